Source: an optimization exercise on an open RTL-to-GDS flow (aim: small area, a short achievable clock period and few clock cycles). Production flows keep margins and buffers that such runs may drop. The RTL was checked by simulation tests, not by an equivalence proof against the original design. The runs stand in the order in which they began. Some may have run side by side, so a run need not build on the results above it, and the first need not be the original design. Not every run is shown, and edits may drop behaviour that the tests do not exercise. Power and IR drop assume default switching activity.

==> flow/design.v <==
module ring_view_ctrl (
    input  wire        clk,
    input  wire        rst,           
    input  wire        cmd_valid,
    output wire        cmd_ready,
    input  wire [31:0] cmd_data,
    output wire        rsp_valid,
    input  wire        rsp_ready,
    output wire [31:0] rsp_data,
    output wire        rsp_last
);
    localparam N_RING = 8;
    reg        dev_ready;
    reg  [7:0] vv;                    
    reg  [7:0] cf;                    
    reg  [7:0] hv, tv;                
    reg [20:0] head_ptr [0:N_RING-1];
    reg [20:0] tail_ptr [0:N_RING-1];
    reg [63:0] v_base  [0:N_RING-1];
    reg [19:0] v_depth [0:N_RING-1];
    reg [15:0] v_wpd   [0:N_RING-1];
    reg        v_lock  [0:N_RING-1];
    reg [20:0] v_head  [0:N_RING-1];
    reg [20:0] v_tail  [0:N_RING-1];
    reg [63:0] v_desc  [0:N_RING-1];
    reg        rv;                    
    reg        rl;                    
    reg [31:0] rd;                    
    reg  [3:0] ridx;                  
    reg  [2:0] wcnt;                  
    reg        k_rd, k_wr, k_cfg, k_upd, k_used, k_dump;
    reg        dev_ok;                
    reg        ring_ok;               
    reg  [2:0] r;                     
    reg [31:0] x1, x2;                
    reg [19:0] x3;                    
    reg        x3_big;                
    reg [16:0] x4;                    
    reg        a_ok;                  
    reg  [2:0] a_ring;
    reg        a_tail;
    reg [20:0] wv;                    
    reg        wr_go;                 
    reg        cfg_go;                
    reg        init_go;               
    reg        upd_go;                
    reg        busy;                  
    reg  [4:0] dcnt;
    reg [20:0] rem;
    wire cr     = ~(rv | busy);
    wire hs_cmd = cmd_valid & cr;
    wire hs_rsp = rv & rsp_ready;
    wire [5:0] in_op   = cmd_data[31:26];
    wire in_hi0  = (cmd_data[25:24] == 2'b00);
    wire in_lo0  = (cmd_data[11:0] == 12'd0);
    wire in_rg0  = (cmd_data[17:12] == 6'd0);
    wire in_ds0  = (cmd_data[23:18] == 6'd0);
    wire in_rd   = (in_op == 6'h01) & in_hi0 & in_lo0 & in_rg0;
    wire in_wr   = (in_op == 6'h02) & in_hi0 & in_lo0 & in_rg0;
    wire in_init = (in_op == 6'h03) & in_hi0 & in_lo0 & in_rg0 & (cmd_data[19:18] == 2'b00);
    wire in_ring = (in_op[5:2] == 4'b0010) & in_hi0 & in_lo0;
    wire in_cfg  = in_ring & (in_op[1:0] == 2'd0);
    wire in_upd  = in_ring & (in_op[1:0] == 2'd1);
    wire in_used = in_ring & (in_op[1:0] == 2'd2);
    wire in_dump = in_ring & (in_op[1:0] == 2'd3);
    wire in_ringok = in_ds0 & (cmd_data[17:15] == 3'd0);
    wire in_devz   = (cmd_data[23:20] == 4'd0);
    wire in_aok  = (cmd_data[31:6] == 26'h80) & (cmd_data[1:0] == 2'b00);
    wire [19:0] depth  = v_depth[r];
    wire [20:0] cur_h  = v_head[r];
    wire [20:0] cur_t  = v_tail[r];
    wire [63:0] cur_d  = v_desc[r];
    wire [20:0] new_h  = hv[r] ? head_ptr[r] : 21'd0;
    wire [20:0] new_t  = tv[r] ? tail_ptr[r] : 21'd0;
    wire [21:0] occ_cur = (cur_t[20] == cur_h[20])
                        ? ({2'b00, cur_t[19:0]} - {2'b00, cur_h[19:0]})
                        : ({2'b00, depth} - {2'b00, cur_h[19:0]} + {2'b00, cur_t[19:0]});
    wire [20:0] pos_old = (cur_h[20] ? {1'b0, depth} : 21'd0) + {1'b0, cur_h[19:0]};
    wire [20:0] pos_new = (new_h[20] ? {1'b0, depth} : 21'd0) + {1'b0, new_h[19:0]};
    wire [20:0] two_d   = {depth, 1'b0};
    wire        neg     = pos_new < pos_old;
    wire [20:0] mag     = neg ? (pos_old - pos_new) : (pos_new - pos_old);
    wire        fast_ok = neg ? (mag <= two_d) : (mag < two_d);
    wire [21:0] dtry    = {rem, mag[dcnt]};
    wire [21:0] dsub    = dtry - {1'b0, two_d};
    wire [20:0] rem_nx  = dsub[21] ? dtry[20:0] : dsub[20:0];
    wire [20:0] m       = busy ? rem_nx : mag;
    wire [20:0] delta   = (neg && m != 21'd0) ? (two_d - m) : m;
    wire upd_act  = upd_go & dev_ready & cf[r];
    wire upd_slow = upd_act & ~fast_ok;
    wire upd_wr   = (upd_act & fast_ok) | (busy & (dcnt == 5'd0));
    wire [20:0] ptr_rd = a_tail ? (tv[a_ring] ? tail_ptr[a_ring] : 21'd0)
                                : (hv[a_ring] ? head_ptr[a_ring] : 21'd0);
    reg [31:0] dump_nx;               
    always @(*) begin
        case (ridx)
            4'd0:    dump_nx = {11'd0, cur_h};
            4'd1:    dump_nx = {11'd0, cur_t};
            4'd2:    dump_nx = {12'd0, depth};
            4'd3:    dump_nx = {16'd0, v_wpd[r]};
            4'd4:    dump_nx = {31'd0, v_lock[r]};
            4'd7:    dump_nx = v_base[r][31:0];
            4'd8:    dump_nx = v_base[r][63:32];
            4'd9:    dump_nx = {{10{occ_cur[21]}}, occ_cur};
            4'd11:   dump_nx = cur_d[31:0];
            4'd12:   dump_nx = cur_d[63:32];
            default: dump_nx = 32'd0;
        endcase
        if (!vv[r]) dump_nx = 32'd0;
        if (ridx == 4'd10) dump_nx = {29'd0, r};
    end
    wire [31:0] rsp_nx = k_dump ? dump_nx :
                         k_used ? (cf[r] ? {{10{occ_cur[21]}}, occ_cur} : 32'd0) :
                                  {11'd0, ptr_rd};
    assign cmd_ready = cr;
    assign rsp_valid = rv;
    assign rsp_data  = rd;
    assign rsp_last  = rl;
    integer i;
    always @(posedge clk) begin
        if (rst) begin
            rv        <= 1'b0;
            rl        <= 1'b0;
            rd        <= 32'd0;
            ridx      <= 4'd0;
            wcnt      <= 3'd0;
            k_rd      <= 1'b0;
            k_wr      <= 1'b0;
            k_cfg     <= 1'b0;
            k_upd     <= 1'b0;
            k_used    <= 1'b0;
            k_dump    <= 1'b0;
            wr_go     <= 1'b0;
            cfg_go    <= 1'b0;
            init_go   <= 1'b0;
            upd_go    <= 1'b0;
            busy      <= 1'b0;
            dev_ready <= 1'b0;
            vv        <= 8'd0;
            cf        <= 8'd0;
            hv        <= 8'd0;
            tv        <= 8'd0;
        end else begin
            wr_go   <= 1'b0;
            cfg_go  <= 1'b0;
            init_go <= 1'b0;
            upd_go  <= 1'b0;
            if (hs_cmd) begin
                if (wcnt == 3'd0) begin
                    k_rd    <= in_rd;
                    k_wr    <= in_wr;
                    k_cfg   <= in_cfg;
                    k_upd   <= in_upd;
                    k_used  <= in_used;
                    k_dump  <= in_dump;
                    dev_ok  <= in_ds0;
                    ring_ok <= in_ringok;
                    r       <= cmd_data[14:12];
                    ridx    <= 4'd0;
                    if (in_rd | in_wr | in_cfg) begin
                        wcnt <= 3'd1;
                    end else begin
                        rv <= 1'b1;
                        if (!(in_init | in_ring)) begin
                            rd <= 32'd3;
                            rl <= 1'b1;
                        end else if (in_init) begin
                            rd <= {31'd0, ~in_devz};
                            rl <= 1'b1;
                            init_go <= in_devz;
                        end else begin
                            rd <= {31'd0, ~in_ringok};
                            rl <= ~in_ringok | in_upd;
                            upd_go <= in_upd & in_ringok;
                        end
                    end
                end else begin
                    wcnt <= wcnt + 3'd1;
                    case (wcnt)
                        3'd1: begin
                            x1     <= cmd_data;
                            a_ok   <= in_aok;
                            a_ring <= cmd_data[5:3];
                            a_tail <= cmd_data[2];
                        end
                        3'd2: x2 <= cmd_data;
                        3'd3: begin
                            x3     <= cmd_data[19:0];
                            x3_big <= (cmd_data[31:20] != 12'd0);
                        end
                        default: x4 <= cmd_data[16:0];
                    endcase
                    wv <= cmd_data[20:0];
                    if (k_rd) begin
                        wcnt <= 3'd0;
                        rv   <= 1'b1;
                        rd   <= {31'd0, ~(dev_ok & in_aok)};
                        rl   <= ~(dev_ok & in_aok);
                    end else if (k_wr & (wcnt == 3'd2)) begin
                        wcnt  <= 3'd0;
                        rv    <= 1'b1;
                        rd    <= {31'd0, ~(dev_ok & a_ok)};
                        rl    <= 1'b1;
                        wr_go <= dev_ok & a_ok;
                    end else if (k_cfg & (wcnt == 3'd4)) begin
                        wcnt <= 3'd0;
                        rv   <= 1'b1;
                        rl   <= 1'b1;
                        if (!ring_ok)
                            rd <= 32'd1;
                        else if (!dev_ready)
                            rd <= 32'd0;
                        else if (cf[r] | x3_big)
                            rd <= 32'd1;
                        else begin
                            rd <= 32'd0;
                            cfg_go <= 1'b1;
                        end
                    end
                end
            end
            if (hs_rsp) begin
                ridx <= ridx + 4'd1;
                if (rl) begin
                    rv <= 1'b0;
                    rl <= 1'b0;
                end else begin
                    rd <= rsp_nx;
                    rl <= k_dump ? (ridx == 4'd12) : 1'b1;
                end
            end
            if (wr_go) begin
                if (a_tail) tv[a_ring] <= 1'b1;
                else        hv[a_ring] <= 1'b1;
            end
            if (cfg_go) begin
                vv[r] <= 1'b1;
                cf[r] <= (x3 != 20'd0) && ({x2, x1} != 64'd0);
            end
            if (init_go) begin
                dev_ready <= 1'b1;
                vv <= 8'd0;
                cf <= 8'd0;
            end
            if (upd_slow) begin
                busy <= 1'b1;
                dcnt <= 5'd20;
                rem  <= 21'd0;
            end else if (busy) begin
                rem  <= rem_nx;
                dcnt <= dcnt - 5'd1;
                if (dcnt == 5'd0)
                    busy <= 1'b0;
            end
        end
    end
    always @(posedge clk) begin
        begin
            if (wr_go) begin
                if (a_tail) tail_ptr[a_ring] <= wv;
                else        head_ptr[a_ring] <= wv;
            end
            if (cfg_go) begin
                v_base[r]  <= {x2, x1};
                v_depth[r] <= x3;
                v_wpd[r]   <= x4[15:0];
                v_lock[r]  <= x4[16];
                v_head[r]  <= 21'd0;
                v_tail[r]  <= 21'd0;
                v_desc[r]  <= 64'd0;
            end
            if (upd_wr) begin
                v_head[r] <= new_h;
                v_tail[r] <= new_t;
                v_desc[r] <= cur_d + {43'd0, delta};
            end
        end
    end
endmodule
==> flow/run.sh <==
#!/bin/bash
# synth_recipe.tcl (not shown) runs the flow's synth.tcl, then flattens the netlist and writes it again
# the make line also repeats each setting of config.mk as NAME=value (left out here)
make -C /OpenROAD-flow-scripts/flow DESIGN_CONFIG=/design/flow/config.mk WORK_HOME=/design/flow/orfs CLKGATE_MAP_FILE= SYNTH_SCRIPT=/design/flow/synth_recipe.tcl finish
==> flow/config.mk <==
export PLATFORM = sky130hd
export DESIGN_NAME = ring_view_ctrl
export DESIGN_NICKNAME = ring_view_ctrl
export VERILOG_FILES = /design/flow/design.v
export SDC_FILE = /design/flow/constraint.sdc
export NUM_CORES = 4
export LEC_CHECK = 0
export CAP_MARGIN = 20
export CORE_MARGIN = 2
export CORE_UTILIZATION = 40
export SLEW_MARGIN = 20
==> flow/constraint.sdc <==
create_clock -name core_clock -period 55.0 [get_ports {clk}]
set_input_delay 11.0000 -clock core_clock [delete_from_list [all_inputs] [get_ports {clk}]]
set_output_delay 11.0000 -clock core_clock [all_outputs]
set_load 0.01 [all_outputs]
==> results.yml, run 1 <==
setup_path:
  start_kind: "flip-flop"
  path_class: "flip-flop to flip-flop"
  reg2reg_slack_ns: 37.12
  cpMaxStageDelayCell: "dfxtp_4"
  critPathMaxStageDelay_ns: 0.80
  r2r-end: "v_desc[3][32]"
  required_ns: 55.65
  crit_top_cell: "a21oi_1"
  cp_max_fo: 38
  crit_arrival_ns: 18.53
  crit_end: "v_desc[3][32]"
  reg2reg_depth: 58
  endpoint_kind: "flip-flop"
synth:
  synth_top_area_share_pct: 64.30
  synthTopCellsByCount: "2147 x edfxtp_1, 581 x mux4_2, 392 x nor2_1"
  synth-edff-count: 2147
  synthArstFlopShare_pct: 0
  synth_most_common_cell: "edfxtp_1"
  avgSynthCellArea_um2: 16.74
  synthCells: 5989
  syn_area_um2: 100300
  synthTopCellsByArea: "edfxtp_1 64%, mux4_2 13%, ha_1 3.0%, mux2i_1 2.7%, dfxtp_1 1.8%"
  yosys.area.top_type: "edfxtp_1"
  syn_nets: 6273
  ys_warn_count: 1
  seq_area_frac_synth_pct: 66.10
  synth_cell_types: 88
  ys_ff_latch: 2237
  ys.flop_type: "edfxtp_1"
sta:
  setup_slack_ns: 37.12
  slew_headroom_pct: 23.27
  post-route-period-util_pct: 32.52
  fin_setup_tns_ns: 0
  hold_violations: 0
  rsz0062_at_grt: "no"
  setup_viol: 0
  timing.hold.ws_ns: 0.4569
  fin_skew_ns: 0.1348
  max_freq_ghz: 0.05591
  slew_violations: 0
  worst_pin_slew_ns: 1.139
  layout_min_cycle_time_ns: 17.88
global_route:
  antenna_found_initial: 22
  met3_usage_pct: 3.460
  grt_pass1_wl_um: 406800
  grt_max_degree: 126
  globalRouteOverflowTotal: 0
  grt_use_met1_pct: 30.30
  grt_usage_pct: 21.95
  grt_util_met2_pct: 34.79
  grt_pass1_vias: 56691
  busiest_layer: "met2"
clock_tree:
  cts_tree: "built"
  cts_resized: 0
  ctsRootBufferMaster: "clkbuf_16"
  post_cts_buffers: 0
  numCtsBuffers: 219
  hold_buffers: 0
  cts.sinks: 2237
  clk-insertion-delay-late_ns: 0.94
  clk_pin_slew_ns: 0.06
  h-tree-depth: 4
  clk_path_buf_depth: 3
drt:
  drc: 0
  drt-initial-drc-count: 6525
  drt-pass1-iter-count: 6
  antenna_left: 0
  vias: 57177
  via_per_inst: 5.898
  drt-total-wl_um: 283900
  wl_per_cell_um: 29.28
final_layout:
  nets: 6444
  stdcell_count: 9694
  drive_above_1_share_pct: 19.52
  stdcell_area_um2: 113000
  syn_to_final_growth_pct: 12.71
  fillers: 21278
placed_design:
  dp.cells: 9268
  io_buffers: 70
  dp_slack_ns: 37.46
  hpwlAfterDp_um: 180300
  placed_area_um2: 105700
  gp_congestion: 0.9307
hold_path:
  holdPathStages: 2
  min_path_type: "flip-flop to flip-flop"
floorplanning:
  die_y_um: 504.7
  initial_core_util_pct: 40.28
  io-pin-count: 71
  rows: 183
  die_area_um2: 254700
  die_w_um: 504.7
  core_um2: 248900
pwr:
  clockPowerShare_pct: 42.4
  seqPwrFrac_pct: 51.8
  p_per_area_nw_per_um2: 31.55
  p_int_mw: 2.770
  p_sw_share_pct: 22.30
  combPwrFrac_pct: 5.8
  vdd_ir_drop_max_mv: 0.03179
  p_leak_nw: 37.11
  p_sw_mw: 0.7951
run_status:
  status: "no timing/DRC/antenna violations"
run:
  maxCapViolations: 0
[power by group through the flow]
stage               combinational [mW]  sequential [mW]  clock [mW]
floorplan                        0.138             1.88           0
global placement                 0.207             1.88           0
detailed placement               0.207             1.88           0
CTS                              0.208             1.85        1.54
global route                     0.220             1.85        1.60
finish                           0.208             1.85        1.51
[flip-flops by register name, summed over array words and instances, names as in the netlist, 17 cells and up, named ones only]
name,count
x2,32
wv,21
v_head,168
head_ptr,168
tail_ptr,168
x1,32
rem,21
v_depth,160
v_base,512
x4,17
v_tail,168
x3,20
v_desc,512
v_wpd,128
rd,32
[how the worst min path moves through the flow]
stage                        from        end
final                        k_wr       k_wr
after global routing        k_cfg      k_cfg
after CTS                    k_wr       k_wr
after detailed placement     k_wr       k_wr
after global placement      k_cfg      k_cfg
after floorplan           init_go  dev_ready
[worst max-delay path: cells and delay by family (launching register included)]
kind,cells,cell delay [ns]
AOI/OAI and AO/OA,30,7.15
and+or+nand+nor,12,3.39
buffers and inverters,5,2.35
adders and majority gates,4,1.65
muxes,3,1.45
DFF,1,0.80
xor gates and xnor gates,4,0.75
[cell usage in the layout (no fill, tap or decap), drive strengths merged, types with 32 or more instances in the layout]
| cell type | instances |
|---|---|
| edfxtp | 2147 |
| mux4 | 587 |
| nor2 | 392 |
| clkbuf | 278 |
| mux2i | 274 |
| a21oi | 253 |
| ha | 238 |
| nand2 | 219 |
| inv | 192 |
| buf | 164 |
| o21ai | 154 |
| xnor2 | 118 |
| clkinv | 109 |
| nor3 | 95 |
| dfxtp | 90 |
| o22ai | 75 |
| nand3 | 74 |
| xor2 | 69 |
| clkdlybuf4s50 | 69 |
| mux2 | 63 |
| a21o | 61 |
| nand2b | 55 |
| nor2b | 46 |
| nor4 | 46 |
| a211oi | 33 |
| a31oi | 32 |
| or3 | 32 |
[metal layers]
metal  vias up  part of all wire, %
met5         -                0.018
met4        10                  4.4
met3       518                  7.3
met2      2316                   47
met1     29952                   41
li1      24381                    -
[stage by stage]
| step | util [%] | power (mW) |
|---|---|---|
| global placement | 42.46 | 2.090 |
| CTS | 45.39 | 3.591 |
| finish | 45.41 | 3.565 |
| detailed placement | 42.46 | 2.090 |
| floorplan | - | 2.017 |
| global route | 45.40 | 3.667 |
[area by class of cell]
cell class	instances	area, um^2	area share, %
sequential	2237	66290	58.66
multi-input combinational	3281	32440	28.70
clock buffer	278	5773	5.109
tap	3330	4167	3.687
timing repair buffer	233	2085	1.845
clock inverter	140	1528	1.352
inverter	188	705.7	0.6244
antenna	7	17.52	0.01550
[kinds of logic (layout without fill, tap and decap cells)]
logic type / count (synthesis) / in the layout / synth area share (%)
adders and majority gates: 248 / 248 / 3.170
and+or+nand+nor: 1094 / 1094 / 5.311
DFF: 2237 / 2237 / 66.10
other: 0 / 7 / 0
xor gates and xnor gates: 187 / 187 / 1.634
muxes: 924 / 924 / 16.65
buffers and inverters: 471 / 839 / 1.886
AOI/OAI and AO/OA: 828 / 828 / 5.249
Testbench counts, summed over its fixed seeds: cycles 40,688.
==> inputs of run 2 (changes only) <==
==> flow/design.v (replaced) <==
module ring_view_ctrl (
    input  wire        clk,
    input  wire        rst,           
    input  wire        cmd_valid,
    output wire        cmd_ready,
    input  wire [31:0] cmd_data,
    output wire        rsp_valid,
    input  wire        rsp_ready,
    output wire [31:0] rsp_data,
    output wire        rsp_last
);
    localparam N_RING = 8;
    reg        dev_ready;
    reg  [7:0] vv;                    
    reg  [7:0] cf;                    
    reg  [7:0] hv, tv;                
    reg [20:0] head_ptr [0:N_RING-1];
    reg [20:0] tail_ptr [0:N_RING-1];
    reg [63:0] rb [0:N_RING-1];       
    reg [39:0] rh [0:N_RING-1];       
    reg  [2:0] ph;                    
    reg  [7:0] cy;                    
    reg [19:0] v_depth [0:N_RING-1];
    reg [16:0] rw [0:N_RING-1];       
    reg [20:0] v_head  [0:N_RING-1];
    reg [20:0] v_tail  [0:N_RING-1];
    reg [23:0] v_cl    [0:N_RING-1];   
    reg        rv;                    
    reg        rl;                    
    reg [31:0] rd;                    
    reg  [3:0] ridx;                  
    reg  [4:0] wp;                    
    reg        k_rd, k_wr, k_cfg, k_upd, k_used, k_dump, k_init;
    reg        f_hi0;                 
    reg        f_lo0;                 
    reg        f_rg0;                 
    reg        f_sub0;                
    reg        f_devz;                
    reg        f_ds0;                 
    reg        f_rhi0;                
    reg        cw1;                   
    reg  [2:0] r;                     
    reg [31:0] x1, x2;                
    reg [19:0] x3;                    
    reg        x3_big;                
    reg [16:0] x4;                    
    reg        a_ok;                  
    reg        a_tail;
    reg [20:0] wv;                    
    reg        bpend;                 
    reg  [2:0] br;                    
    reg        wt;                    
    reg        cpend;                 
    reg        wpend;                 
    reg        wr_go;                 
    reg        cfg_go;                
    reg        busy;                  
    reg        sb;                    
    reg        sb_slow;               
    reg [22:0] d2;                    
    reg        div;                   
    reg        fin;                   
    reg        neg2;
    reg  [4:0] dcnt;
    reg        cr;                    
    reg        lastw;                 
    wire hs_cmd = cmd_valid & cr;
    wire hs_rsp = rv & rsp_ready;
    wire [5:0] in_op   = cmd_data[31:26];
    wire in_hi0  = (cmd_data[25:24] == 2'b00);
    wire in_lo0  = (cmd_data[11:0] == 12'd0);
    wire in_rg0  = (cmd_data[17:12] == 6'd0);
    wire in_ds0  = (cmd_data[23:18] == 6'd0);
    wire in_rd   = (in_op == 6'h01) & in_hi0 & in_lo0 & in_rg0;
    wire in_wr   = (in_op == 6'h02) & in_hi0 & in_lo0 & in_rg0;
    wire in_init = (in_op == 6'h03) & in_hi0 & in_lo0 & in_rg0 & (cmd_data[19:18] == 2'b00);
    wire in_ring = (in_op[5:2] == 4'b0010) & in_hi0 & in_lo0;
    wire in_cfg  = in_ring & (in_op[1:0] == 2'd0);
    wire in_upd  = in_ring & (in_op[1:0] == 2'd1);
    wire in_used = in_ring & (in_op[1:0] == 2'd2);
    wire in_dump = in_ring & (in_op[1:0] == 2'd3);
    wire in_ringok = in_ds0 & (cmd_data[17:15] == 3'd0);
    wire in_devz   = (cmd_data[23:20] == 4'd0);
    wire in_multi  = (in_op == 6'h01) | (in_op == 6'h02) | (in_op == 6'h08);
    wire in_usedok = in_used & in_ringok;
    wire in_dumpok = in_dump & in_ringok;
    wire [1:0] in_st = (in_init | in_ring) ? {1'b0, in_init ? ~in_devz : ~in_ringok} : 2'd3;
    wire dev_ok   = f_ds0;
    wire ring_ok  = f_ds0 & f_rhi0;
    wire k_multi  = k_rd | k_wr | k_cfg;
    wire bad_cw   = cw1 & k_multi & ~(f_hi0 & f_lo0 & (f_rg0 | k_cfg));
    wire init_go  = cw1 & k_init & f_hi0 & f_lo0 & f_rg0 & f_sub0 & f_devz;
    wire upd_go   = cw1 & k_upd & f_hi0 & f_lo0 & ring_ok;
    wire in_aok  = (cmd_data[31:6] == 26'h80) & (cmd_data[1:0] == 2'b00);
    wire [19:0] depth  = v_depth[r];
    wire [20:0] cur_h  = v_head[r];
    wire [20:0] cur_t  = v_tail[r];
    wire [23:0] cur_l  = v_cl[r];
    wire [20:0] new_h  = hv[r] ? head_ptr[r] : 21'd0;
    wire [20:0] new_t  = tv[r] ? tail_ptr[r] : 21'd0;
    wire [21:0] occ_cur = {2'b00, cur_t[19:0]} - {2'b00, cur_h[19:0]}
                        + ((cur_t[20] != cur_h[20]) ? {2'b00, depth} : 22'd0);
    wire [22:0] d_a = {3'd0, new_h[19:0]} - {3'd0, cur_h[19:0]}
                    + ((new_h[20] & ~cur_h[20]) ? {3'd0, depth} : 23'd0)
                    - ((cur_h[20] & ~new_h[20]) ? {3'd0, depth} : 23'd0);
    wire        slow_a = ({1'b0, new_h[19:0]} >= {1'b0, depth}) | ({1'b0, cur_h[19:0]} >= {1'b0, depth});
    wire        upd_act = upd_go & dev_ready & cf[r];
    wire [20:0] td2   = {depth, 1'b0};
    wire [24:0] l_sum = {1'b0, cur_l} + {{2{d2[22]}}, d2} + (d2[22] ? {4'd0, td2} : 25'd0);
    wire [20:0] mag = x1[20:0];
    wire [20:0] rem = x2[20:0];
    wire        upd_wr = sb & ~sb_slow;
    wire        busy_n = (busy & ~upd_wr) | (upd_act & slow_a);
    wire [21:0] dtry   = {rem, mag[dcnt]};
    wire [21:0] dsub   = dtry - {1'b0, td2};
    wire [20:0] rem_nx = dsub[21] ? dtry[20:0] : dsub[20:0];
    wire        at_r   = (ph == r);
    wire        b_wr   = bpend & (ph == br);
    wire        c_now  = cpend & at_r & ~bpend;
    wire        w_now7 = wpend & at_r & ~bpend;
    wire        w_now3 = wpend & ((ph ^ 3'd4) == r) & ~bpend;
    wire [16:0] w_tap  = w_now7 ? rw[7] : rw[3];
    wire [16:0] wl_cur = (w_now7 | w_now3) ? w_tap : x4;
    wire        bpend_n = bpend & ~b_wr;
    wire        cfg_ok = ring_ok & dev_ready & ~cf[r] & ~x3_big;
    wire        cfg_st = ~ring_ok | (dev_ready & (cf[r] | x3_big));
    wire [39:0] rh_in  = (b_wr ? 40'd0 : rh[7]) + {39'd0, cy[ph]};
    wire        nx_rdy = (ridx == 4'd3) ? (~wpend | w_now7 | w_now3) :
                         (ridx == 4'd7) ? (~cpend | c_now) : 1'b1;
    wire [20:0] ptr_rd = a_tail ? new_t : new_h;
    reg [31:0] dump_nx;               
    always @(*) begin
        case (ridx)
            4'd0:    dump_nx = {11'd0, cur_h};
            4'd1:    dump_nx = {11'd0, cur_t};
            4'd2:    dump_nx = {12'd0, depth};
            4'd3:    dump_nx = {16'd0, wl_cur[15:0]};
            4'd4:    dump_nx = {31'd0, x4[16]};
            4'd7:    dump_nx = c_now ? rb[7][31:0] : x1;
            4'd8:    dump_nx = x2;
            4'd9:    dump_nx = {{10{occ_cur[21]}}, occ_cur};
            4'd11:   dump_nx = {x3[7:0], cur_l};
            4'd12:   dump_nx = {wv[19:0], x3[19:8]};
            default: dump_nx = 32'd0;
        endcase
        if (!vv[r]) dump_nx = 32'd0;
        if (ridx == 4'd10) dump_nx = {29'd0, r};
    end
    wire [31:0] rsp_nx = k_dump ? dump_nx :
                         k_used ? (cf[r] ? {{10{occ_cur[21]}}, occ_cur} : 32'd0) :
                                  {11'd0, ptr_rd};
    assign cmd_ready = cr;
    assign rsp_valid = rv;
    assign rsp_data  = rd;
    assign rsp_last  = rl;
    integer i;
    always @(posedge clk) begin
        if (rst) begin
            rv        <= 1'b0;
            rl        <= 1'b0;
            rd        <= 32'd0;
            wt        <= 1'b0;
            cw1       <= 1'b0;
            ridx      <= 4'd0;
            wp        <= 5'b00001;
            k_rd      <= 1'b0;
            k_wr      <= 1'b0;
            k_cfg     <= 1'b0;
            k_upd     <= 1'b0;
            k_used    <= 1'b0;
            k_dump    <= 1'b0;
            k_init    <= 1'b0;
            wr_go     <= 1'b0;
            cfg_go    <= 1'b0;
            busy      <= 1'b0;
            cr        <= 1'b1;
            lastw     <= 1'b0;
            sb        <= 1'b0;
            div       <= 1'b0;
            fin       <= 1'b0;
            bpend     <= 1'b0;
            cpend     <= 1'b0;
            wpend     <= 1'b0;
            ph        <= 3'd0;
            cy        <= 8'd0;
            dev_ready <= 1'b0;
            vv        <= 8'd0;
            cf        <= 8'd0;
            hv        <= 8'd0;
            tv        <= 8'd0;
        end else begin
            wr_go   <= 1'b0;
            cfg_go  <= 1'b0;
            cw1     <= hs_cmd & wp[0];
            ph      <= ph + 3'd1;
            if (hs_cmd) begin
                rd[31:2] <= 30'd0;
                if (wp[0]) begin
                    k_rd    <= (in_op == 6'h01);
                    k_wr    <= (in_op == 6'h02);
                    k_cfg   <= (in_op == 6'h08);
                    k_upd   <= (in_op == 6'h09);
                    k_used  <= (in_op == 6'h0A);
                    k_dump  <= (in_op == 6'h0B);
                    k_init  <= (in_op == 6'h03);
                    f_hi0   <= in_hi0;
                    f_lo0   <= in_lo0;
                    f_rg0   <= in_rg0;
                    f_sub0  <= (cmd_data[19:18] == 2'b00);
                    f_devz  <= in_devz;
                    f_ds0   <= in_ds0;
                    f_rhi0  <= (cmd_data[17:15] == 3'd0);
                    r       <= cmd_data[14:12];
                    ridx    <= 4'd0;
                    lastw   <= in_rd;
                    wp      <= in_multi ? 5'b00010 : 5'b00001;
                    rv      <= ~in_multi;
                    rd[1:0] <= in_st;
                    rl      <= ~(in_usedok | in_dumpok);
                    cpend   <= (in_op == 6'h0B);
                    wpend   <= (in_op == 6'h0B);
                end else begin
                    wp    <= lastw ? 5'b00001 : {wp[3:0], 1'b0};
                    lastw <= (k_wr & wp[1]) | (k_cfg & wp[3]);
                    rv    <= lastw;
                    if (wp[1]) begin
                        if (k_cfg) x1 <= cmd_data;
                        else       r  <= cmd_data[5:3];
                        a_ok   <= in_aok;
                        a_tail <= cmd_data[2];
                    end
                    if (wp[2] & k_cfg) x2 <= cmd_data;
                    if (wp[3]) begin
                        x3     <= cmd_data[19:0];
                        x3_big <= (cmd_data[31:20] != 12'd0);
                    end
                    if (wp[4]) x4 <= cmd_data[16:0];
                    wv <= cmd_data[20:0];
                    rl <= ~(k_rd & dev_ok & in_aok);
                    if (k_rd)
                        rd[1:0] <= {1'b0, ~(dev_ok & in_aok)};
                    else if (k_wr)
                        rd[1:0] <= {1'b0, ~(dev_ok & a_ok)};
                    else
                        rd[1:0] <= {1'b0, cfg_st};
                    wr_go  <= lastw & k_wr & dev_ok & a_ok;
                    cfg_go <= lastw & k_cfg & cfg_ok;
                    if (lastw & k_cfg & cfg_ok) begin
                        bpend <= 1'b1;
                        br    <= r;
                    end
                end
            end
            if (bad_cw) begin
                wp      <= 5'b00001;
                rv      <= 1'b1;
                rl      <= 1'b1;
                rd[1:0] <= 2'd3;
            end
            cr <= hs_cmd ? (wp[0] ? (in_multi & ~((in_op == 6'h08) & bpend_n)) : ~lastw)
                         : ~((rv & ~(rsp_ready & rl)) | bad_cw | busy_n | wt |
                             (bpend_n & k_cfg & wp[1]));
            if (hs_rsp) begin
                if (rl) begin
                    rv <= 1'b0;
                    rl <= 1'b0;
                end else if (!nx_rdy) begin
                    rv <= 1'b0;
                    wt <= 1'b1;
                end else begin
                    ridx <= ridx + 4'd1;
                    rd <= rsp_nx;
                    rl <= k_dump ? (ridx == 4'd12) : 1'b1;
                end
            end
            if (wt & nx_rdy) begin
                wt   <= 1'b0;
                rv   <= 1'b1;
                ridx <= ridx + 4'd1;
                rd   <= rsp_nx;
                rl   <= ridx == 4'd12;
            end
            if (wr_go) begin
                if (a_tail) tv[r] <= 1'b1;
                else        hv[r] <= 1'b1;
            end
            if (cy[ph])
                cy[ph] <= 1'b0;
            if (upd_wr & l_sum[24])
                cy[r] <= 1'b1;
            if (b_wr)
                bpend <= 1'b0;
            if (w_now7 | w_now3) begin
                if (!(hs_cmd & wp[0])) wpend <= 1'b0;
                x4    <= w_tap;
            end
            if (c_now) begin
                if (!(hs_cmd & wp[0])) cpend <= 1'b0;
                x1 <= rb[7][31:0];
                x2 <= rb[7][63:32];
                x3 <= rh_in[19:0];
                wv <= {1'b0, rh_in[39:20]};
            end
            if (cfg_go) begin
                cy[r] <= 1'b0;
                vv[r] <= 1'b1;
                cf[r] <= (x3 != 20'd0) && ({x2, x1} != 64'd0);
            end
            if (init_go) begin
                dev_ready <= 1'b1;
                vv <= 8'd0;
                cf <= 8'd0;
            end
            sb  <= 1'b0;
            fin <= 1'b0;
            if (upd_act) begin
                sb      <= 1'b1;
                sb_slow <= slow_a;
                busy    <= slow_a;
                d2      <= d_a;
            end
            if (sb & sb_slow & bpend)
                sb <= 1'b1;          
            if (sb & sb_slow & ~bpend) begin
                div  <= 1'b1;
                neg2 <= d2[22];
                x1[20:0] <= d2[22] ? (21'd0 - d2[20:0]) : d2[20:0];
                x2[20:0] <= 21'd0;
                dcnt <= 5'd20;
            end
            if (div) begin
                x2[20:0] <= rem_nx;
                dcnt <= dcnt - 5'd1;
                if (dcnt == 5'd0) begin
                    div <= 1'b0;
                    fin <= 1'b1;
                end
            end
            if (fin) begin
                sb      <= 1'b1;
                sb_slow <= 1'b0;
                d2      <= neg2 ? (23'd0 - {2'd0, rem}) : {2'd0, rem};
            end
            if (upd_wr)
                busy <= 1'b0;
        end
    end
    always @(posedge clk) begin
        begin
            if (wr_go) begin
                if (a_tail) tail_ptr[r] <= wv;
                else        head_ptr[r] <= wv;
            end
            if (cfg_go) begin
                v_depth[r] <= x3;
                v_head[r]  <= 21'd0;
                v_tail[r]  <= 21'd0;
                v_cl[r]    <= 24'd0;
            end
            if (upd_act) begin
                v_head[r] <= new_h;
                v_tail[r] <= new_t;
            end
            if (upd_wr)
                v_cl[r] <= l_sum[23:0];
            for (i = 1; i < N_RING; i = i + 1) begin
                rb[i] <= rb[i-1];
                rh[i] <= rh[i-1];
            end
            rb[0] <= b_wr ? {x2, x1} : rb[7];   
            for (i = 1; i < N_RING; i = i + 1)
                rw[i] <= rw[i-1];
            rw[0] <= b_wr ? x4 : rw[7];
            rh[0] <= rh_in;
        end
    end
endmodule
==> flow/flow/run.sh (new file) <==
#!/bin/bash
# The standard layout (standard synthesis, floorplan, placement, CTS, routing) with two changes:
# the port buffers that buffer_ports inserts are plain buf_4 cells instead of its default
# delay cells, and the resizer's timing repair aims for 43 ns of setup slack at the design's
# 55 ns clock (so it also works on paths that already meet 55 ns). The SDC is the standard flow's, unchanged.
set -euo pipefail
export BUFFER_PORTS_ARGS="-buffer_cell sky130_fd_sc_hd__buf_4"
export SETUP_SLACK_MARGIN=43
bash standard.sh finish > standard_flow.log 2>&1
==> flow/standard.sh (new file) <==
#!/bin/bash
# synth_recipe.tcl (not shown) runs the flow's synth.tcl, then flattens the netlist and writes it again
# the make line also repeats each setting of config.mk as NAME=value (left out here)
make -C /OpenROAD-flow-scripts/flow DESIGN_CONFIG=/design/flow/config.mk WORK_HOME=/design/flow/orfs CLKGATE_MAP_FILE= SYNTH_SCRIPT=/design/flow/synth_recipe.tcl "${@:-finish}"
--- a/flow/config.mk
+++ b/flow/config.mk
@@ -8,4 +8,6 @@
 export CAP_MARGIN = 20
 export CORE_MARGIN = 2
 export CORE_UTILIZATION = 40
+export CTS_CLUSTER_DIAMETER = 80
+export CTS_CLUSTER_SIZE = 24
 export SLEW_MARGIN = 20
removed: flow/run.sh
==> run 2 against run 1 <==
Compared with the run above:
- wire length is 13% lower
- sequential share of layout area is 3.4 points higher
- clock skew is 0.032 ns lower
- via count is 14% lower
- core utilization is 1.1 points lower
- maximum frequency is 44% higher
- clock power is 36% lower
- still clean on timing, DRC and antenna
- first-iteration DRC count is 16% lower
- critical path depth is 57 lower
- die area is 16% lower
- worst hold slack worse by 0.21 ns
- largest power group unchanged
==> results.yml, run 2 <==
run_status:
  status: "no timing/DRC/antenna violations"
sta:
  timing.hold.ws_ns: 0.2493
  hold_violations: 0
  fin_setup_tns_ns: 0
  rsz0062_at_grt: "yes"
  setup_viol: 0
  max_freq_ghz: 0.08073
  layout_min_cycle_time_ns: 12.39
  post-route-period-util_pct: 22.52
  setup_slack_ns: 42.61
  fin_skew_ns: 0.1028
  worst_pin_slew_ns: 1.186
  slew_headroom_pct: 20.94
  slew_violations: 0
setup_path:
  start_kind: "flip-flop"
  critPathTopFamily: "flip-flops"
  endpoint_kind: "output port"
  path_cells: "buf_6"
  critPathMaxStageDelay_ns: 0.41
  cp_max_fo: 2
  crit_arrival_ns: 1.39
  path_class: "flip-flop to output port"
  crit_start: "rd[4]"
  cpMaxStageDelayCell: "dfxtp_4"
  required_ns: 44.00
  cp_num_buf_inv: 1
drt:
  drt-pass1-iter-count: 7
  via_per_inst: 5.596
  drc: 0
  drt-total-wl_um: 245800
  wl_per_cell_um: 27.93
  drt-initial-drc-count: 5476
  antenna_left: 0
  vias: 49253
synth:
  ys_warn_count: 4
  syn_area_um2: 84000
  synth-edff-count: 1192
  seq_area_frac_synth_pct: 68.30
  synth_most_common_cell: "edfxtp_1"
  ys.flop_type: "edfxtp_1"
  ys_ff_latch: 2270
  synthCells: 5864
  yosys.area.top_type: "edfxtp_1"
  synth_comb_area_leader: "multiplexers"
  synthTopCellsByArea: "edfxtp_1 43%, dfxtp_1 26%, mux4_2 7.1%, nand2_1 3.0%, ha_1 2.8%"
  synthArstFlopShare_pct: 0
  synth-simple-area-share_pct: 8.322
  synth_compound_area_share_pct: 6.478
  synth_cell_types: 89
  synthTopCellsByCount: "1192 x edfxtp_1, 1078 x dfxtp_1, 672 x nand2_1"
  avgSynthCellArea_um2: 14.33
  syn_nets: 6130
  synth_top_area_share_pct: 42.61
  yosys.area_share.adder_pct: 3.828
  synthMuxAreaShare_pct: 9.285
  synth_xor_area_share_pct: 1.908
clock_tree:
  numCtsBuffers: 114
  clk_pin_slew_ns: 0.10
  clk-insertion-delay-late_ns: 0.87
  cts.sinks: 2270
  ctsRootBufferMaster: "clkbuf_16"
  hold_buffers: 0
  clk_path_buf_depth: 3
  cts_tree: "built"
  h-tree-depth: 3
hold_path:
  min_path_type: "flip-flop to flip-flop"
  min_from: "rb[6][52]"
final_layout:
  regMostFlops: "rb"
  final_core_util_pct: 44.32
  drive_above_1_share_pct: 14.46
  mostFrequentLayoutCells: "1192 x edfxtp_1, 1040 x dfxtp_1, 668 x nand2_1, 326 x nor2_1, 266 x mux4_2"
  nets: 6194
  fillers: 18618
  largestRegisters: "rb: 512 flops, rh: 320 flops, v_cl: 192 flops"
  mostFrequentLayoutCell: "edfxtp_1"
  largest_reg_flops: 512
  seq_area_um2: 57510
  syn_to_final_growth_pct: 10.36
  stdcell_count: 8801
  stdcell_area_um2: 92700
  multi_input_area_um2: 25820
floorplanning:
  die_y_um: 462.3
  core_um2: 209200
  io-pin-count: 71
  initial_core_util_pct: 40.16
  die_area_um2: 213700
  rows: 168
  die_w_um: 462.3
pwr:
  vdd_ir_drop_max_mv: 0.03368
  p_per_area_nw_per_um2: 32.93
  total_power_mw: 3.053
  p_leak_nw: 33.13
run:
  maxCapViolations: 0
global_route:
  antenna_found_initial: 7
  globalRouteOverflowTotal: 0
  grt_pass1_wl_um: 347500
  grt_max_degree: 97
  grt_usage_pct: 22.67
  grt_pass1_vias: 46709
placed_design:
  placed_area_um2: 88300
  hpwlAfterDp_um: 170500
  gp_congestion: 0.9522
  dp_slack_ns: 41.50
  dp.cells: 8586
  io_buffers: 70
-- run 2: cell count changes after synthesis, moves of 23 or more --
cell / delta
dfxtp_1: +988
mux2i_1: -174
inv_1: -91
a21oi_1: -37
nand2_1: +453
ha_1: -53
nand2b_1: -23
o21ai_0: -41
fa_1: +35
mux4_2: -315
o22ai_1: -67
o21ai_1: +47
edfxtp_1: -955
-- run 2: kinds of logic after synthesis --
logic type	after synthesis
buffers and inverters	365
xor gates and xnor gates	183
DFF	2270
adders and majority gates	230
AOI/OAI and AO/OA	824
muxes	436
and+or+nand+nor	1556
-- run 2: cell type report --
type	instances	share of cell area, %
multi-input cells	3232	27.85
repair buffers	209	2.003
clock inverters	35	0.6182
clock buffers	144	3.277
diodes	5	0.01350
inverters	101	0.4090
flip-flops and latches	2270	62.04
well taps	2805	3.786
-- run 2: path summary, 6_finish.rpt --
check / endpoint / slack, ns / cells past startpoint
min: rb[7][52] / 0.25 / 0
min reg2reg: rb[7][52] / 0.25 / 0
max reg2reg: d2[21] / 45.48 / 25
max: rsp_data[4] / 42.61 / 1
-- run 2: power breakdown --
part / leakage (nW) / total [mW] / internal, mW / switching (mW)
logic: 11.3 / 0.301 / 0.116 / 0.185
registers: 20.1 / 1.79 / 1.77 / 0.0112
clock network: 1.74 / 0.966 / 0.417 / 0.550
total: 33.1 / 3.05 / 2.31 / 0.746
-- run 2: repair_timing --
item	4_1_cts	5_1_grt
gates resized for setup	124	22
hold endpoints to repair	0	0
cloned	2	1
setup endpoints to repair	159	98
setup buffers	19	7
pin swaps	12	14
-- run 2: metal layers --
layer	global-route usage, %	part of all wire [%]	routed length (um)	vias up
met2	34.55	44	108900	2032
met4	8.999	4.7	11540	4
met1	32.33	44	107300	25114
li1	-	-	-	21658
met3	3.764	7.3	18010	445
met5	0	0.010	25	-
Testbench counts for the RTL of run 2, summed over its fixed seeds: cycles 40,688.
==> inputs of run 3 (changes only) <==
--- a/flow/config.mk
+++ b/flow/config.mk
@@ -8,6 +8,4 @@
 export CAP_MARGIN = 20
 export CORE_MARGIN = 2
 export CORE_UTILIZATION = 40
-export CTS_CLUSTER_DIAMETER = 80
-export CTS_CLUSTER_SIZE = 24
 export SLEW_MARGIN = 20
==> run 3 against run 2 <==
Compared with the run above:
- largest cell class unchanged
- worst setup slack worse by 0.043 ns
- flip-flop and latch count stayed put
- maximum frequency is 0.34% lower
- largest power group unchanged
- worst hold slack better by 0.038 ns
- still clean
- core utilization is 1.8 points higher
==> results.yml, run 3 <==
setup_path:
  path_class: "flip-flop to output port"
  required_ns: 44.00
  critPathTopFamily: "flip-flops"
  crit_arrival_ns: 1.43
  cp_num_buf_inv: 1
  cpMaxStageDelayCell: "dfxtp_4"
  cp_max_fo: 2
  endpoint_kind: "output port"
  path_cells: "buf_6"
  critPathMaxStageDelay_ns: 0.41
  start_kind: "flip-flop"
sta:
  fin_setup_tns_ns: 0
  worst_pin_slew_ns: 1.187
  slew_violations: 0
  slew_headroom_pct: 20.85
  setup_viol: 0
  timing.hold.ws_ns: 0.2869
  hold_violations: 0
  fin_skew_ns: 0.09661
  max_freq_ghz: 0.08045
  rsz0062_at_grt: "yes"
  post-route-period-util_pct: 22.60
  layout_min_cycle_time_ns: 12.43
synth:
  synthTopCellsByCount: "1192 x edfxtp_1, 1078 x dfxtp_1, 672 x nand2_1"
  synthCells: 5864
  synth_xor_area_share_pct: 1.908
  yosys.area_share.adder_pct: 3.828
  syn_nets: 6130
  avgSynthCellArea_um2: 14.33
  ys_ff_latch: 2270
  syn_area_um2: 84000
  synth_compound_area_share_pct: 6.478
  ys.flop_type: "edfxtp_1"
  synth_top_area_share_pct: 42.61
  yosys.area.top_type: "edfxtp_1"
  synth_cell_types: 89
  synthTopCellsByArea: "edfxtp_1 43%, dfxtp_1 26%, mux4_2 7.1%, nand2_1 3.0%, ha_1 2.8%"
  synthMuxAreaShare_pct: 9.285
  seq_area_frac_synth_pct: 68.30
  ys_warn_count: 4
  synth-edff-count: 1192
  synth_most_common_cell: "edfxtp_1"
  synth-simple-area-share_pct: 8.322
  synthArstFlopShare_pct: 0
  synth_comb_area_leader: "multiplexers"
final_layout:
  stdcell_area_um2: 96420
  final_core_util_pct: 46.10
  mostFrequentLayoutCells: "1192 x edfxtp_1, 1040 x dfxtp_1, 668 x nand2_1, 326 x nor2_1, 266 x mux4_2"
  regMostFlops: "rb"
  drive_above_1_share_pct: 16.90
  mostFrequentLayoutCell: "edfxtp_1"
  nets: 6292
  syn_to_final_growth_pct: 14.79
  largestRegisters: "rb: 512 flops, rh: 320 flops, v_cl: 192 flops"
  largest_reg_flops: 512
global_route:
  grt_pass1_wl_um: 351900
  grt_pass1_vias: 47948
  globalRouteOverflowTotal: 0
  antenna_found_initial: 7
  grt_max_degree: 97
  grt_usage_pct: 22.97
run_status:
  status: "no timing/DRC/antenna violations"
clock_tree:
  h-tree-depth: 4
  cts_tree: "built"
  clk-insertion-delay-late_ns: 0.91
  numCtsBuffers: 213
  clk_path_buf_depth: 3
  clk_pin_slew_ns: 0.07
  ctsRootBufferMaster: "clkbuf_16"
  hold_buffers: 0
  cts.sinks: 2270
drt:
  via_per_inst: 5.551
  wl_per_cell_um: 27.48
  drt-pass1-iter-count: 6
  drc: 0
  vias: 50046
  antenna_left: 0
  drt-total-wl_um: 247700
  drt-initial-drc-count: 5589
floorplanning:
  rows: 168
  initial_core_util_pct: 40.16
  die_w_um: 462.3
  io-pin-count: 71
  die_y_um: 462.3
  die_area_um2: 213700
  core_um2: 209200
hold_path:
  min_path_type: "flip-flop to flip-flop"
pwr:
  total_power_mw: 3.587
  vdd_ir_drop_max_mv: 0.04566
  p_leak_nw: 34.94
  p_per_area_nw_per_um2: 37.20
run:
  maxCapViolations: 0
placed_design:
  placed_area_um2: 88300
  hpwlAfterDp_um: 170500
  gp_congestion: 0.9522
  io_buffers: 70
[run 3: layout make-up]
type / count / area, um^2
diodes: 2 / 5.005
clock buffers: 282 / 5978
clock inverters: 115 / 1329
fillers: 18189 / 112700
inverters: 101 / 379.1
multi-input cells: 3231 / 25810
flip-flops and latches: 2270 / 57510
well taps: 2805 / 3510
repair buffers: 209 / 1896
[run 3: metal layers]
metal | GRT usage, % | vias up | share of wire [%]
met1 | 32.47 | 25461 | 43
met4 | 9.915 | 4 | 4.6
met5 | 0 | - | 0.010
met3 | 4.260 | 472 | 7.9
li1 | - | 22000 | -
met2 | 34.66 | 2109 | 44
[run 3: what timing repair did]
action / CTS / global route
setup buffers: 18 / 8
resized for setup: 122 / 26
gates cloned: 2 / 0
pin swaps: 13 / 13
setup endpoints to repair: 153 / 121
[run 3: logic make-up (layout without fill, tap and decap cells)]
| kind of cell | Yosys count | count (layout) |
|---|---|---|
| adder cells (fa/ha/maj) | 230 | 230 |
| multiplexers | 436 | 436 |
| flip-flops | 2270 | 2270 |
| AO/OA/AOI/OAI | 824 | 826 |
| XOR/XNOR | 183 | 183 |
| buffers and inverters | 365 | 707 |
| other | 0 | 2 |
| AND/OR/NAND/NOR | 1556 | 1556 |
[run 3: through the flow]
step | setup WS [ns] | std cells
floorplan | 42.42 | 5864
global placement | 41.52 | 8586
detailed placement | 41.50 | 8586
CTS | 42.51 | 9003
global route | 42.54 | 9013
finish | 42.57 | 9015
[run 3: final timing paths]
kind	startpoint	to	slack [ns]	cells past startpoint
setup / recovery	rd[20]	rsp_data[20]	42.57	1
hold reg to reg	rb[2][48]	rb[3][48]	0.29	0
hold / removal	rb[2][48]	rb[3][48]	0.29	0
setup reg to reg	flip-flop	d2[21]	45.41	25
[run 3: where the power goes]
group	switching (mW)	internal [mW]	total [mW]	leakage (nW)
combinational	0.184	0.116	0.300	11.3
clock	0.658	0.841	1.50	3.54
sequential	0.0113	1.78	1.79	20.1
total	0.853	2.73	3.59	34.9
==> inputs of run 4 (changes only) <==
--- a/flow/design.v
+++ b/flow/design.v
@@ -14,16 +14,19 @@
     reg  [7:0] vv;                    
     reg  [7:0] cf;                    
     reg  [7:0] hv, tv;                
-    reg [20:0] head_ptr [0:N_RING-1];
-    reg [20:0] tail_ptr [0:N_RING-1];
+    reg [20:0] hps [0:N_RING-1];      
+    reg [20:0] tps [0:N_RING-1];      
+    reg [19:0] vds [0:N_RING-1];      
+    reg [20:0] vhs [0:N_RING-1];      
+    reg [20:0] vts [0:N_RING-1];      
+    reg        pp;                    
+    reg        vpu;                   
+    reg        vpc;                   
     reg [63:0] rb [0:N_RING-1];       
     reg [39:0] rh [0:N_RING-1];       
     reg  [2:0] ph;                    
     reg  [7:0] cy;                    
-    reg [19:0] v_depth [0:N_RING-1];
     reg [16:0] rw [0:N_RING-1];       
-    reg [20:0] v_head  [0:N_RING-1];
-    reg [20:0] v_tail  [0:N_RING-1];
     reg [23:0] v_cl    [0:N_RING-1];   
     reg        rv;                    
     reg        rl;                    
@@ -92,12 +95,13 @@
     wire init_go  = cw1 & k_init & f_hi0 & f_lo0 & f_rg0 & f_sub0 & f_devz;
     wire upd_go   = cw1 & k_upd & f_hi0 & f_lo0 & ring_ok;
     wire in_aok  = (cmd_data[31:6] == 26'h80) & (cmd_data[1:0] == 2'b00);
-    wire [19:0] depth  = v_depth[r];
-    wire [20:0] cur_h  = v_head[r];
-    wire [20:0] cur_t  = v_tail[r];
+    wire  [2:0] rs     = ph - 3'd1 - r;
+    wire [19:0] depth  = vds[rs];
+    wire [20:0] cur_h  = vhs[rs];
+    wire [20:0] cur_t  = vts[rs];
     wire [23:0] cur_l  = v_cl[r];
-    wire [20:0] new_h  = hv[r] ? head_ptr[r] : 21'd0;
-    wire [20:0] new_t  = tv[r] ? tail_ptr[r] : 21'd0;
+    wire [20:0] new_h  = hv[r] ? hps[rs] : 21'd0;
+    wire [20:0] new_t  = tv[r] ? tps[rs] : 21'd0;
     wire [21:0] occ_cur = {2'b00, cur_t[19:0]} - {2'b00, cur_h[19:0]}
                         + ((cur_t[20] != cur_h[20]) ? {2'b00, depth} : 22'd0);
     wire [22:0] d_a = {3'd0, new_h[19:0]} - {3'd0, cur_h[19:0]}
@@ -128,6 +132,17 @@
     wire        nx_rdy = (ridx == 4'd3) ? (~wpend | w_now7 | w_now3) :
                          (ridx == 4'd7) ? (~cpend | c_now) : 1'b1;
     wire [20:0] ptr_rd = a_tail ? new_t : new_h;
+    wire        wok    = (ph[0] == r[0]);
+    wire  [2:0] ws     = ph - r;
+    wire        p_go   = wr_go | pp;
+    wire        vu_go  = upd_act | vpu;
+    wire        vc_go  = cfg_go | vpc;
+    wire        hp_wr  = p_go & ~a_tail & wok;
+    wire        tp_wr  = p_go & a_tail & wok;
+    wire        vd_wr  = vc_go & wok;
+    wire        vh_wr  = (vu_go | vc_go) & wok;
+    wire [20:0] vh_in  = vc_go ? 21'd0 : new_h;
+    wire [20:0] vt_in  = vc_go ? 21'd0 : new_t;
     reg [31:0] dump_nx;               
     always @(*) begin
         case (ridx)
@@ -160,6 +175,9 @@
             rl        <= 1'b0;
             rd        <= 32'd0;
             wt        <= 1'b0;
+            pp        <= 1'b0;
+            vpu       <= 1'b0;
+            vpc       <= 1'b0;
             cw1       <= 1'b0;
             ridx      <= 4'd0;
             wp        <= 5'b00001;
@@ -192,6 +210,9 @@
             wr_go   <= 1'b0;
             cfg_go  <= 1'b0;
             cw1     <= hs_cmd & wp[0];
+            pp      <= p_go & ~wok;
+            vpu     <= vu_go & ~wok;
+            vpc     <= vc_go & ~wok;
             ph      <= ph + 3'd1;
             if (hs_cmd) begin
                 rd[31:2] <= 30'd0;
@@ -347,19 +368,22 @@
     end
     always @(posedge clk) begin
         begin
-            if (wr_go) begin
-                if (a_tail) tail_ptr[r] <= wv;
-                else        head_ptr[r] <= wv;
-            end
-            if (cfg_go) begin
-                v_depth[r] <= x3;
-                v_head[r]  <= 21'd0;
-                v_tail[r]  <= 21'd0;
-                v_cl[r]    <= 24'd0;
-            end
-            if (upd_act) begin
-                v_head[r] <= new_h;
-                v_tail[r] <= new_t;
+            if (cfg_go)
+                v_cl[r] <= 24'd0;
+            for (i = 0; i < N_RING; i = i + 1) begin
+                if (i % 2 == 0 && hp_wr && ws == i) hps[i] <= wv;
+                else                                 hps[i] <= hps[(i + 7) % 8];
+                if (i % 2 == 0 && tp_wr && ws == i) tps[i] <= wv;
+                else                                 tps[i] <= tps[(i + 7) % 8];
+                if (i % 2 == 0 && vd_wr && ws == i) vds[i] <= x3;
+                else                                 vds[i] <= vds[(i + 7) % 8];
+                if (i % 2 == 0 && vh_wr && ws == i) begin
+                    vhs[i] <= vh_in;
+                    vts[i] <= vt_in;
+                end else begin
+                    vhs[i] <= vhs[(i + 7) % 8];
+                    vts[i] <= vts[(i + 7) % 8];
+                end
             end
             if (upd_wr)
                 v_cl[r] <= l_sum[23:0];
--- a/flow/config.mk
+++ b/flow/config.mk
@@ -8,4 +8,6 @@
 export CAP_MARGIN = 20
 export CORE_MARGIN = 2
 export CORE_UTILIZATION = 40
+export CTS_CLUSTER_DIAMETER = 80
+export CTS_CLUSTER_SIZE = 24
 export SLEW_MARGIN = 20
==> run 4 against run 3 <==
Compared with the run above:
- still clean
- clock-buffer cell count down 136
- power is 5.9% lower
- sequential share of layout area decreased by 4.3 points
- sequential power down 4%
- synthesized area decreased by 3.8%
- highest routed layer unchanged
==> results.yml, run 4 <==
run_status:
  status: "no timing/DRC/antenna violations"
clock_tree:
  hold_buffers: 0
  clk_pin_slew_ns: 0.09
  h-tree-depth: 3
  cts_tree: "built"
  cts.sinks: 2273
  numCtsBuffers: 117
  clk_path_buf_depth: 3
  ctsRootBufferMaster: "clkbuf_16"
  clk-insertion-delay-late_ns: 0.86
final_layout:
  largestRegisters: "rb: 512 flops, rh: 320 flops, v_cl: 192 flops"
  regMostFlops: "rb"
  mostFrequentLayoutCell: "dfxtp_1"
  largest_reg_flops: 512
  nets: 7504
  fillers: 18843
  syn_to_final_growth_pct: 10.06
  mostFrequentLayoutCells: "1876 x dfxtp_1, 1272 x nand2_1, 464 x nor2_1, 360 x edfxtp_1, 327 x a21oi_1"
  drive_above_1_share_pct: 13.40
sta:
  fin_skew_ns: 0.1094
  setup_viol: 0
  worst_pin_slew_ns: 1.152
  fin_setup_tns_ns: 0
  slew_violations: 0
  post-route-period-util_pct: 22.71
  slew_headroom_pct: 22.37
  rsz0062_at_grt: "yes"
  layout_min_cycle_time_ns: 12.49
  setup_slack_ns: 42.51
  max_freq_ghz: 0.08005
  hold_violations: 0
synth:
  synth-edff-count: 360
  synthTopCellsByArea: "dfxtp_1 47%, edfxtp_1 13%, nand2_1 6.0%, mux2_2 4.1%, ha_1 2.9%"
  synthArstFlopShare_pct: 0
  synth_comb_area_leader: "simple AND/OR/NAND/NOR gates"
  yosys.area_share.adder_pct: 4.080
  synth_top_area_share_pct: 47.37
  synth_most_common_cell: "dfxtp_1"
  syn_nets: 7527
  synthMuxAreaShare_pct: 7.832
  avgSynthCellArea_um2: 11.14
  synth-simple-area-share_pct: 12.24
  synthCells: 7257
  ys.flop_type: "dfxtp_1"
  synth_cell_types: 104
  ys_warn_count: 9
  synth_xor_area_share_pct: 2.150
  ys_ff_latch: 2273
  yosys.area.top_type: "dfxtp_1"
  synthTopCellsByCount: "1913 x dfxtp_1, 1283 x nand2_1, 489 x nor2_1"
  syn_area_um2: 80840
  seq_area_frac_synth_pct: 60.75
  synth_compound_area_share_pct: 10.44
global_route:
  grt_pass1_vias: 53081
  grt_pass1_wl_um: 375900
  grt_max_degree: 101
  grt_usage_pct: 24.92
  globalRouteOverflowTotal: 0
  antenna_found_initial: 21
placed_design:
  io_buffers: 70
  hpwlAfterDp_um: 184200
  dp_slack_ns: 41.20
  gp_congestion: 0.9869
drt:
  drc: 0
  drt-pass1-iter-count: 10
  drt-total-wl_um: 262700
  vias: 56196
  wl_per_cell_um: 26.34
  via_per_inst: 5.633
  drt-initial-drc-count: 6965
  antenna_left: 0
pwr:
  p_leak_nw: 34.07
  vdd_ir_drop_max_mv: 0.03131
  p_per_area_nw_per_um2: 37.93
run:
  maxCapViolations: 0
floorplanning:
  core_um2: 201500
  io-pin-count: 71
  die_y_um: 453.6
  rows: 165
  die_w_um: 453.6
  die_area_um2: 205700
  initial_core_util_pct: 40.12
hold_path:
  min_from: "vts[6][17]"
  min_path_type: "flip-flop to flip-flop"
setup_path:
  endpoint_kind: "flip-flop"
  r2r-start: "r[0]"
  path_class: "primary input to flip-flop"
  required_ns: 55.67
  crit_start: "cmd_data[0]"
  start_kind: "primary input"
  cp_max_fo: 3
  crit_arrival_ns: 13.16
[run 4: cell types whose count changed after synthesis, sizes merged, moves of 74 or more]
| cell | previous run | this run |
|---|---|---|
| o21ai | 160 | 249 |
| edfxtp | 1192 | 360 |
| dfxtp | 1078 | 1913 |
| mux2 | 67 | 297 |
| clkbuf | 150 | 235 |
| nor2 | 374 | 495 |
| a21oi | 216 | 330 |
| mux4 | 266 | 100 |
| nand2 | 672 | 1285 |
| nand3 | 91 | 165 |
[run 4: final timing paths]
| path | endpoint | slack, ns | depth (start not counted) |
|---|---|---|---|
| min | vts[7][17] | 0.31 | 0 |
| max reg2reg | d2[20] | 43.61 | 35 |
| min reg2reg | vts[7][17] | 0.31 | 0 |
| max | rd[0] | 42.51 | 12 |
[run 4: routing by layer]
layer | vias up | part of all wire, % | track usage, %
met5 | - | 0.039 | 0
li1 | 25282 | - | -
met2 | 2649 | 44 | 38.26
met1 | 27643 | 41 | 33.94
met4 | 16 | 5.4 | 11.50
met3 | 606 | 9.2 | 4.778
[run 4: logic make-up after synthesis]
group | after synthesis
xor gates and xnor gates | 195
buffers and inverters | 496
and+or+nand+nor | 2320
muxes | 470
DFF | 2273
AOI/OAI and AO/OA | 1267
adders and majority gates | 236
[run 4: where the power goes]
group / internal, mW / leakage, nW / switching, mW
Sequential: 1.70 / 18.5 / 0.0102
Clock: 0.424 / 1.77 / 0.561
Combinational: 0.239 / 13.8 / 0.439
Total: 2.36 / 34.1 / 1.01
[run 4: cell type report]
type / count / area (um^2) / share of cell area, %
Inverter: 115 / 436.7 / 0.4908
Multi-Input combinational cell: 4490 / 30300 / 34.05
Sequential cell: 2273 / 49230 / 55.33
Antenna cell: 4 / 10.01 / 0.01125
Tap cell: 2672 / 3343 / 3.758
Clock inverter: 39 / 633.1 / 0.7116
Clock buffer: 146 / 3057 / 3.436
Timing Repair Buffer: 237 / 1969 / 2.213
[run 4: critical path: stages]
cell and delay, ns:
buf_6 0.10, or4_4 0.55, nor2_4 0.19, nand2_2 0.09
nor3_4 0.19, nand2_2 0.12, nor4_4 0.25, nand2_1 0.10
o21ai_2 0.07, a211oi_2 0.12, a2111oi_2 0.31, a211oi_1 0.08
[run 4: through the flow]
step	hold WS, ns	cell area (um^2)	instances	power, mW	util, %
after floorplan	0.3096	81120	7257	2.187	-
after global placement	0.3095	84640	9757	2.400	42.01
after detailed placement	0.3121	84640	9757	2.404	42.01
after CTS	0.2982	88780	9956	3.376	44.06
after global routing	0.3135	88970	9974	3.497	44.15
final	0.3074	88970	9976	3.375	44.16
[run 4: repair_timing]
| item | CTS | global route |
|---|---|---|
| resized for setup | 122 | 11 |
| cloned | 0 | 2 |
| setup buffers | 14 | 14 |
| setup endpoints to repair | 129 | 90 |
| pin swaps | 14 | 17 |
Testbench counts for the RTL of run 4, summed over its fixed seeds: cycles 40,688.
==> inputs of run 5 (changes only) <==
--- a/flow/config.mk
+++ b/flow/config.mk
@@ -7,7 +7,7 @@
 export LEC_CHECK = 0
 export CAP_MARGIN = 20
 export CORE_MARGIN = 2
-export CORE_UTILIZATION = 40
+export CORE_UTILIZATION = 55
 export CTS_CLUSTER_DIAMETER = 80
 export CTS_CLUSTER_SIZE = 24
 export SLEW_MARGIN = 20
==> run 5 against run 4 <==
Compared with the run above:
- worst hold slack about the same
- cell count down 7.6%
- die area down 27%
- non-clock buffer count down 4
- wire length down 1.6%
- register-to-register slack better by 1.1 ns
- worst setup slack better by 0.014 ns
- core utilization up 16 points
- critical path type unchanged
==> results.yml, run 5 <==
synth:
  synth_cell_types: 104
  synth_top_area_share_pct: 47.37
  synthCells: 7257
  syn_nets: 7527
  ys.flop_type: "dfxtp_1"
  syn_area_um2: 80840
  ys_ff_latch: 2273
  synthTopCellsByCount: "1913 x dfxtp_1, 1283 x nand2_1, 489 x nor2_1"
  synthTopCellsByArea: "dfxtp_1 47%, edfxtp_1 13%, nand2_1 6.0%, mux2_2 4.1%, ha_1 2.9%"
  synthArstFlopShare_pct: 0
  seq_area_frac_synth_pct: 60.75
  synth-edff-count: 360
  ys_warn_count: 9
  synth_most_common_cell: "dfxtp_1"
  yosys.area.top_type: "dfxtp_1"
  avgSynthCellArea_um2: 11.14
setup_path:
  reg2reg_slack_ns: 44.70
  reg2reg_depth: 32
  cp_max_fo: 2
  r2r-start: "r[0]"
  crit_end: "lastw"
  required_ns: 55.71
  start_kind: "primary input"
  r2r-end: "rd[31]"
  endpoint_kind: "flip-flop"
  crit_start: "cmd_data[7]"
  crit_arrival_ns: 13.19
  path_class: "primary input to flip-flop"
clock_tree:
  h-tree-depth: 3
  clk_path_buf_depth: 3
  cts.sinks: 2273
  cts_tree: "built"
  clk_pin_slew_ns: 0.09
  clk-insertion-delay-late_ns: 0.81
  ctsRootBufferMaster: "clkbuf_16"
  numCtsBuffers: 117
global_route:
  grt_pass1_vias: 53076
  antenna_found_initial: 12
  grt_pass1_wl_um: 370100
  grt_max_degree: 129
  grt_usage_pct: 33.73
  globalRouteOverflowTotal: 0
sta:
  setup_viol: 0
  worst_pin_slew_ns: 1.179
  post-route-period-util_pct: 22.69
  rsz0062_at_grt: "yes"
  slew_headroom_pct: 20.59
  slew_violations: 0
  layout_min_cycle_time_ns: 12.48
  fin_skew_ns: 0.06247
  timing.hold.ws_ns: 0.3074
  max_freq_ghz: 0.08014
  fin_setup_tns_ns: 0
  setup_slack_ns: 42.52
  hold_violations: 0
run_status:
  status: "no timing/DRC/antenna violations"
final_layout:
  fillers: 12131
  seq_area_um2: 49180
  largestRegisters: "rb: 512 flops, rh: 320 flops, v_cl: 192 flops"
  nets: 7501
  mostFrequentLayoutCells: "1876 x dfxtp_1, 1270 x nand2_1, 464 x nor2_1, 360 x edfxtp_1, 327 x a21oi_1"
  largest_reg_flops: 512
  syn_to_final_growth_pct: 8.892
  final_core_util_pct: 60.40
  regMostFlops: "rb"
  mostFrequentLayoutCell: "dfxtp_1"
  drive_above_1_share_pct: 13.53
  multi_input_area_um2: 30320
pwr:
  p_per_area_nw_per_um2: 38.18
  clockPowerShare_pct: 29.2
  p_sw_share_pct: 29.78
  p_int_mw: 2.360
  vdd_ir_drop_max_mv: 0.03441
  seqPwrFrac_pct: 51.0
  p_sw_mw: 1.001
  p_leak_nw: 34.13
  combPwrFrac_pct: 19.9
drt:
  drt-pass1-iter-count: 9
  antenna_left: 0
  drt-total-wl_um: 258600
  via_per_inst: 6.081
  drt-initial-drc-count: 6078
  vias: 56057
  wl_per_cell_um: 28.05
  drc: 0
placed_design:
  gp_congestion: 1.008
  io_buffers: 70
  hpwlAfterDp_um: 178900
  dp_slack_ns: 41.47
floorplanning:
  die_area_um2: 150100
  rows: 140
  die_y_um: 387.4
  initial_core_util_pct: 55.47
  core_um2: 145700
  io-pin-count: 71
  die_w_um: 387.4
hold_path:
  min_path_type: "flip-flop to flip-flop"
  holdPathStages: 0
run:
  maxCapViolations: 0
[run 5: layout make-up]
cell class / instances / share of cell area [%]
sequential: 2273 / 55.86
multi-input combinational: 4491 / 34.45
clock buffer: 142 / 3.502
tap: 1917 / 2.725
timing repair buffer: 233 / 2.271
clock inverter: 43 / 0.6823
inverter: 115 / 0.4961
antenna: 4 / 0.01137
[run 5: metal layers]
metal | up-vias | global-route usage (%) | share of wire, %
met5 | - | 0 | 0.022
met4 | 8 | 16.41 | 5.4
met3 | 527 | 7.385 | 9.2
met2 | 2547 | 50.93 | 44
met1 | 27697 | 46.09 | 42
li1 | 25278 | - | -
[run 5: critical path: stages]
cell	delay (ns)
buf_8	0.10
or4_4	0.54
nor2_4	0.16
nand2_4	0.07
nor3_4	0.15
nand2_2	0.11
buf_6	0.13
buf_6	0.10
buf_6	0.10
buf_6	0.10
buf_6	0.10
buf_6	0.10
buf_6	0.10
o22ai_2	0.10
nor2_1	0.06
nor3_1	0.17
[run 5: metrics by stage]
step | instance area [um^2] | cells | power (mW)
finish | 88030 | 9218 | 3.361
CTS | 87790 | 9203 | 3.357
detailed placement | 83650 | 8996 | 2.392
floorplan | 81120 | 7257 | 2.187
global placement | 83640 | 8996 | 2.391
global route | 88020 | 9214 | 3.480
[run 5: how the worst min path moves through the flow]
stage	startpoint	to	slack (ns)
2_1_floorplan	rb[0][0]	rb[1][0]	0.31
3_3_place_gp	rh[2][36]	rh[3][36]	0.31
3_5_place_dp	rw[0][11]	rw[1][11]	0.31
4_1_cts	rb[2][17]	rb[3][17]	0.30
5_1_grt	rb[2][17]	rb[3][17]	0.31
6_report	rb[1][30]	rb[2][30]	0.31
[run 5: power by group through the flow]
stage / sequential, mW / clock, mW / combinational (mW)
6_report: 1.71 / 0.981 / 0.667
5_1_grt: 1.71 / 1.05 / 0.711
4_1_cts: 1.71 / 0.996 / 0.649
3_5_place_dp: 1.75 / 0 / 0.641
3_3_place_gp: 1.75 / 0 / 0.641
2_1_floorplan: 1.75 / 0 / 0.442
[run 5: repair_timing]
action	CTS	global route
pin swaps	20	13
setup endpoints to repair	182	73
gates resized for setup	102	27
setup buffers	19	8
hold buffers	0	0
gates cloned	3	0
[run 5: cells by family after synthesis]
logic type / share of synthesized area [%]
AND/OR/NAND/NOR: 12.24
flip-flops: 60.75
AO/OA/AOI/OAI: 10.44
buffers and inverters: 2.514
multiplexers: 7.832
adder cells (fa/ha/maj): 4.080
XOR/XNOR: 2.150
==> inputs of run 6 (changes only) <==
--- a/flow/design.v
+++ b/flow/design.v
@@ -30,6 +30,7 @@
     reg [23:0] v_cl    [0:N_RING-1];   
     reg        rv;                    
     reg        rl;                    
+    reg        ill;                   
     reg [31:0] rd;                    
     reg  [3:0] ridx;                  
     reg  [4:0] wp;                    
@@ -87,7 +88,9 @@
     wire in_multi  = (in_op == 6'h01) | (in_op == 6'h02) | (in_op == 6'h08);
     wire in_usedok = in_used & in_ringok;
     wire in_dumpok = in_dump & in_ringok;
-    wire [1:0] in_st = (in_init | in_ring) ? {1'b0, in_init ? ~in_devz : ~in_ringok} : 2'd3;
+    wire [1:0] in_st = {1'b0, (in_op == 6'h03) ? ~in_devz : ~in_ringok};
+    wire       in_ill = ~(in_multi | in_init | in_upd | in_used | in_dump);
+    wire       rlx    = rl | ill;
     wire dev_ok   = f_ds0;
     wire ring_ok  = f_ds0 & f_rhi0;
     wire k_multi  = k_rd | k_wr | k_cfg;
@@ -166,13 +169,14 @@
                                   {11'd0, ptr_rd};
     assign cmd_ready = cr;
     assign rsp_valid = rv;
-    assign rsp_data  = rd;
-    assign rsp_last  = rl;
+    assign rsp_data  = {rd[31:2], rd[1:0] | {2{ill}}};
+    assign rsp_last  = rlx;
     integer i;
     always @(posedge clk) begin
         if (rst) begin
             rv        <= 1'b0;
             rl        <= 1'b0;
+            ill       <= 1'b0;
             rd        <= 32'd0;
             wt        <= 1'b0;
             pp        <= 1'b0;
@@ -237,7 +241,8 @@
                     wp      <= in_multi ? 5'b00010 : 5'b00001;
                     rv      <= ~in_multi;
                     rd[1:0] <= in_st;
-                    rl      <= ~(in_usedok | in_dumpok);
+                    rl      <= ~(((in_op == 6'h0A) | (in_op == 6'h0B)) & in_ds0 & (cmd_data[17:15] == 3'd0));
+                    ill     <= in_ill;
                     cpend   <= (in_op == 6'h0B);
                     wpend   <= (in_op == 6'h0B);
                 end else begin
@@ -279,10 +284,11 @@
                 rd[1:0] <= 2'd3;
             end
             cr <= hs_cmd ? (wp[0] ? (in_multi & ~((in_op == 6'h08) & bpend_n)) : ~lastw)
-                         : ~((rv & ~(rsp_ready & rl)) | bad_cw | busy_n | wt |
+                         : ~((rv & ~(rsp_ready & rlx)) | bad_cw | busy_n | wt |
                              (bpend_n & k_cfg & wp[1]));
             if (hs_rsp) begin
-                if (rl) begin
+                if (rlx) begin
+                    ill <= 1'b0;
                     rv <= 1'b0;
                     rl <= 1'b0;
                 end else if (!nx_rdy) begin
==> run 6 against run 5 <==
Compared with the run above:
- via count down 4.8%
- clock power decreased by 4.9%
- power is 6.7% lower
- synthesized area about the same
- cell count fell by 4.6%
- first-iteration DRC count fell by 6.5%
- worst setup slack worse by 0.048 ns
- critical path type is now flip-flop to output port
==> results.yml, run 6 <==
run_status:
  status: "no timing/DRC/antenna violations"
clock_tree:
  clk_pin_slew_ns: 0.10
  cts_tree: "built"
  numCtsBuffers: 111
  clk-insertion-delay-late_ns: 0.83
  hold_buffers: 0
  ctsRootBufferMaster: "clkbuf_16"
  h-tree-depth: 3
  clk_path_buf_depth: 3
  cts.sinks: 2274
synth:
  syn_nets: 7139
  synthTopCellsByArea: "dfxtp_1 47%, edfxtp_1 13%, mux2_2 5.5%, mux4_2 4.1%, nand2_1 4.0%"
  yosys.area.top_type: "dfxtp_1"
  avgSynthCellArea_um2: 11.76
  ys_ff_latch: 2274
  ys.flop_type: "dfxtp_1"
  synth_cell_types: 85
  synthCells: 6869
  synthArstFlopShare_pct: 0
  synth-edff-count: 360
  synthTopCellsByCount: "1914 x dfxtp_1, 868 x nand2_1, 401 x nor2_1"
  seq_area_frac_synth_pct: 60.83
  ys_warn_count: 9
  syn_area_um2: 80770
  synth_top_area_share_pct: 47.44
  synth_most_common_cell: "dfxtp_1"
global_route:
  grt_pass1_vias: 50781
  grt_usage_pct: 32.58
  globalRouteOverflowTotal: 0
  grt_pass1_wl_um: 356500
  antenna_found_initial: 8
  grt_max_degree: 104
final_layout:
  drive_above_1_share_pct: 15.31
  nets: 7095
  mostFrequentLayoutCells: "1878 x dfxtp_1, 858 x nand2_1, 393 x mux2_2, 377 x nor2_1, 360 x edfxtp_1"
  multi_input_area_um2: 30100
  fillers: 12126
  syn_to_final_growth_pct: 8.367
  largest_reg_flops: 512
  seq_area_um2: 49200
  mostFrequentLayoutCell: "dfxtp_1"
  regMostFlops: "rb"
  final_core_util_pct: 60.06
  largestRegisters: "rb: 512 flops, rh: 320 flops, v_cl: 192 flops"
setup_path:
  cp_max_fo: 4
  start_kind: "flip-flop"
  required_ns: 44.00
  crit_arrival_ns: 1.53
  path_class: "flip-flop to output port"
  endpoint_kind: "output port"
pwr:
  p_sw_share_pct: 27.25
  p_int_mw: 2.282
  total_power_mw: 3.137
  seqPwrFrac_pct: 54.4
  combPwrFrac_pct: 15.8
  p_sw_mw: 0.8548
  vdd_ir_drop_max_mv: 0.03364
  p_leak_nw: 33.27
  clockPowerShare_pct: 29.7
  p_per_area_nw_per_um2: 35.84
placed_design:
  gp_congestion: 1.022
  hpwlAfterDp_um: 177400
  io_buffers: 70
sta:
  layout_min_cycle_time_ns: 12.53
  fin_skew_ns: 0.09480
  setup_viol: 0
  rsz0062_at_grt: "yes"
  fin_setup_tns_ns: 0
  hold_violations: 0
  max_freq_ghz: 0.07984
  slew_violations: 0
  slew_headroom_pct: 16.27
  worst_pin_slew_ns: 1.243
  post-route-period-util_pct: 22.77
drt:
  drc: 0
  drt-total-wl_um: 248700
  wl_per_cell_um: 28.27
  drt-initial-drc-count: 5681
  vias: 53375
  via_per_inst: 6.069
  antenna_left: 0
  drt-pass1-iter-count: 7
floorplanning:
  rows: 140
  die_w_um: 387.2
  die_area_um2: 149900
  io-pin-count: 71
  die_y_um: 387.2
  core_um2: 145700
  initial_core_util_pct: 55.42
run:
  maxCapViolations: 0
hold_path:
  min_path_type: "flip-flop to flip-flop"
[run 6: cell count changes after synthesis, moves of 22 or more]
cell	delta
nand2_1	-415
buf_2	-29
nor2_1	-88
a21oi_1	-31
mux2i_1	+40
nand3_1	-74
mux4_2	+47
o21ai_0	+66
mux2_2	+96
o221ai_1	-22
a31oi_1	+37
[run 6: final cells by class]
cell class	instances	share of cell area, %
diodes	2	0.005718
clock buffers	138	3.359
clock inverters	26	0.5246
inverters	124	0.5389
multi-input cells	4091	34.39
flip-flops and latches	2274	56.21
well taps	1917	2.740
repair buffers	223	2.230
[run 6: path summary, 6_finish.rpt]
| check | end | start | depth (start not counted) | slack, ns |
|---|---|---|---|---|
| worst min-delay path | rb[6][35] | rb[5][35] | 0 | 0.30 |
| worst max register to register | rd[31] | r[0] | 31 | 44.08 |
| worst min register to register | rb[6][35] | rb[5][35] | 0 | 0.30 |
| worst max-delay path | rsp_data[1] | ill | 2 | 42.47 |
[run 6: cell families (layout without fill, tap and decap cells)]
family,count (synthesis),in the layout,share of synthesized area (%)
flip-flops,2274,2274,60.83
AND/OR/NAND/NOR,1771,1772,9.600
AO/OA/AOI/OAI,1232,1234,9.766
multiplexers,652,652,10.95
buffers and inverters,507,511,2.610
adder cells (fa/ha/maj),234,234,4.053
XOR/XNOR,199,199,2.195
other,0,2,0
[run 6: worst max-delay path, stage by stage, from the launching register on]
cell and delay, ns:
dfxtp_4 0.38, or2_4 0.24, buf_6 0.12
[run 6: power groups by stage]
stage / Combinational (mW) / Clock [mW] / Sequential [mW]
5_1_grt: 0.538 / 1.00 / 1.71
3_3_place_gp: 0.479 / 0 / 1.75
4_1_cts: 0.486 / 0.949 / 1.71
2_1_floorplan: 0.341 / 0 / 1.74
6_report: 0.497 / 0.933 / 1.71
3_5_place_dp: 0.480 / 0 / 1.75
[run 6: layer usage]
metal	global-route usage (%)	share of wire (%)
met4	14.46	5.3
met1	44.08	42
met5	0	0.0048
met3	7.086	8.6
met2	50.44	44
[run 6: metrics by stage]
step                setup slack [ns]  hold slack (ns)  instances  instance area [um^2]
finish                         42.47           0.2999       8795                 87530
floorplan                      42.51           0.3096       6869                 81110
CTS                            42.43           0.2948       8777                 87300
global route                   42.43           0.3066       8793                 87520
global placement               41.32           0.3096       8595                 83430
detailed placement             41.34           0.3121       8595                 83430
[run 6: timing repair]
item,CTS,global route
resized for setup,96,15
pin swaps,17,16
cloned,2,1
endpoints found under the setup margin,154,118
setup buffers,16,15
Testbench counts for the RTL of run 6, summed over its fixed seeds: cycles 40,688.
==> inputs of run 7 (changes only) <==
--- a/flow/design.v
+++ b/flow/design.v
@@ -30,7 +30,6 @@
     reg [23:0] v_cl    [0:N_RING-1];   
     reg        rv;                    
     reg        rl;                    
-    reg        ill;                   
     reg [31:0] rd;                    
     reg  [3:0] ridx;                  
     reg  [4:0] wp;                    
@@ -90,7 +89,7 @@
     wire in_dumpok = in_dump & in_ringok;
     wire [1:0] in_st = {1'b0, (in_op == 6'h03) ? ~in_devz : ~in_ringok};
     wire       in_ill = ~(in_multi | in_init | in_upd | in_used | in_dump);
-    wire       rlx    = rl | ill;
+    wire       rlx    = rl;
     wire dev_ok   = f_ds0;
     wire ring_ok  = f_ds0 & f_rhi0;
     wire k_multi  = k_rd | k_wr | k_cfg;
@@ -169,14 +168,13 @@
                                   {11'd0, ptr_rd};
     assign cmd_ready = cr;
     assign rsp_valid = rv;
-    assign rsp_data  = {rd[31:2], rd[1:0] | {2{ill}}};
+    assign rsp_data  = rd;
     assign rsp_last  = rlx;
     integer i;
     always @(posedge clk) begin
         if (rst) begin
             rv        <= 1'b0;
             rl        <= 1'b0;
-            ill       <= 1'b0;
             rd        <= 32'd0;
             wt        <= 1'b0;
             pp        <= 1'b0;
@@ -240,9 +238,6 @@
                     lastw   <= in_rd;
                     wp      <= in_multi ? 5'b00010 : 5'b00001;
                     rv      <= ~in_multi;
-                    rd[1:0] <= in_st;
-                    rl      <= ~(((in_op == 6'h0A) | (in_op == 6'h0B)) & in_ds0 & (cmd_data[17:15] == 3'd0));
-                    ill     <= in_ill;
                     cpend   <= (in_op == 6'h0B);
                     wpend   <= (in_op == 6'h0B);
                 end else begin
@@ -262,13 +257,6 @@
                     end
                     if (wp[4]) x4 <= cmd_data[16:0];
                     wv <= cmd_data[20:0];
-                    rl <= ~(k_rd & dev_ok & in_aok);
-                    if (k_rd)
-                        rd[1:0] <= {1'b0, ~(dev_ok & in_aok)};
-                    else if (k_wr)
-                        rd[1:0] <= {1'b0, ~(dev_ok & a_ok)};
-                    else
-                        rd[1:0] <= {1'b0, cfg_st};
                     wr_go  <= lastw & k_wr & dev_ok & a_ok;
                     cfg_go <= lastw & k_cfg & cfg_ok;
                     if (lastw & k_cfg & cfg_ok) begin
@@ -288,7 +276,6 @@
                              (bpend_n & k_cfg & wp[1]));
             if (hs_rsp) begin
                 if (rlx) begin
-                    ill <= 1'b0;
                     rv <= 1'b0;
                     rl <= 1'b0;
                 end else if (!nx_rdy) begin
@@ -307,6 +294,21 @@
                 rd   <= rsp_nx;
                 rl   <= ridx == 4'd12;
             end
+            if (hs_cmd) begin
+                if (wp[0]) begin
+                    rd[1:0] <= in_st | {2{in_ill}};
+                    rl      <= in_ill | ~(((in_op == 6'h0A) | (in_op == 6'h0B)) & in_ds0 &
+                                          (cmd_data[17:15] == 3'd0));
+                end else begin
+                    rl      <= ~(k_rd & dev_ok & in_aok);
+                    if (k_rd)
+                        rd[1:0] <= {1'b0, ~(dev_ok & in_aok)};
+                    else if (k_wr)
+                        rd[1:0] <= {1'b0, ~(dev_ok & a_ok)};
+                    else
+                        rd[1:0] <= {1'b0, cfg_st};
+                end
+            end
             if (wr_go) begin
                 if (a_tail) tv[r] <= 1'b1;
                 else        hv[r] <= 1'b1;
==> run 7 against run 6 <==
Compared with the run above:
- critical path depth fell by 1
- worst setup slack improved by 0.21 ns
- combinational power rose by 11%
- via count grew 1.2%
- non-clock buffer count stayed put
- sequential share of layout area fell by 0.14 points
- core utilization grew 0.25 points
- maximum frequency is 1.7% higher
- power up 3.2%
- flip-flop and latch count shrank 1
- sequential power about the same
- largest cell class unchanged
- register-to-register slack improved by 0.31 ns
==> results.yml, run 7 <==
placed_design:
  io_buffers: 70
  dp.cells: 8721
  dp_slack_ns: 41.78
  gp_congestion: 1.012
  placed_area_um2: 83260
  hpwlAfterDp_um: 177700
final_layout:
  largest_reg_flops: 512
  stdcell_count: 8949
  largestRegisters: "rb: 512 flops, rh: 320 flops, v_cl: 192 flops"
  mostFrequentLayoutCell: "dfxtp_1"
  drive_above_1_share_pct: 15.38
  stdcell_area_um2: 87680
  fillers: 12030
  nets: 7227
  regMostFlops: "rb"
  syn_to_final_growth_pct: 9.083
  mostFrequentLayoutCells: "1876 x dfxtp_1, 883 x nand2_1, 463 x nor2_1, 411 x mux2_2, 383 x a21oi_1"
drt:
  top_layer: "met5"
  drc: 0
  vias: 53989
  dr_wl_met2_um: 113100
  drt-initial-drc-count: 5602
  via_per_inst: 6.033
  met3_length_um: 20550
  drt-total-wl_um: 251200
  antenna_left: 0
  drt-pass1-iter-count: 8
  met1_length_um: 104700
  wl_per_cell_um: 28.07
clock_tree:
  h-tree-depth: 3
  numCtsBuffers: 116
  cts.sinks: 2273
  cts_tree: "built"
  clk_path_buf_depth: 3
  clk_pin_slew_ns: 0.10
  ctsRootBufferMaster: "clkbuf_16"
  clk-insertion-delay-late_ns: 0.80
pwr:
  p_per_area_nw_per_um2: 36.91
  p_leak_nw: 33.41
  vdd_ir_drop_max_mv: 0.03178
setup_path:
  required_ns: 44.00
  crit_arrival_ns: 1.32
  critPathMaxStageDelay_ns: 0.41
  cp_num_buf_inv: 1
  critPathTopFamily: "flip-flops"
  path_class: "flip-flop to output port"
  reg2reg_depth: 30
  start_kind: "flip-flop"
  path_cells: "buf_6"
  endpoint_kind: "output port"
  cp.depth: 1
  cp_max_fo: 2
  cpMaxStageDelayCell: "dfxtp_4"
synth:
  avgSynthCellArea_um2: 11.53
  synthCells: 6971
  seq_area_frac_synth_pct: 61.10
  synth_compound_area_share_pct: 10.47
  synth_cell_types: 81
  ys_warn_count: 9
  ys_ff_latch: 2273
  synthTopCellsByArea: "dfxtp_1 48%, edfxtp_1 13%, mux2_2 5.8%, nand2_1 4.2%, mux4_2 3.1%"
  ys.flop_type: "dfxtp_1"
  synth_most_common_cell: "dfxtp_1"
  synth_comb_area_leader: "compound AO/OA/AOI/OAI gates"
  synth-edff-count: 360
  synth_top_area_share_pct: 47.65
  syn_nets: 7241
  yosys.area.top_type: "dfxtp_1"
  yosys.area_share.adder_pct: 4.086
  synthTopCellsByCount: "1913 x dfxtp_1, 891 x nand2_1, 490 x nor2_1"
  synthArstFlopShare_pct: 0
  synthMuxAreaShare_pct: 9.933
  syn_area_um2: 80380
  synth-simple-area-share_pct: 9.958
  synth_xor_area_share_pct: 2.139
floorplanning:
  die_y_um: 386.3
  io-pin-count: 71
  die_area_um2: 149200
  die_w_um: 386.3
  rows: 140
  core_um2: 145400
  initial_core_util_pct: 55.28
sta:
  setup_viol: 0
  slew_headroom_pct: 17.74
  timing.hold.ws_ns: 0.3173
  rsz0062_at_grt: "yes"
  max_freq_ghz: 0.08118
  fin_setup_tns_ns: 0
  layout_min_cycle_time_ns: 12.32
  fin_skew_ns: 0.05330
  post-route-period-util_pct: 22.40
  slew_violations: 0
  setup_slack_ns: 42.68
  hold_violations: 0
  worst_pin_slew_ns: 1.234
hold_path:
  holdPathStages: 0
  min_path_type: "flip-flop to flip-flop"
global_route:
  grt_pass1_wl_um: 359400
  antenna_found_initial: 15
  grt_max_degree: 126
  grt_usage_pct: 33.26
  grt_pass1_vias: 51231
  globalRouteOverflowTotal: 0
run:
  maxCapViolations: 0
run_status:
  status: "no timing/DRC/antenna violations"
[run 7: cell count changes after synthesis, moves of 23 or more]
cell / before / now
a21oi_1: 296 / 391
nor2_1: 401 / 490
o221ai_1: 15 / 51
a21o_1: 42 / 66
buf_4: 33 / 1
a221o_1: 34 / 9
mux2i_1: 113 / 84
mux4_2: 146 / 111
nand2_1: 868 / 891
[run 7: stage by stage]
step | power, mW | utilization, %
3_3_place_gp | 2.273 | 57.27
4_1_cts | 3.238 | 60.16
3_5_place_dp | 2.276 | 57.27
2_1_floorplan | 2.104 | -
6_report | 3.236 | 60.31
5_1_grt | 3.350 | 60.29
[run 7: per-layer routing]
| metal | vias to the layer above | track usage, % |
|---|---|---|
| met5 | - | 0 |
| met3 | 480 | 6.378 |
| met1 | 26688 | 44.70 |
| met2 | 2239 | 52.14 |
| li1 | 24574 | - |
| met4 | 8 | 15.26 |
[run 7: area by class of cell]
cell class                      instances  area (um^2)  share of cell area [%]
Antenna cell                            8        20.02                 0.02283
Multi-Input combinational cell       4226        30020                   34.24
Sequential cell                      2273        49170                   56.08
Timing Repair Buffer                  223         1966                   2.242
Clock buffer                          144         3069                   3.501
Tap cell                             1917         2399                   2.736
Inverter                              117        441.7                  0.5037
Clock inverter                         41        596.8                  0.6807
[run 7: final timing paths]
check / slack, ns / to / start
worst min-delay path: 0.32 / rb[4][39] / rb[3][39]
worst min register to register: 0.32 / rb[4][39] / rb[3][39]
worst max-delay path: 42.68 / rsp_data[0] / rd[0]
worst max register to register: 44.39 / rd[27] / r[0]
[run 7: where the power goes]
part	leakage, nW	switching [mW]	internal [mW]
sequential	18.4	0.00706	1.70
combinational	13.2	0.353	0.199
clock	1.77	0.551	0.428
[run 7: repair_timing]
item / in CTS / in global routing
setup buffers: 24 / 8
hold buffers: 0 / 0
cloned: 2 / 0
resized for setup: 99 / 26
pin swaps: 10 / 12
endpoints found under the setup margin: 121 / 94
[run 7: cell families after synthesis]
group,count (synthesis)
flip-flops,2273
AND/OR/NAND/NOR,1857
buffers and inverters,474
XOR/XNOR,193
multiplexers,607
AO/OA/AOI/OAI,1332
adder cells (fa/ha/maj),235
Testbench counts for the RTL of run 7, summed over its fixed seeds: cycles 40,688.

## re-timing with driven ports
The results above use ideal ports. As a check the final layouts listed here were re-extracted and re-timed, cells and wires unchanged.
Step 1: set_driving_cell puts a clkbuf_16 on clk and a buf_2 on each other input, an assumption about the parent block.
Step 2, shift: input delay + t, output delay - t, t = (earliest + latest rising clock arrival at the registers) / 2. This alone moves slack from input paths to output paths.
a / b / c = no drivers / after step 1 / after step 2; a / b = the first two.
run | t (ns) | setup slack, ns | latest minus earliest clock arrival (ns) | slew at the worst register clock pin (ns)
run 1 | 0.963 | 37.115 / 37.115 / 37.115 | 0.136 / 0.136 | 0.07 / 0.07
run 2 | 0.913 | 42.613 / 42.518 / 41.971 | 0.109 / 0.109 | 0.11 / 0.11
run 3 | 0.956 | 42.571 / 42.477 / 41.957 | 0.101 / 0.101 | 0.07 / 0.07
run 4 | 0.892 | 42.508 / 42.536 / 41.672 | 0.111 / 0.111 | 0.10 / 0.10
run 5 | 0.865 | 42.522 / 42.536 / 41.702 | 0.062 / 0.063 | 0.11 / 0.11
run 6 | 0.867 | 42.474 / 42.387 / 42.117 | 0.096 / 0.097 | 0.11 / 0.11
run 7 | 0.861 | 42.681 / 42.596 / 41.980 | 0.053 / 0.053 | 0.10 / 0.10
After both steps setup and hold are still met in every run listed. The setup slack of run 4, which loses most, moves by +0.028 ns with the drivers and by -0.836 ns with both steps.
